This is an optimization exercise on Yosys and OpenROAD, whose aim is small area and a short achievable clock period, not a production implementation. Where RTL was checked, it was by simulation tests only, not by an equivalence proof against the original. Runs are listed by start time; runs that overlapped did not see each other's results, and the first one shown may already differ from the original design. Some runs may be left out. An edit can pass the tests and still lose a function that they never use. No functional check of the RTL was part of runs 3 and 4. No activity file was given, so power comes from the tool's default toggle rates.

<file path="flow/config.mk">
export PLATFORM = sky130hd
export DESIGN_NAME = sbfp_pipe
export DESIGN_NICKNAME = sbfp_pipe
export VERILOG_FILES = /design/flow/design.v
export SDC_FILE = /design/flow/constraint.sdc
export NUM_CORES = 4
export LEC_CHECK = 0
export CAP_MARGIN = 20
export CORE_MARGIN = 2
export CORE_UTILIZATION = 40
export SLEW_MARGIN = 20
</file>
<file path="flow/design.v">
module sbfp_encodeq (
    input  wire        s,
    input  wire [40:0] n,        
    input  wire [6:0]  k,        
    output reg  [15:0] result
);
    reg [5:0] p;
    integer i;
    always @* begin
        p = 6'd0;
        for (i = 0; i <= 40; i = i + 1)
            if (n[i]) p = i[5:0];
    end
    wire signed [7:0] ks = {k[6], k};
    wire signed [7:0] E  = $signed({2'b00, p}) + ks;
    wire signed [7:0] dsh = ks + 8'sd24;
    wire [40:0] dleft  = n << dsh[5:0];
    wire [40:0] dright = n >> (-dsh);
    wire [9:0]  dfrac  = dsh[7] ? dright[9:0] : dleft[9:0];
    wire [40:0] nn    = n << (6'd40 - p);
    wire [9:0]  nfrac = nn[39:30];
    wire [7:0]  ebias = E + 8'sd15;
    always @* begin
        if (n == 41'd0)
            result = 16'h0000;
        else if (E >= 8'sd16)
            result = {s, 5'd31, 10'd0};
        else if (E < -8'sd14)
            result = {s, 5'd0, dfrac};
        else
            result = {s, ebias[4:0], nfrac};
    end
endmodule
module sbfp_mul (
    input  wire [15:0] a,
    input  wire [15:0] b,
    output reg  [15:0] c
);
    localparam [15:0] CNAN = 16'h7C01;
    wire a_spec = (a[14:10] == 5'd31);
    wire b_spec = (b[14:10] == 5'd31);
    wire a_nan  = a_spec && (a[9:0] != 10'd0);
    wire b_nan  = b_spec && (b[9:0] != 10'd0);
    wire a_inf  = a_spec && (a[9:0] == 10'd0);
    wire b_inf  = b_spec && (b[9:0] == 10'd0);
    wire a_zero = (a[14:0] == 15'd0);
    wire b_zero = (b[14:0] == 15'd0);
    wire [10:0] sig_a = (a[14:10] == 5'd0) ? {1'b0, a[9:0]} : {1'b1, a[9:0]};
    wire [10:0] sig_b = (b[14:10] == 5'd0) ? {1'b0, b[9:0]} : {1'b1, b[9:0]};
    wire signed [6:0] exp_a = (a[14:10] == 5'd0) ? -7'sd14 : $signed({2'b00, a[14:10]}) - 7'sd15;
    wire signed [6:0] exp_b = (b[14:10] == 5'd0) ? -7'sd14 : $signed({2'b00, b[14:10]}) - 7'sd15;
    wire        s    = a[15] ^ b[15];
    wire [21:0] prod = sig_a * sig_b;
    wire signed [6:0] k = exp_a + exp_b - 7'sd20;
    wire [15:0] fin;
    sbfp_encodeq u_enc (
        .s      (s),
        .n      ({19'd0, prod}),
        .k      (k),
        .result (fin)
    );
    always @* begin
        if (a_nan || b_nan)
            c = CNAN;
        else if (a_inf || b_inf)
            c = (a_zero || b_zero) ? CNAN : {s, 5'd31, 10'd0};
        else
            c = fin;
    end
endmodule
module sbfp_add (
    input  wire [15:0] a,
    input  wire [15:0] b,
    output reg  [15:0] c
);
    localparam [15:0] CNAN = 16'h7C01;
    wire a_spec = (a[14:10] == 5'd31);
    wire b_spec = (b[14:10] == 5'd31);
    wire a_nan  = a_spec && (a[9:0] != 10'd0);
    wire b_nan  = b_spec && (b[9:0] != 10'd0);
    wire a_inf  = a_spec && (a[9:0] == 10'd0);
    wire b_inf  = b_spec && (b[9:0] == 10'd0);
    wire [10:0] sig_a = (a[14:10] == 5'd0) ? {1'b0, a[9:0]} : {1'b1, a[9:0]};
    wire [10:0] sig_b = (b[14:10] == 5'd0) ? {1'b0, b[9:0]} : {1'b1, b[9:0]};
    wire signed [6:0] exp_a = (a[14:10] == 5'd0) ? -7'sd14 : $signed({2'b00, a[14:10]}) - 7'sd15;
    wire signed [6:0] exp_b = (b[14:10] == 5'd0) ? -7'sd14 : $signed({2'b00, b[14:10]}) - 7'sd15;
    wire signed [6:0] exp_m = (exp_a < exp_b) ? exp_a : exp_b;
    wire [6:0]  sh_a = exp_a - exp_m;
    wire [6:0]  sh_b = exp_b - exp_m;
    wire [39:0] q_a  = {29'd0, sig_a} << sh_a;
    wire [39:0] q_b  = {29'd0, sig_b} << sh_b;
    wire signed [41:0] t_a = a[15] ? -$signed({2'b00, q_a}) : $signed({2'b00, q_a});
    wire signed [41:0] t_b = b[15] ? -$signed({2'b00, q_b}) : $signed({2'b00, q_b});
    wire signed [41:0] t   = t_a + t_b;
    wire        s   = t[41];
    wire [41:0] mag = s ? -t : t;
    wire [15:0] fin;
    sbfp_encodeq u_enc (
        .s      (s),
        .n      (mag[40:0]),
        .k      (exp_m - 7'sd10),
        .result (fin)
    );
    always @* begin
        if (a_nan || b_nan)
            c = CNAN;
        else if (a_inf && b_inf)
            c = (a[15] == b[15]) ? a : CNAN;
        else if (a_inf)
            c = a;
        else if (b_inf)
            c = b;
        else
            c = fin;
    end
endmodule
module sbfp_encoder (
    input  wire [63:0] value,
    output reg  [15:0] result
);
    wire        t = value[63];
    wire [10:0] x = value[62:52];
    wire [51:0] g = value[51:0];
    wire [10:0] dsh   = 11'd1051 - x;
    wire [52:0] dsig  = {1'b1, g} >> dsh;
    always @* begin
        if (x == 11'd2047) begin
            if (g == 52'd0)
                result = {t, 5'd31, 10'd0};
            else if (g[50:41] == 10'd0)
                result = {t, 5'd31, 10'd1};
            else
                result = {t, 5'd31, g[50:41]};
        end else if (x == 11'd0 && g == 52'd0)
            result = 16'h0000;
        else if (x >= 11'd1039)
            result = {t, 5'd31, 10'd0};
        else if (x >= 11'd1009)
            result = {t, x[4:0] + 5'd16, g[51:42]};    
        else if (x >= 11'd999)
            result = {t, 5'd0, dsig[9:0]};
        else
            result = {t, 15'd0};
    end
endmodule
module sbfp_decoder (
    input  wire [15:0] value,
    output reg  [63:0] result
);
    wire       s = value[15];
    wire [4:0] e = value[14:10];
    wire [9:0] f = value[9:0];
    reg [3:0] p;
    integer i;
    always @* begin
        p = 4'd0;
        for (i = 0; i <= 9; i = i + 1)
            if (f[i]) p = i[3:0];
    end
    wire [52:0] dnorm = {43'd0, f} << (6'd52 - {2'b00, p});
    always @* begin
        if (e == 5'd31) begin
            if (f == 10'd0)
                result = {s, 11'd2047, 52'd0};
            else
                result = {s, 11'd2047, 1'b1, f, 41'd0};
        end else if (e != 5'd0)
            result = {s, {6'd0, e} + 11'd1008, f, 42'd0};
        else if (f == 10'd0)
            result = {s, 63'd0};
        else
            result = {s, {7'd0, p} + 11'd999, dnorm[51:0]};
    end
endmodule
module sbfp_core (
    input  wire [1:0]  op,
    input  wire [63:0] x,
    input  wire [15:0] y,
    output reg  [63:0] r
);
    wire [15:0] enc_r;
    wire [63:0] dec_r;
    wire [15:0] mul_r;
    wire [15:0] add_r;
    sbfp_encoder u_encoder (.value(x),       .result(enc_r));
    sbfp_decoder u_decoder (.value(x[15:0]), .result(dec_r));
    sbfp_mul     u_mul     (.a(x[15:0]), .b(y), .c(mul_r));
    sbfp_add     u_add     (.a(x[15:0]), .b(y), .c(add_r));
    always @* begin
        case (op)
            2'b00:   r = {48'd0, enc_r};
            2'b01:   r = dec_r;
            2'b10:   r = {48'd0, mul_r};
            default: r = {48'd0, add_r};
        endcase
    end
endmodule
module sbfp_pipe (
    input  wire        clk,
    input  wire        rst,         
    input  wire        in_valid,
    input  wire [1:0]  op,
    input  wire [63:0] x,
    input  wire [15:0] y,
    output reg         out_valid,
    output reg  [63:0] r
);
    reg        v1;
    reg [1:0]  op1;
    reg [63:0] x1;
    reg [15:0] y1;
    always @(posedge clk) begin
        if (rst)
            v1 <= 1'b0;
        else
            v1 <= in_valid;
        op1 <= op;
        x1  <= x;
        y1  <= y;
    end
    wire [63:0] core_r;
    sbfp_core u_core (.op(op1), .x(x1), .y(y1), .r(core_r));
    always @(posedge clk) begin
        if (rst)
            out_valid <= 1'b0;
        else
            out_valid <= v1;
        r <= core_r;
    end
endmodule
</file>
<file path="flow/run.sh">
#!/bin/bash
# synth_recipe.tcl (not shown) runs the flow's synth.tcl, then flattens the netlist and writes it again
# the make line also repeats each setting of config.mk as NAME=value (left out here)
make -C /OpenROAD-flow-scripts/flow DESIGN_CONFIG=/design/flow/config.mk WORK_HOME=/design/flow/orfs CLKGATE_MAP_FILE= SYNTH_SCRIPT=/design/flow/synth_recipe.tcl finish
</file>
<file path="flow/constraint.sdc">
create_clock -name core_clock -period 14.0 [get_ports {clk}]
set_input_delay 2.8000 -clock core_clock [delete_from_list [all_inputs] [get_ports {clk}]]
set_output_delay 2.8000 -clock core_clock [all_outputs]
set_load 0.01 [all_outputs]
</file>
==> results of run 1 <==
[cells by family (layout without fill, tap and decap cells)]
kind of cell	Yosys count	after routing	share of synthesized area, %
buffers and inverters	524	641	7.23
other	1	20	0.0123
xor gates and xnor gates	223	223	6.45
AOI/OAI and AO/OA	1280	1280	27.8
and+or+nand+nor	1618	1619	25.9
muxes	272	272	11.8
adders and majority gates	253	253	12.4
DFF	128	128	8.37
[cells in the mapped netlist, types with 12 or more instances]
library cell                count  area [um^2]
sky130_fd_sc_hd__o32ai_1       12          105
sky130_fd_sc_hd__nor2b_1       30          188
sky130_fd_sc_hd__or2_2         34          213
sky130_fd_sc_hd__mux2_2        59          664
sky130_fd_sc_hd__nand4_1       32          200
sky130_fd_sc_hd__xor2_1        84          736
sky130_fd_sc_hd__buf_1         22         82.6
sky130_fd_sc_hd__nand3_1      136          681
sky130_fd_sc_hd__o211a_1       13          130
sky130_fd_sc_hd__a21oi_1      291         1460
sky130_fd_sc_hd__fa_1          85         1700
sky130_fd_sc_hd__a22oi_1       24          180
sky130_fd_sc_hd__buf_2         34          170
sky130_fd_sc_hd__a211oi_1      71          533
sky130_fd_sc_hd__mux4_2        64         1440
sky130_fd_sc_hd__nand2b_1      44          275
sky130_fd_sc_hd__and3_1        33          206
sky130_fd_sc_hd__a211o_1       20          175
sky130_fd_sc_hd__o21a_1        36          270
sky130_fd_sc_hd__a2111oi_0     18          158
sky130_fd_sc_hd__or4_1         12         90.1
sky130_fd_sc_hd__nor2_1       437         1640
sky130_fd_sc_hd__a21o_1        49          368
sky130_fd_sc_hd__buf_4         28          210
sky130_fd_sc_hd__nand2_1      414         1550
sky130_fd_sc_hd__and2_1       150          938
sky130_fd_sc_hd__o211ai_1      68          510
sky130_fd_sc_hd__mux2i_1      144         1440
sky130_fd_sc_hd__nor3_1       131          656
sky130_fd_sc_hd__nor4_1        41          257
sky130_fd_sc_hd__or3_1         49          307
sky130_fd_sc_hd__a32oi_1       13          114
sky130_fd_sc_hd__o31ai_1       42          315
sky130_fd_sc_hd__o21ai_0      291         1460
sky130_fd_sc_hd__inv_1        226          848
sky130_fd_sc_hd__dfxtp_1      128         2560
sky130_fd_sc_hd__a31oi_1       54          338
sky130_fd_sc_hd__o21bai_1      21          158
sky130_fd_sc_hd__xnor2_1      136         1190
sky130_fd_sc_hd__clkbuf_1     198          743
sky130_fd_sc_hd__o22ai_1       38          238
sky130_fd_sc_hd__o221ai_1      16          140
sky130_fd_sc_hd__ha_1         168         2100
sky130_fd_sc_hd__o21ai_1       30          150
sky130_fd_sc_hd__nor3b_1       16          120
[per-stage QoR]
step / utilization (%) / instances / TNS [ps] / setup WS (ps)
finish: 46.2 / 5414 / 0 / 480
floorplan: - / 4318 / 0 / 17.8
CTS: 45.2 / 5381 / 0 / 5.63
global placement: 44.3 / 5342 / -1040 / -158
global route: 46.2 / 5414 / -1280 / -137
detailed placement: 44.3 / 5342 / -4870 / -459
[cell usage in the layout, fill, tap and decap left out, drive strengths merged, types with 75 or more instances in the layout]
master         instances
a211oi                75
a21oi                292
and2                 152
buf                  241
clkdlybuf4s50        133
dfxtp                128
fa                    85
ha                   168
inv                  237
mux2i                145
nand2                416
nand3                136
nor2                 438
nor3                 135
o21ai                322
xnor2                138
xor2                  85
[sequential cells by signal (all words and copies together), names as in the netlist]
name	count
op1	2
out_valid	1
r	44
v1	1
x1	64
y1	16
[layout make-up]
cell class,count,area [um^2],share of cell area [%]
clock inverters,15,143,0.407
clock buffers,17,425,1.21
inverters,231,872,2.49
multi-input cells,3667,26500,75.7
flip-flops and latches,128,2570,7.33
well taps,978,1220,3.49
repair buffers,378,3300,9.41
[final timing paths]
path | startpoint | endpoint
hold reg to reg | v1 | out_valid
setup reg to reg | y1[10] | r[12]
hold / removal | v1 | out_valid
setup / recovery | y1[10] | r[12]
[layer usage]
| metal | part of all wire, % | routed length (um) | GRT usage (%) |
|---|---|---|---|
| met5 | 0 | 0 | 0 |
| met4 | 3.1 | 3710 | 7.72 |
| met1 | 45 | 54600 | 42.5 |
| met3 | 8.0 | 9700 | 3.79 |
| met2 | 44 | 52900 | 46.5 |
[repair_timing]
action                                  in CTS  in global routing
cloned                                       0                  5
endpoints found under the setup margin      15                 15
resized for setup                            8                 90
pin swaps                                    8                 24
hold endpoints to repair                     0                  0
setup buffers                                7                 27
==> flow_summary.yaml, run 1 <==
sta:
  achievable-frequency_mhz: 74.0
  hold_viol_final: 0
  worst_hold_slack_ps: 443
  worst_slew_margin_rel_pct: 23.7
  fin_crit_sh_pct: 96.6
  maxSlewViolCount: 0
  finalSetupViolations: 0
  fin_skew_ps: 15.6
  max_slew.worst_pin.slew_ps: 1130
  finalWorstPathRequiredPeriod_ps: 13520
worst_setup_path:
  worstPathArrival_ps: 13870
  worst_setup_path_end_kind: "flip-flop"
  worstSetupPathType: "reg2reg"
  cpLargestDelayFamily: "compound AO/OA/AOI/OAI gates"
  worst_path_max_delay_cell: "sky130_fd_sc_hd__fa_2"
  worst_path_largest_cell_delay_ps: 660
  timing.critical_path.buf_inv: 10
  critical_path_required_ps: 14350
  timing.reg2reg.setup_slack_ps: 480
  timing.critical_path.from_type: "flip-flop"
  number_of_gates_on_the_worst_path_with_buffers_counted: 63
  ff2ff_path_depth: 63
  critPathMaxFanout: 24
detailed_routing:
  routed_wire_length_per_instance_um: 22.3
  postRouteWirelength_um: 121000
  drt.antenna.violating_nets: 0
  post_drt_via_cell_ratio: 6.24
  drt-initial-drc-count: 3680
  first_pass_iters: 8
  via_count: 33790
  remaining_drc_errors: 0
hold_path:
  min-delay-path-class: "reg2reg"
  worstHoldPathCells: 1
placed_design:
  placement.cell_area_um2: 33600
  gp_routability_congestion: 1.01
  io_buffers: 133
  detailed_place_hpwl_um: 95100
final_layout:
  layout.filler_cells: 7740
  layout-area-overhead-vs-synth_pct: 14.5
  fin_nets: 4761
  fin_area_um2: 35000
  post_route_cells_drive_above_1_share_pct: 13.2
  insertedDiodeCount: 0
floorplanning:
  io_pins: 150
  core.rowCount: 101
  floorplan.die_area_um2: 78800
  die_h_um: 281
  initial_standard_cell_utilization_of_the_core_pct: 40.4
  core-area_um2: 75800
  fp.dieW_um: 281
clock_tree:
  clk_latency_ps: 470
  max-clock-path-buffers: 2
  cts_inserted_buffers: 17
  root_buffer_cell: "sky130_fd_sc_hd__clkbuf_16"
  clkSinkCount: 128
  clkSlewWorstSetupHoldPaths_ps: 70
  htree_levels: 4
  tritoncts: "built"
  post_cts_hold_buffer_count: 0
global_route:
  antenna_found_initial: 0
  number_of_global_route_vias_before_repair: 30871
  grt-ovfl-total: 0
  grt_start_max_net_pins: 63
  tot_gr_track_use_pct: 29.6
  global_route_wire_length_before_repair_um: 184000
yosys:
  yosysWarnings: 7
  instance_count_of_the_mapped_netlist: 4299
  synthDistinctLibCells: 129
  yosysSeqAreaShare_pct: 8.37
  synth_seq_cells: 128
  synthesis.area_um2: 30600
  most_used_flip_flop_cell_after_synthesis: "sky130_fd_sc_hd__dfxtp_1"
  share_of_synthesized_registers_carrying_an_async_set_or_reset_pct: 0
  post_synth_edffs: 0
  syn_area_per_cell_um2: 7.12
run:
  cap_violations: 0
run_status:
  outcome: "no timing/DRC/antenna violations"
Power of run 1 is not shown: default switching activity piles up to over one toggle a cycle in this logic, so the estimate is an artifact.
==> run 2, diff against run 1 <==
==> flow/design.v (replaced) <==
module sbfp_pipe (
    input  wire        clk,
    input  wire        rst,         
    input  wire        in_valid,
    input  wire [1:0]  op,
    input  wire [63:0] x,
    input  wire [15:0] y,
    output reg         out_valid,
    output wire [63:0] r
);
    wire [15:0] a = x[15:0];
    wire [15:0] b = y;
    wire       sa = a[15], sb = b[15];
    wire [4:0] ea = a[14:10], eb = b[14:10];
    wire [9:0] fa = a[9:0],   fb = b[9:0];
    wire       na = |ea, nb = |eb;
    wire [4:0] Ea = {ea[4:1], ea[0] | ~na};         
    wire [4:0] Eb = {eb[4:1], eb[0] | ~nb};
    wire [10:0] siga = {na, fa};
    wire [10:0] sigb = {nb, fb};
    wire       amax = &ea, bmax = &eb;
    wire       fa_nz = |fa, fb_nz = |fb;
    wire       a_nan = amax & fa_nz, b_nan = bmax & fb_nz;
    wire       a_inf = amax & ~fa_nz, b_inf = bmax & ~fb_nz;
    wire       a_zero = ~na & ~fa_nz, b_zero = ~nb & ~fb_nz;
    wire [21:0] prod = siga * sigb;
    wire [6:0]  e21_mul = {2'b00, Ea} + {2'b00, Eb} - 7'd14;
    wire        m_nan = a_nan | b_nan | (a_inf & b_zero) | (b_inf & a_zero);
    wire        m_inf = a_inf | b_inf;
    wire        m_sign = (sa ^ sb) & ~a_zero & ~b_zero;
    wire        swap = b[14:0] > a[14:0];
    wire [4:0]  EL   = swap ? Eb : Ea;
    wire [4:0]  ES   = swap ? Ea : Eb;
    wire [10:0] sigl = swap ? sigb : siga;
    wire [10:0] sigs = swap ? siga : sigb;
    wire [4:0]  d    = EL - ES;
    wire [11:0] bsh  = {sigs, 1'b0} >> d;
    reg  [10:0] smask;
    integer i;
    always @* for (i = 0; i <= 10; i = i + 1) smask[i] = (d >= i + 2);
    wire        sticky = |(sigs & smask);
    wire        eff_sub = sa ^ sb;
    wire [13:0] opl = {1'b0, sigl, 2'b00};
    wire [13:0] ops = {1'b0, bsh, sticky};
    wire [13:0] sum = eff_sub ? opl - ops : opl + ops;
    wire        a_cancel = (a[14:0] == b[14:0]) & (eff_sub | a_zero);
    wire        s_sign = (swap ? sb : sa) & ~a_cancel;
    wire        s_nan = a_nan | b_nan | (a_inf & b_inf & eff_sub);
    wire        s_inf = a_inf | b_inf;
    wire        s_isign = a_inf ? sa : sb;
    wire        t  = x[63];
    wire [10:0] xe = x[62:52];
    wire [51:0] g  = x[51:0];
    wire        g_nz = |g;
    wire        x_max = &xe;
    wire        x_zero = ~|xe & ~g_nz;
    wire [9:0]  nan_pl = g_nz ? ((|g[50:41]) ? g[50:41] : 10'd1) : 10'd0;
    wire [11:0] xe_m = {1'b0, xe} - 12'd1008;
    wire [6:0]  e21_enc = xe_m[11] ? ((xe < 11'd996) ? 7'h74 : xe_m[6:0])
                        : ((xe > 11'd1039) ? 7'd31 : xe_m[6:0]);
    reg  [21:0] V;
    reg  [6:0]  E21;
    reg         sgn, spec;
    always @* begin
        case (op)
            2'b00: begin    
                spec = x_max;
                sgn  = t & ~x_zero;
                if (x_max) begin
                    V = {1'b1, nan_pl, 11'd0}; E21 = 7'd1;
                end else begin
                    V = x_zero ? 22'd0 : {1'b1, g[51:42], 11'd0}; E21 = e21_enc;
                end
            end
            2'b01: begin    
                spec = amax;
                sgn  = sa;
                V    = amax ? {1'b1, fa_nz, fa, 10'd0} : {na, fa, 11'd0};
                E21  = {2'b00, Ea};
            end
            2'b10: begin    
                spec = m_nan | m_inf;
                sgn  = m_nan ? 1'b0 : m_sign | (m_inf & (sa ^ sb));
                V    = (m_nan | m_inf) ? {1'b1, 9'd0, m_nan, 11'd0} : prod;
                E21  = (m_nan | m_inf) ? 7'd1 : e21_mul;
            end
            default: begin  
                spec = s_nan | s_inf;
                sgn  = s_nan ? 1'b0 : (s_inf ? s_isign : s_sign);
                V    = (s_nan | s_inf) ? {1'b1, 9'd0, s_nan, 11'd0} : {sum, 8'd0};
                E21  = (s_nan | s_inf) ? 7'd1 : {2'b00, EL} + 7'd1;
            end
        endcase
    end
    reg         v1;
    reg  [21:0] V1;
    reg  [6:0]  E1;
    reg         sgn1, spec1, dec1;
    always @(posedge clk) begin
        out_valid <= in_valid & ~rst;
        V1   <= V;
        E1   <= E21;
        sgn1 <= sgn;
        spec1 <= spec;
        dec1 <= (op == 2'b01);
    end
    wire        rmode = E1[6] | (E1 == 7'd0);           
    reg  [21:0] lim;
    integer j;
    always @* for (j = 0; j <= 21; j = j + 1)
        lim[j] = ~dec1 & (E1 == 7'd22 - j);
    wire [21:0] Vm = V1 | lim;
    reg  [4:0]  lz;
    integer k;
    always @* begin
        lz = 5'd22;
        for (k = 0; k <= 21; k = k + 1)
            if (Vm[k]) lz = 5'd21 - k;
    end
    wire [5:0]  sh = rmode ? (6'd32 - E1[5:0]) : {1'b0, ~lz};
    wire [54:0] U  = {13'd0, V1, 20'd0} >> sh;
    wire [10:0] W  = U[10:0];
    wire [6:0]  ex = E1 - {2'b00, lz};
    wire        ovf = W[10] & ~ex[6] & (ex[5] | (&ex[4:0]));    
    wire [4:0]  ef = (spec1 | ovf) ? 5'd31 : (W[10] ? ex[4:0] : 5'd0);
    wire [9:0]  ff = (ovf & ~spec1) ? 10'd0 : W[9:0];
    wire [10:0] dex = spec1 ? 11'h7FF : (W[10] ? 11'd1008 + {{4{ex[6]}}, ex} : 11'd0);
    assign r[63]    = dec1 & sgn1;
    assign r[62:52] = dec1 ? dex : 11'd0;
    assign r[51:42] = dec1 ? W[9:0] : 10'd0;
    assign r[41]    = dec1 & spec1 & V1[10];
    assign r[40:16] = 25'd0;
    assign r[15]    = ~dec1 & sgn1;
    assign r[14:10] = dec1 ? 5'd0 : ef;
    assign r[9:0]   = dec1 ? 10'd0 : ff;
endmodule
==> run 2 against run 1 <==
  * Still clean
  * Utilization is 0.11 points higher
  * Final cell count is 63% lower
  * Critical path depth is 31 lower
  * Hold slack better by 2600 ps
  * Largest cell class unchanged
  * Highest routed layer unchanged
==> flow_summary.yaml, run 2 <==
hold_path:
  min-delay-path-class: "in2reg"
clock_tree:
  post_cts_hold_buffer_count: 0
  htree_levels: 2
  root_buffer_cell: "sky130_fd_sc_hd__clkbuf_16"
  tritoncts: "built"
  cts_inserted_buffers: 5
  clkSlewWorstSetupHoldPaths_ps: 60
  count_of_buffers_added_by_post_cts_timing_repair_for_setup: 0
  postCtsResizedCells: 0
  clkSinkCount: 33
  max-clock-path-buffers: 2
yosys:
  synthesis.area_um2: 11400
  yosysWarnings: 1
  yosysTopAreaCellShare_pct: 14.7
  synth.area.top_cells: "sky130_fd_sc_hd__ha_1 15%, sky130_fd_sc_hd__fa_1 15%, sky130_fd_sc_hd__nand2_1 6.2%"
  post_synth_edffs: 0
  share_of_synthesized_registers_carrying_an_async_set_or_reset_pct: 0
  most_used_flip_flop_cell_after_synthesis: "sky130_fd_sc_hd__dfxtp_1"
  synthDistinctLibCells: 84
  synth_seq_cells: 33
  yosys.cell_count.top_type: "sky130_fd_sc_hd__nand2_1"
  instance_count_of_the_mapped_netlist: 1556
  top_cell_types_by_occurrence_after_synthesis: "189 x sky130_fd_sc_hd__nand2_1, 168 x sky130_fd_sc_hd__inv_1, 134 x sky130_fd_sc_hd__ha_1, 129 x sky130_fd_sc_hd__nor2_1, 88 x sky130_fd_sc_hd__o21ai_0"
  yosysSeqAreaShare_pct: 5.81
  syn_area_per_cell_um2: 7.31
  synth_top_area_cell: "sky130_fd_sc_hd__ha_1"
final_layout:
  insertedDiodeCount: 0
  multi_input_comb_area_um2: 9650
  layout.area.seq_um2: 661
  fin_nets: 1917
  post_layout_util_pct: 46.3
  fin_area_um2: 12900
  post_route_cells_drive_above_1_share_pct: 4.52
  layout.filler_cells: 2853
  most-common-layout-cells: "189 x sky130_fd_sc_hd__nand2_1, 168 x sky130_fd_sc_hd__inv_1, 134 x sky130_fd_sc_hd__ha_1"
  layout.cells.most_common: "sky130_fd_sc_hd__nand2_1"
  largest_register_ffs: 22
  biggestRegsByFlops: "V1 x22, E1 x7"
  regMostFlops: "V1"
  layout-area-overhead-vs-synth_pct: 13.5
floorplanning:
  floorplan.die_area_um2: 29800
  core-area_um2: 27900
  fp.dieW_um: 173
  core.rowCount: 61
  io_pins: 150
  initial_standard_cell_utilization_of_the_core_pct: 40.8
  die_h_um: 173
sta:
  setup-tns-final_ps: 0
  rsz0062_at_grt: "no"
  worst_hold_slack_ps: 3050
  max_slew.worst_pin.slew_ps: 967
  worst_slew_margin_rel_pct: 34.7
  achievable-frequency_mhz: 95.6
  hold_viol_final: 0
  maxSlewViolCount: 0
  finalSetupViolations: 0
  setup_slack_ps: 3540
  finalWorstPathRequiredPeriod_ps: 10460
  fin_crit_sh_pct: 74.7
worst_setup_path:
  worstPathArrival_ps: 10600
  worstSetupPathType: "in2reg"
  worst_path_largest_cell_delay_ps: 940
  critPathMaxFanout: 17
  worst_path_max_delay_cell: "sky130_fd_sc_hd__clkdlybuf4s50_1"
  timing.critical_path.from_type: "input port"
  critical_path_required_ps: 14150
  worst_setup_path_end_kind: "flip-flop"
placed_design:
  io_buffers: 124
  detailedPlace.worstSlack_ps: 3490
  detailed_place_hpwl_um: 31300
  placement.cell_area_um2: 12700
  gp_routability_congestion: 0.947
detailed_routing:
  routed_wire_length_per_instance_um: 19.4
  postRouteWirelength_um: 38600
  drt-initial-drc-count: 1011
  via_count: 11436
  first_pass_iters: 6
  drt.antenna.violating_nets: 0
  remaining_drc_errors: 0
  post_drt_via_cell_ratio: 5.74
global_route:
  grt_start_max_net_pins: 35
  grt-ovfl-total: 0
  antenna_found_initial: 0
  tot_gr_track_use_pct: 25.2
  global_route_wire_length_before_repair_um: 60900
  number_of_global_route_vias_before_repair: 11081
run:
  cap_violations: 0
run_status:
  outcome: "no timing/DRC/antenna violations"
power_and_ir_drop:
  leakagePower_uw: 0.00595
  worst_ir_drop_vdd_v: 0.000162
  powerDensity_nw_per_um2: 162
[run 2: cell families (layout without fill, tap and decap cells)]
family          Yosys count  in the layout  synth area share [%]
simple gates            530            530                  22.0
fa+ha+maj               217            217                  29.4
xor+xnor                 44             44                  3.39
mux                      76             76                  7.33
compound gates          375            375                  21.8
flops                    33             33                  5.81
other cells               1             25                0.0330
buf+inv                 280            316                  10.4
[run 2: layout make-up]
class / count / area share (%)
repair buffers: 138 / 10.4
flip-flops and latches: 33 / 5.12
multi-input cells: 1267 / 74.7
well taps: 378 / 3.66
inverters: 170 / 4.94
clock buffers: 5 / 0.969
clock inverters: 3 / 0.136
[run 2: final timing paths]
check,from,end,slack [ps],cells past startpoint
max,x[4],V1[20],3540,32
min,rst,out_valid,3050,2
[run 2: critical path, delay by kind of cell]
| family | cells | cell delay (ps) |
|---|---|---|
| XOR/XNOR | 1 | 170 |
| AO/OA/AOI/OAI | 18 | 4270 |
| adder cells (fa/ha/maj) | 4 | 1070 |
| AND/OR/NAND/NOR | 4 | 860 |
| buffers and inverters | 5 | 1440 |
[run 2: through the flow]
stage	std cells	power (uW)
4_1_cts	1994	2060
5_1_grt	1994	2260
3_3_place_gp	1986	1930
6_report	1994	2080
2_1_floorplan	1580	1390
3_5_place_dp	1986	1930
[run 2: where the power goes]
group	total (uW)	internal [uW]	switching, uW
Clock	110	65.2	45.0
Sequential	175	122	52.9
Combinational	1800	746	1050
Total	2080	933	1150
[run 2: metal layers]
layer  track usage [%]  wire length (um)
met3              2.18              2340
met1              33.3             16800
met5                 0                 0
met2              43.4             18200
met4              8.08              1220
==> run 3, diff against run 2 <==
--- a/flow/design.v
+++ b/flow/design.v
@@ -1 +1,118 @@
+module sbfp_mul11 (
+    input  wire [10:0] a,
+    input  wire [10:0] b,
+    output wire [21:0] ra,
+    output wire [21:0] rb
+);
+    wire [120:0] pp;
+    genvar gi, gj;
+    generate for (gi = 0; gi < 11; gi = gi + 1) begin : g_r
+        for (gj = 0; gj < 11; gj = gj + 1) begin : g_c
+            assign pp[gi*11+gj] = a[gi] & b[gj];
+        end end endgenerate
+    wire n1, n2, n3, n4, n5, n6, n7, n8, n9, n10, n11, n12, n13, n14, n15, n16;
+    wire n17, n18, n19, n20, n21, n22, n23, n24, n25, n26, n27, n28, n29, n30, n31, n32;
+    wire n33, n34, n35, n36, n37, n38, n39, n40, n41, n42, n43, n44, n45, n46, n47, n48;
+    wire n49, n50, n51, n52, n53, n54, n55, n56, n57, n58, n59, n60, n61, n62, n63, n64;
+    wire n65, n66, n67, n68, n69, n70, n71, n72, n73, n74, n75, n76, n77, n78, n79, n80;
+    wire n81, n82, n83, n84, n85, n86, n87, n88, n89, n90, n91, n92, n93, n94, n95, n96;
+    wire n97, n98, n99, n100, n101, n102, n103, n104, n105, n106, n107, n108, n109, n110, n111, n112;
+    wire n113, n114, n115, n116, n117, n118, n119, n120, n121, n122, n123, n124, n125, n126, n127, n128;
+    wire n129, n130, n131, n132, n133, n134, n135, n136, n137, n138, n139, n140, n141, n142, n143, n144;
+    wire n145, n146, n147, n148, n149, n150, n151, n152, n153, n154, n155, n156, n157, n158, n159, n160;
+    wire n161, n162, n163, n164, n165, n166, n167, n168, n169, n170, n171, n172, n173, n174, n175, n176;
+    wire n177, n178, n179, n180;
+    assign n1 = pp[9] ^ pp[19]; assign n2 = pp[9] & pp[19];
+    assign n3 = pp[10] ^ pp[20] ^ pp[30]; assign n4 = (pp[10] & pp[20]) | (pp[10] & pp[30]) | (pp[20] & pp[30]);
+    assign n5 = pp[40] ^ pp[50]; assign n6 = pp[40] & pp[50];
+    assign n7 = pp[21] ^ pp[31] ^ pp[41]; assign n8 = (pp[21] & pp[31]) | (pp[21] & pp[41]) | (pp[31] & pp[41]);
+    assign n9 = pp[51] ^ pp[61]; assign n10 = pp[51] & pp[61];
+    assign n11 = pp[32] ^ pp[42] ^ pp[52]; assign n12 = (pp[32] & pp[42]) | (pp[32] & pp[52]) | (pp[42] & pp[52]);
+    assign n13 = pp[6] ^ pp[16]; assign n14 = pp[6] & pp[16];
+    assign n15 = pp[7] ^ pp[17] ^ pp[27]; assign n16 = (pp[7] & pp[17]) | (pp[7] & pp[27]) | (pp[17] & pp[27]);
+    assign n17 = pp[37] ^ pp[47]; assign n18 = pp[37] & pp[47];
+    assign n19 = pp[8] ^ pp[18] ^ pp[28]; assign n20 = (pp[8] & pp[18]) | (pp[8] & pp[28]) | (pp[18] & pp[28]);
+    assign n21 = pp[38] ^ pp[48] ^ pp[58]; assign n22 = (pp[38] & pp[48]) | (pp[38] & pp[58]) | (pp[48] & pp[58]);
+    assign n23 = pp[68] ^ pp[78]; assign n24 = pp[68] & pp[78];
+    assign n25 = pp[29] ^ pp[39] ^ pp[49]; assign n26 = (pp[29] & pp[39]) | (pp[29] & pp[49]) | (pp[39] & pp[49]);
+    assign n27 = pp[59] ^ pp[69] ^ pp[79]; assign n28 = (pp[59] & pp[69]) | (pp[59] & pp[79]) | (pp[69] & pp[79]);
+    assign n29 = pp[89] ^ pp[99] ^ n1; assign n30 = (pp[89] & pp[99]) | (pp[89] & n1) | (pp[99] & n1);
+    assign n31 = pp[60] ^ pp[70] ^ pp[80]; assign n32 = (pp[60] & pp[70]) | (pp[60] & pp[80]) | (pp[70] & pp[80]);
+    assign n33 = pp[90] ^ pp[100] ^ pp[110]; assign n34 = (pp[90] & pp[100]) | (pp[90] & pp[110]) | (pp[100] & pp[110]);
+    assign n35 = n2 ^ n3 ^ n5; assign n36 = (n2 & n3) | (n2 & n5) | (n3 & n5);
+    assign n37 = pp[71] ^ pp[81] ^ pp[91]; assign n38 = (pp[71] & pp[81]) | (pp[71] & pp[91]) | (pp[81] & pp[91]);
+    assign n39 = pp[101] ^ pp[111] ^ n4; assign n40 = (pp[101] & pp[111]) | (pp[101] & n4) | (pp[111] & n4);
+    assign n41 = n6 ^ n7 ^ n9; assign n42 = (n6 & n7) | (n6 & n9) | (n7 & n9);
+    assign n43 = pp[62] ^ pp[72] ^ pp[82]; assign n44 = (pp[62] & pp[72]) | (pp[62] & pp[82]) | (pp[72] & pp[82]);
+    assign n45 = pp[92] ^ pp[102] ^ pp[112]; assign n46 = (pp[92] & pp[102]) | (pp[92] & pp[112]) | (pp[102] & pp[112]);
+    assign n47 = n8 ^ n10 ^ n11; assign n48 = (n8 & n10) | (n8 & n11) | (n10 & n11);
+    assign n49 = pp[43] ^ pp[53] ^ pp[63]; assign n50 = (pp[43] & pp[53]) | (pp[43] & pp[63]) | (pp[53] & pp[63]);
+    assign n51 = pp[73] ^ pp[83] ^ pp[93]; assign n52 = (pp[73] & pp[83]) | (pp[73] & pp[93]) | (pp[83] & pp[93]);
+    assign n53 = pp[103] ^ pp[113] ^ n12; assign n54 = (pp[103] & pp[113]) | (pp[103] & n12) | (pp[113] & n12);
+    assign n55 = pp[54] ^ pp[64] ^ pp[74]; assign n56 = (pp[54] & pp[64]) | (pp[54] & pp[74]) | (pp[64] & pp[74]);
+    assign n57 = pp[84] ^ pp[94] ^ pp[104]; assign n58 = (pp[84] & pp[94]) | (pp[84] & pp[104]) | (pp[94] & pp[104]);
+    assign n59 = pp[65] ^ pp[75] ^ pp[85]; assign n60 = (pp[65] & pp[75]) | (pp[65] & pp[85]) | (pp[75] & pp[85]);
+    assign n61 = pp[4] ^ pp[14]; assign n62 = pp[4] & pp[14];
+    assign n63 = pp[5] ^ pp[15] ^ pp[25]; assign n64 = (pp[5] & pp[15]) | (pp[5] & pp[25]) | (pp[15] & pp[25]);
+    assign n65 = pp[35] ^ pp[45]; assign n66 = pp[35] & pp[45];
+    assign n67 = pp[26] ^ pp[36] ^ pp[46]; assign n68 = (pp[26] & pp[36]) | (pp[26] & pp[46]) | (pp[36] & pp[46]);
+    assign n69 = pp[56] ^ pp[66] ^ n13; assign n70 = (pp[56] & pp[66]) | (pp[56] & n13) | (pp[66] & n13);
+    assign n71 = pp[57] ^ pp[67] ^ pp[77]; assign n72 = (pp[57] & pp[67]) | (pp[57] & pp[77]) | (pp[67] & pp[77]);
+    assign n73 = n14 ^ n15 ^ n17; assign n74 = (n14 & n15) | (n14 & n17) | (n15 & n17);
+    assign n75 = pp[88] ^ n16 ^ n18; assign n76 = (pp[88] & n16) | (pp[88] & n18) | (n16 & n18);
+    assign n77 = n19 ^ n21 ^ n23; assign n78 = (n19 & n21) | (n19 & n23) | (n21 & n23);
+    assign n79 = n20 ^ n22 ^ n24; assign n80 = (n20 & n22) | (n20 & n24) | (n22 & n24);
+    assign n81 = n25 ^ n27 ^ n29; assign n82 = (n25 & n27) | (n25 & n29) | (n27 & n29);
+    assign n83 = n26 ^ n28 ^ n30; assign n84 = (n26 & n28) | (n26 & n30) | (n28 & n30);
+    assign n85 = n31 ^ n33 ^ n35; assign n86 = (n31 & n33) | (n31 & n35) | (n33 & n35);
+    assign n87 = n32 ^ n34 ^ n36; assign n88 = (n32 & n34) | (n32 & n36) | (n34 & n36);
+    assign n89 = n37 ^ n39 ^ n41; assign n90 = (n37 & n39) | (n37 & n41) | (n39 & n41);
+    assign n91 = n38 ^ n40 ^ n42; assign n92 = (n38 & n40) | (n38 & n42) | (n40 & n42);
+    assign n93 = n43 ^ n45 ^ n47; assign n94 = (n43 & n45) | (n43 & n47) | (n45 & n47);
+    assign n95 = n44 ^ n46 ^ n48; assign n96 = (n44 & n46) | (n44 & n48) | (n46 & n48);
+    assign n97 = n49 ^ n51 ^ n53; assign n98 = (n49 & n51) | (n49 & n53) | (n51 & n53);
+    assign n99 = pp[114] ^ n50 ^ n52; assign n100 = (pp[114] & n50) | (pp[114] & n52) | (n50 & n52);
+    assign n101 = n54 ^ n55 ^ n57; assign n102 = (n54 & n55) | (n54 & n57) | (n55 & n57);
+    assign n103 = pp[95] ^ pp[105] ^ pp[115]; assign n104 = (pp[95] & pp[105]) | (pp[95] & pp[115]) | (pp[105] & pp[115]);
+    assign n105 = n56 ^ n58 ^ n59; assign n106 = (n56 & n58) | (n56 & n59) | (n58 & n59);
+    assign n107 = pp[76] ^ pp[86] ^ pp[96]; assign n108 = (pp[76] & pp[86]) | (pp[76] & pp[96]) | (pp[86] & pp[96]);
+    assign n109 = pp[106] ^ pp[116] ^ n60; assign n110 = (pp[106] & pp[116]) | (pp[106] & n60) | (pp[116] & n60);
+    assign n111 = pp[87] ^ pp[97] ^ pp[107]; assign n112 = (pp[87] & pp[97]) | (pp[87] & pp[107]) | (pp[97] & pp[107]);
+    assign n113 = pp[3] ^ pp[13]; assign n114 = pp[3] & pp[13];
+    assign n115 = pp[24] ^ pp[34] ^ pp[44]; assign n116 = (pp[24] & pp[34]) | (pp[24] & pp[44]) | (pp[34] & pp[44]);
+    assign n117 = pp[55] ^ n62 ^ n63; assign n118 = (pp[55] & n62) | (pp[55] & n63) | (n62 & n63);
+    assign n119 = n64 ^ n66 ^ n67; assign n120 = (n64 & n66) | (n64 & n67) | (n66 & n67);
+    assign n121 = n68 ^ n70 ^ n71; assign n122 = (n68 & n70) | (n68 & n71) | (n70 & n71);
+    assign n123 = n72 ^ n74 ^ n75; assign n124 = (n72 & n74) | (n72 & n75) | (n74 & n75);
+    assign n125 = n76 ^ n78 ^ n79; assign n126 = (n76 & n78) | (n76 & n79) | (n78 & n79);
+    assign n127 = n80 ^ n82 ^ n83; assign n128 = (n80 & n82) | (n80 & n83) | (n82 & n83);
+    assign n129 = n84 ^ n86 ^ n87; assign n130 = (n84 & n86) | (n84 & n87) | (n86 & n87);
+    assign n131 = n88 ^ n90 ^ n91; assign n132 = (n88 & n90) | (n88 & n91) | (n90 & n91);
+    assign n133 = n92 ^ n94 ^ n95; assign n134 = (n92 & n94) | (n92 & n95) | (n94 & n95);
+    assign n135 = n96 ^ n98 ^ n99; assign n136 = (n96 & n98) | (n96 & n99) | (n98 & n99);
+    assign n137 = n100 ^ n102 ^ n103; assign n138 = (n100 & n102) | (n100 & n103) | (n102 & n103);
+    assign n139 = n104 ^ n106 ^ n107; assign n140 = (n104 & n106) | (n104 & n107) | (n106 & n107);
+    assign n141 = pp[117] ^ n108 ^ n110; assign n142 = (pp[117] & n108) | (pp[117] & n110) | (n108 & n110);
+    assign n143 = pp[98] ^ pp[108] ^ pp[118]; assign n144 = (pp[98] & pp[108]) | (pp[98] & pp[118]) | (pp[108] & pp[118]);
+    assign n145 = pp[2] ^ pp[12]; assign n146 = pp[2] & pp[12];
+    assign n147 = pp[23] ^ pp[33] ^ n113; assign n148 = (pp[23] & pp[33]) | (pp[23] & n113) | (pp[33] & n113);
+    assign n149 = n61 ^ n114 ^ n115; assign n150 = (n61 & n114) | (n61 & n115) | (n114 & n115);
+    assign n151 = n65 ^ n116 ^ n117; assign n152 = (n65 & n116) | (n65 & n117) | (n116 & n117);
+    assign n153 = n69 ^ n118 ^ n119; assign n154 = (n69 & n118) | (n69 & n119) | (n118 & n119);
+    assign n155 = n73 ^ n120 ^ n121; assign n156 = (n73 & n120) | (n73 & n121) | (n120 & n121);
+    assign n157 = n77 ^ n122 ^ n123; assign n158 = (n77 & n122) | (n77 & n123) | (n122 & n123);
+    assign n159 = n81 ^ n124 ^ n125; assign n160 = (n81 & n124) | (n81 & n125) | (n124 & n125);
+    assign n161 = n85 ^ n126 ^ n127; assign n162 = (n85 & n126) | (n85 & n127) | (n126 & n127);
+    assign n163 = n89 ^ n128 ^ n129; assign n164 = (n89 & n128) | (n89 & n129) | (n128 & n129);
+    assign n165 = n93 ^ n130 ^ n131; assign n166 = (n93 & n130) | (n93 & n131) | (n130 & n131);
+    assign n167 = n97 ^ n132 ^ n133; assign n168 = (n97 & n132) | (n97 & n133) | (n132 & n133);
+    assign n169 = n101 ^ n134 ^ n135; assign n170 = (n101 & n134) | (n101 & n135) | (n134 & n135);
+    assign n171 = n105 ^ n136 ^ n137; assign n172 = (n105 & n136) | (n105 & n137) | (n136 & n137);
+    assign n173 = n109 ^ n138 ^ n139; assign n174 = (n109 & n138) | (n109 & n139) | (n138 & n139);
+    assign n175 = n111 ^ n140 ^ n141; assign n176 = (n111 & n140) | (n111 & n141) | (n140 & n141);
+    assign n177 = n112 ^ n142 ^ n143; assign n178 = (n112 & n142) | (n112 & n143) | (n142 & n143);
+    assign n179 = pp[109] ^ pp[119] ^ n144; assign n180 = (pp[109] & pp[119]) | (pp[109] & n144) | (pp[119] & n144);
+    assign ra = {1'b0, pp[120], n178, n176, n174, n172, n170, n168, n166, n164, n162, n160, n158, n156, n154, n152, n150, n148, n146, pp[22], pp[1], pp[0]};
+    assign rb = {1'b0, n180, n179, n177, n175, n173, n171, n169, n167, n165, n163, n161, n159, n157, n155, n153, n151, n149, n147, n145, pp[11], 1'b0};
+endmodule
 module sbfp_pipe (
@@ -25,3 +142,4 @@
     wire       a_zero = ~na & ~fa_nz, b_zero = ~nb & ~fb_nz;
-    wire [21:0] prod = siga * sigb;
+    wire [21:0] ra, rb;
+    sbfp_mul11 u_mul (.a(siga), .b(sigb), .ra(ra), .rb(rb));
     wire [6:0]  e21_mul = {2'b00, Ea} + {2'b00, Eb} - 7'd14;
@@ -44,3 +162,6 @@
     wire [13:0] ops = {1'b0, bsh, sticky};
-    wire [13:0] sum = eff_sub ? opl - ops : opl + ops;
+    wire        is_add = op[0];
+    wire [21:0] ca = is_add ? {opl, eff_sub, 7'd0} : ra;
+    wire [21:0] cb = is_add ? {ops ^ {14{eff_sub}}, eff_sub, 7'd0} : rb;
+    wire [21:0] csum = ca + cb;
     wire        a_cancel = (a[14:0] == b[14:0]) & (eff_sub | a_zero);
@@ -83,3 +204,3 @@
                 sgn  = m_nan ? 1'b0 : m_sign | (m_inf & (sa ^ sb));
-                V    = (m_nan | m_inf) ? {1'b1, 9'd0, m_nan, 11'd0} : prod;
+                V    = (m_nan | m_inf) ? {1'b1, 9'd0, m_nan, 11'd0} : csum;
                 E21  = (m_nan | m_inf) ? 7'd1 : e21_mul;
@@ -89,3 +210,3 @@
                 sgn  = s_nan ? 1'b0 : (s_inf ? s_isign : s_sign);
-                V    = (s_nan | s_inf) ? {1'b1, 9'd0, s_nan, 11'd0} : {sum, 8'd0};
+                V    = (s_nan | s_inf) ? {1'b1, 9'd0, s_nan, 11'd0} : {csum[21:8], 8'd0};
                 E21  = (s_nan | s_inf) ? 7'd1 : {2'b00, EL} + 7'd1;
==> run 3 against run 2 <==
  * Sequential power rose by 4%
  * Utilization about the same
  * Final area fell by 3.4%
  * Final cell count decreased by 7.9%
  * Die area decreased by 3.8%
  * Still clean on timing, DRC and antenna
==> flow_summary.yaml, run 3 <==
detailed_routing:
  via_count: 11163
  drt-initial-drc-count: 1276
  routed_wire_length_per_instance_um: 20.6
  drt.antenna.violating_nets: 0
  postRouteWirelength_um: 37800
  post_drt_via_cell_ratio: 6.08
  remaining_drc_errors: 0
  first_pass_iters: 9
power_and_ir_drop:
  leakagePower_uw: 0.00539
  worst_ir_drop_vdd_v: 0.0000644
  powerDensity_nw_per_um2: 127
sta:
  finalWorstPathRequiredPeriod_ps: 10950
  setup-tns-final_ps: 0
  worst_slew_margin_rel_pct: 27.5
  hold_viol_final: 0
  achievable-frequency_mhz: 91.3
  max_slew.worst_pin.slew_ps: 1080
  rsz0062_at_grt: "no"
  maxSlewViolCount: 0
  finalSetupViolations: 0
  setup_slack_ps: 3050
  fin_crit_sh_pct: 78.2
global_route:
  tot_gr_track_use_pct: 25.9
  global_route_wire_length_before_repair_um: 59400
  antenna_found_initial: 0
  grt-ovfl-total: 0
  grt_start_max_net_pins: 66
  number_of_global_route_vias_before_repair: 10713
yosys:
  most_used_flip_flop_cell_after_synthesis: "sky130_fd_sc_hd__dfxtp_1"
  synthDistinctLibCells: 90
  post_synth_and_or_nand_nor_area_fraction_pct: 24.3
  synth_comb_area_leader: "adder cells"
  top_cell_types_by_occurrence_after_synthesis: "137 x sky130_fd_sc_hd__nand2_1, 131 x sky130_fd_sc_hd__inv_1, 119 x sky130_fd_sc_hd__nor2_1, 85 x sky130_fd_sc_hd__mux2i_1, 83 x sky130_fd_sc_hd__fa_1"
  yosysWarnings: 1
  yosys.cell_count.top_type: "sky130_fd_sc_hd__nand2_1"
  synth_xor_area_share_pct: 2.40
  syn_area_per_cell_um2: 7.65
  synth_top_area_cell: "sky130_fd_sc_hd__fa_1"
  synth_seq_cells: 33
  synth.area.top_cells: "sky130_fd_sc_hd__fa_1 15%, sky130_fd_sc_hd__ha_1 9.3%, sky130_fd_sc_hd__mux2i_1 7.8%"
  yosysSeqAreaShare_pct: 6.04
  synth_mux_area_share_pct: 11.6
  synth_compound_gate_area_share_pct: 21.2
  synthesis.area_um2: 10900
  post_synth_edffs: 0
  share_of_synthesized_registers_carrying_an_async_set_or_reset_pct: 0
  synthAdderAreaFrac_pct: 24.5
  yosysTopAreaCellShare_pct: 15.2
  instance_count_of_the_mapped_netlist: 1429
placed_design:
  gp_routability_congestion: 0.987
  io_buffers: 124
  detailedPlace.worstSlack_ps: 2820
  detailed_place_hpwl_um: 29400
worst_setup_path:
  timing.critical_path.buf_inv: 4
  critPathMaxFanout: 29
  timing.critical_path.from_type: "input port"
  worst_path_max_delay_cell: "sky130_fd_sc_hd__a2111oi_0"
  worstSetupPathType: "in2reg"
  worstPathArrival_ps: 11180
  cpLargestDelayFamily: "compound AO/OA/AOI/OAI gates"
  critical_path_required_ps: 14220
  worst_setup_path_end_kind: "flip-flop"
  crit_path_frequent_cell: "sky130_fd_sc_hd__ha_1"
  worst_path_largest_cell_delay_ps: 870
final_layout:
  layout.cells.most_common: "sky130_fd_sc_hd__nand2_1"
  regMostFlops: "V1"
  fin_nets: 1744
  layout.filler_cells: 2730
  biggestRegsByFlops: "V1 x22, E1 x7"
  layout.area.seq_um2: 661
  post_route_cells_drive_above_1_share_pct: 6.42
  insertedDiodeCount: 0
  layout-area-overhead-vs-synth_pct: 14.0
  most-common-layout-cells: "137 x sky130_fd_sc_hd__nand2_1, 131 x sky130_fd_sc_hd__inv_1, 123 x sky130_fd_sc_hd__clkdlybuf4s50_1"
  largest_register_ffs: 22
  multi_input_comb_area_um2: 9290
floorplanning:
  core-area_um2: 26900
  fp.dieW_um: 169
  io_pins: 150
  core.rowCount: 60
  initial_standard_cell_utilization_of_the_core_pct: 40.7
  die_h_um: 169
  floorplan.die_area_um2: 28700
clock_tree:
  max-clock-path-buffers: 2
  tritoncts: "built"
  root_buffer_cell: "sky130_fd_sc_hd__clkbuf_16"
  post_cts_hold_buffer_count: 0
  cts_inserted_buffers: 5
  clkSlewWorstSetupHoldPaths_ps: 60
  clkSinkCount: 33
  htree_levels: 2
  postCtsResizedCells: 0
  count_of_buffers_added_by_post_cts_timing_repair_for_setup: 0
run_status:
  outcome: "no timing/DRC/antenna violations"
run:
  cap_violations: 0
hold_path:
  min-delay-path-class: "in2reg"
run 3: cell count changes after synthesis, sizes merged, moves of 14 or more:
cell	delta
a21oi	-14
and2	+25
ha	-53
inv	-37
mux2i	+31
nand2	-51
o21ai	-45
run 3: path summary, 6_finish.rpt:
| check | from | to | slack [ps] | depth (start not counted) |
|---|---|---|---|---|
| worst max-delay path | y[0] | V1[20] | 3050 | 31 |
| worst min-delay path | rst | out_valid | 3050 | 2 |
run 3: per-stage QoR:
stage | cells | cell area (um^2) | hold WS, ps | util [%] | power [uW]
6_report | 1837 | 12500 | 3050 | 46.4 | 1590
3_3_place_gp | 1829 | 12300 | 3340 | 45.6 | 1410
5_1_grt | 1837 | 12500 | 3070 | 46.4 | 1720
4_1_cts | 1837 | 12500 | 3050 | 46.3 | 1570
2_1_floorplan | 1453 | 11000 | 2870 | - | 1060
3_5_place_dp | 1829 | 12300 | 3340 | 45.6 | 1420
run 3: layout make-up:
cell class	count	share of cell area, %
clock buffers	5	1.00
clock inverters	3	0.552
inverters	133	4.01
multi-input cells	1177	74.5
flip-flops and latches	33	5.30
well taps	341	3.42
repair buffers	145	11.2
run 3: report_power, final:
part | switching [uW] | total [uW] | internal (uW)
clock network | 43.5 | 146 | 103
logic | 706 | 1260 | 554
registers | 62.3 | 182 | 119
run 3: logic make-up after synthesis:
group | after synthesis
buffers and inverters | 243
multiplexers | 112
XOR/XNOR | 30
flip-flops | 33
other | 1
AO/OA/AOI/OAI | 329
adder cells (fa/ha/maj) | 164
AND/OR/NAND/NOR | 517
run 3: metal layers:
layer | global-route usage (%) | share of wire (%) | up-vias | wire length [um]
met5 | 0 | 0 | - | 0
met4 | 6.21 | 2.2 | 0 | 823
li1 | - | - | 5197 | -
met2 | 43.5 | 46 | 537 | 17600
met1 | 35.1 | 43 | 5367 | 16400
met3 | 3.85 | 8.1 | 62 | 3060
==> run 4, diff against run 3 <==
--- a/flow/config.mk
+++ b/flow/config.mk
@@ -7,2 +7,3 @@
 export LEC_CHECK = 0
+export ABC_CLOCK_PERIOD_IN_PS = 6000
 export CAP_MARGIN = 20
@@ -10,2 +11,3 @@
 export CORE_UTILIZATION = 40
+export SETUP_SLACK_MARGIN = 5
 export SLEW_MARGIN = 20
==> run 4 against run 3 <==
  * Still clean
  * Hold slack got worse by 80 ps
  * Highest routed layer unchanged
  * Global-route usage up 0.088 points
  * Critical path depth is 1 higher
  * Largest power group unchanged
==> flow_summary.yaml, run 4 <==
yosys:
  most_used_flip_flop_cell_after_synthesis: "sky130_fd_sc_hd__dfxtp_1"
  synth_top_area_cell: "sky130_fd_sc_hd__fa_1"
  synthDistinctLibCells: 90
  synth_seq_cells: 33
  yosysTopAreaCellShare_pct: 15.2
  yosys.cell_count.top_type: "sky130_fd_sc_hd__nand2_1"
  yosysSeqAreaShare_pct: 6.04
  yosysWarnings: 1
  top_cell_types_by_occurrence_after_synthesis: "137 x sky130_fd_sc_hd__nand2_1, 131 x sky130_fd_sc_hd__inv_1, 119 x sky130_fd_sc_hd__nor2_1, 85 x sky130_fd_sc_hd__mux2i_1, 83 x sky130_fd_sc_hd__fa_1"
  synth.area.top_cells: "sky130_fd_sc_hd__fa_1 15%, sky130_fd_sc_hd__ha_1 9.3%, sky130_fd_sc_hd__mux2i_1 7.8%"
  instance_count_of_the_mapped_netlist: 1429
  post_synth_edffs: 0
  syn_area_per_cell_um2: 7.65
  synthesis.area_um2: 10900
  share_of_synthesized_registers_carrying_an_async_set_or_reset_pct: 0
placed_design:
  io_buffers: 124
  detailed_place_hpwl_um: 28800
  gp_routability_congestion: 0.965
  detailedPlace.worstSlack_ps: 3070
  placement.cell_area_um2: 12300
floorplanning:
  initial_standard_cell_utilization_of_the_core_pct: 40.7
  core.rowCount: 60
  fp.dieW_um: 169
  floorplan.die_area_um2: 28700
  die_h_um: 169
  io_pins: 150
  core-area_um2: 26900
sta:
  setup-tns-final_ps: 0
  finalWorstPathRequiredPeriod_ps: 9010
  finalSetupViolations: 0
  achievable-frequency_mhz: 111
  setup_slack_ps: 4990
  fin_crit_sh_pct: 64.4
  hold_viol_final: 0
  max_slew.worst_pin.slew_ps: 911
  rsz0062_at_grt: "yes"
  maxSlewViolCount: 0
  worst_slew_margin_rel_pct: 39.2
worst_setup_path:
  critical_path_required_ps: 14210
  timing.critical_path.from_type: "input port"
  worst_path_largest_cell_delay_ps: 570
  worstSetupPathType: "in2reg"
  critPathMaxFanout: 5
  worst_setup_path_end_kind: "flip-flop"
  worstPathArrival_ps: 9220
  worst_path_max_delay_cell: "sky130_fd_sc_hd__or4_4"
hold_path:
  min-delay-path-class: "in2reg"
  worstHoldPathCells: 3
  min_from: "x[14]"
  hold_end: "E1[4]"
final_layout:
  multi_input_comb_area_um2: 9580
  insertedDiodeCount: 0
  layout-area-overhead-vs-synth_pct: 20.7
  fin_nets: 1792
  regMostFlops: "V1"
  layout.filler_cells: 2653
  largest_register_ffs: 22
  fin_area_um2: 13200
  most-common-layout-cells: "135 x sky130_fd_sc_hd__nand2_1, 128 x sky130_fd_sc_hd__inv_1, 116 x sky130_fd_sc_hd__nor2_1"
  biggestRegsByFlops: "V1 x22, E1 x7"
  layout.area.seq_um2: 661
  post_route_cells_drive_above_1_share_pct: 12.6
  layout.cells.most_common: "sky130_fd_sc_hd__nand2_1"
power_and_ir_drop:
  leakagePower_uw: 0.00573
  powerDensity_nw_per_um2: 127
  power.total_uw: 1670
  worst_ir_drop_vdd_v: 0.0000558
clock_tree:
  tritoncts: "built"
  post_cts_hold_buffer_count: 0
  cts_inserted_buffers: 5
  clkSlewWorstSetupHoldPaths_ps: 60
  clkSinkCount: 33
  max-clock-path-buffers: 2
  root_buffer_cell: "sky130_fd_sc_hd__clkbuf_16"
  htree_levels: 2
global_route:
  grt-ovfl-total: 0
  tot_gr_track_use_pct: 26.0
  global_route_wire_length_before_repair_um: 59600
  grt_start_max_net_pins: 66
  antenna_found_initial: 0
  number_of_global_route_vias_before_repair: 10746
detailed_routing:
  first_pass_iters: 6
  post_drt_via_cell_ratio: 6.07
  via_count: 11448
  drt.antenna.violating_nets: 0
  drt-initial-drc-count: 1390
  postRouteWirelength_um: 38400
  remaining_drc_errors: 0
  routed_wire_length_per_instance_um: 20.4
run_status:
  outcome: "no timing/DRC/antenna violations"
run:
  cap_violations: 0
-- run 4: changes by cell type in the layout (fill, tap and decap cells not counted), sizes merged --
cell / previous run / this run
clkinvlp: 0 / 3
clkdlybuf4s15: 0 / 6
clkdlybuf4s50: 123 / 106
dlymetal6s2s: 0 / 5
clkinv: 2 / 1
inv: 132 / 130
o21ai: 49 / 50
buf: 22 / 69
clkbuf: 5 / 8
dlygate4sd2: 0 / 3
-- run 4: layout make-up --
| type | instances | area share, % |
|---|---|---|
| multi-input combinational | 1178 | 72.6 |
| timing repair buffer | 192 | 13.8 |
| sequential | 33 | 5.01 |
| inverter | 133 | 3.88 |
| tap | 341 | 3.23 |
| clock buffer | 5 | 0.948 |
| clock inverter | 3 | 0.521 |
-- run 4: report_power, final --
part | total, uW | switching (uW) | internal, uW | leakage, uW
registers | 179 | 60.1 | 119 | 0.000275
clock network | 145 | 42.9 | 103 | 0.0000944
logic | 1350 | 740 | 610 | 0.00536
total | 1670 | 843 | 832 | 0.00573
-- run 4: kinds of logic after synthesis --
family / synth area share (%)
AND/OR/NAND/NOR: 24.3
AO/OA/AOI/OAI: 21.2
buffers and inverters: 9.97
adder cells (fa/ha/maj): 24.5
multiplexers: 11.6
flip-flops: 6.04
XOR/XNOR: 2.40
other: 0.0343
-- run 4: repair_timing --
action,CTS,global route
gates cloned,1,1
setup buffers,24,19
pin swaps,14,23
resized for setup,46,55
endpoints found under the setup margin,14,7
-- run 4: worst max path at each step --
stage / startpoint / to / slack, ps / depth (start not counted)
floorplan: x[9] / V1[20] / 5000 / 33
global placement: x[4] / V1[20] / 3210 / 31
detailed placement: x[4] / V1[20] / 3070 / 31
CTS: x[9] / V1[20] / 5000 / 29
global route: x[8] / V1[20] / 4740 / 32
finish: x[8] / V1[20] / 4990 / 32
-- run 4: critical path, delay by kind of cell --
family,cells,cell delay [ps]
AO/OA/AOI/OAI,12,2280
adder cells (fa/ha/maj),4,1010
buffers and inverters,5,1000
AND/OR/NAND/NOR,11,2150
-- run 4: layer usage --
layer	GRT usage (%)	part of all wire [%]	vias up
met5	0	0	-
met3	2.66	7.6	101
met1	35.0	43	5476
li1	-	-	5302
met4	8.81	3.3	0
met2	43.6	46	569
-- run 4: metrics by stage --
stage	utilization, %	instances	hold WS, ps
2_1_floorplan	-	1453	2870
3_3_place_gp	45.8	1832	3330
3_5_place_dp	45.8	1832	3350
4_1_cts	47.6	1865	3050
5_1_grt	49.1	1885	2970
6_report	49.1	1885	2970
==> run 5, diff against run 4 <==
--- a/flow/design.v
+++ b/flow/design.v
@@ -127,4 +127,26 @@
 );
-    wire [15:0] a = x[15:0];
-    wire [15:0] b = y;
+    wire        t  = x[63];
+    wire [10:0] xe = x[62:52];
+    wire [51:0] g  = x[51:0];
+    wire        g_nz   = |g;
+    wire        x_max  = &xe;
+    wire        x_zero = ~|xe & ~g_nz;
+    wire [9:0]  nan_pl = g_nz ? ((|g[50:41]) ? g[50:41] : 10'd1) : 10'd0;
+    wire [6:0]  xe_lo  = xe[6:0] + 7'd16;              
+    wire        xe_big = (xe > 11'd1039);
+    wire        xe_sml = (xe < 11'd996);
+    wire [6:0]  e21_enc = x_max ? 7'd1 : xe_big ? 7'd31 : xe_sml ? 7'h74 : xe_lo;
+    wire [10:0] v_enc   = x_max ? {1'b1, nan_pl} : x_zero ? 11'd0 : {1'b1, g[51:42]};
+    wire        swap = op[1] & (y[14:0] > x[14:0]);
+    reg         v1;
+    reg  [1:0]  op1;
+    reg  [15:0] A1, B1;
+    always @(posedge clk) begin
+        v1  <= in_valid & ~rst;
+        op1 <= op;
+        A1  <= (op == 2'b00) ? {t & ~x_zero, x_max, 3'b000, v_enc} : swap ? y : x[15:0];
+        B1  <= (op == 2'b00) ? {9'd0, e21_enc} : swap ? x[15:0] : y;
+    end
+    wire [15:0] a = A1;
+    wire [15:0] b = B1;
     wire       sa = a[15], sb = b[15];
@@ -148,7 +170,6 @@
     wire        m_sign = (sa ^ sb) & ~a_zero & ~b_zero;
-    wire        swap = b[14:0] > a[14:0];
-    wire [4:0]  EL   = swap ? Eb : Ea;
-    wire [4:0]  ES   = swap ? Ea : Eb;
-    wire [10:0] sigl = swap ? sigb : siga;
-    wire [10:0] sigs = swap ? siga : sigb;
+    wire [4:0]  EL   = Ea;
+    wire [4:0]  ES   = Eb;
+    wire [10:0] sigl = siga;
+    wire [10:0] sigs = sigb;
     wire [4:0]  d    = EL - ES;
@@ -162,3 +183,3 @@
     wire [13:0] ops = {1'b0, bsh, sticky};
-    wire        is_add = op[0];
+    wire        is_add = op1[0];
     wire [21:0] ca = is_add ? {opl, eff_sub, 7'd0} : ra;
@@ -167,3 +188,3 @@
     wire        a_cancel = (a[14:0] == b[14:0]) & (eff_sub | a_zero);
-    wire        s_sign = (swap ? sb : sa) & ~a_cancel;
+    wire        s_sign = sa & ~a_cancel;
     wire        s_nan = a_nan | b_nan | (a_inf & b_inf & eff_sub);
@@ -171,12 +192,2 @@
     wire        s_isign = a_inf ? sa : sb;
-    wire        t  = x[63];
-    wire [10:0] xe = x[62:52];
-    wire [51:0] g  = x[51:0];
-    wire        g_nz = |g;
-    wire        x_max = &xe;
-    wire        x_zero = ~|xe & ~g_nz;
-    wire [9:0]  nan_pl = g_nz ? ((|g[50:41]) ? g[50:41] : 10'd1) : 10'd0;
-    wire [11:0] xe_m = {1'b0, xe} - 12'd1008;
-    wire [6:0]  e21_enc = xe_m[11] ? ((xe < 11'd996) ? 7'h74 : xe_m[6:0])
-                        : ((xe > 11'd1039) ? 7'd31 : xe_m[6:0]);
     reg  [21:0] V;
@@ -185,11 +196,8 @@
     always @* begin
-        case (op)
+        case (op1)
             2'b00: begin    
-                spec = x_max;
-                sgn  = t & ~x_zero;
-                if (x_max) begin
-                    V = {1'b1, nan_pl, 11'd0}; E21 = 7'd1;
-                end else begin
-                    V = x_zero ? 22'd0 : {1'b1, g[51:42], 11'd0}; E21 = e21_enc;
-                end
+                spec = a[14];
+                sgn  = a[15];
+                V    = {a[10:0], 11'd0};
+                E21  = b[6:0];
             end
@@ -215,15 +223,15 @@
     end
-    reg         v1;
-    reg  [21:0] V1;
-    reg  [6:0]  E1;
-    reg         sgn1, spec1, dec1;
+    reg         v2;
+    reg  [21:0] V2;
+    reg  [6:0]  E2;
+    reg         sgn2, spec2, dec2;
     always @(posedge clk) begin
-        out_valid <= in_valid & ~rst;
-        V1   <= V;
-        E1   <= E21;
-        sgn1 <= sgn;
-        spec1 <= spec;
-        dec1 <= (op == 2'b01);
-    end
-    wire        rmode = E1[6] | (E1 == 7'd0);           
+        v2    <= v1 & ~rst;
+        V2    <= V;
+        E2    <= E21;
+        sgn2  <= sgn;
+        spec2 <= spec;
+        dec2  <= (op1 == 2'b01);
+    end
+    wire        rmode = E2[6] | (E2 == 7'd0);           
     reg  [21:0] lim;
@@ -231,4 +239,4 @@
     always @* for (j = 0; j <= 21; j = j + 1)
-        lim[j] = ~dec1 & (E1 == 7'd22 - j);
-    wire [21:0] Vm = V1 | lim;
+        lim[j] = ~dec2 & (E2 == 7'd22 - j);
+    wire [21:0] Vm = V2 | lim;
     reg  [4:0]  lz;
@@ -240,18 +248,18 @@
     end
-    wire [5:0]  sh = rmode ? (6'd32 - E1[5:0]) : {1'b0, ~lz};
-    wire [54:0] U  = {13'd0, V1, 20'd0} >> sh;
+    wire [5:0]  sh = rmode ? (6'd32 - E2[5:0]) : {1'b0, ~lz};
+    wire [54:0] U  = {13'd0, V2, 20'd0} >> sh;
     wire [10:0] W  = U[10:0];
-    wire [6:0]  ex = E1 - {2'b00, lz};
+    wire [6:0]  ex = E2 - {2'b00, lz};
     wire        ovf = W[10] & ~ex[6] & (ex[5] | (&ex[4:0]));    
-    wire [4:0]  ef = (spec1 | ovf) ? 5'd31 : (W[10] ? ex[4:0] : 5'd0);
-    wire [9:0]  ff = (ovf & ~spec1) ? 10'd0 : W[9:0];
-    wire [10:0] dex = spec1 ? 11'h7FF : (W[10] ? 11'd1008 + {{4{ex[6]}}, ex} : 11'd0);
-    assign r[63]    = dec1 & sgn1;
-    assign r[62:52] = dec1 ? dex : 11'd0;
-    assign r[51:42] = dec1 ? W[9:0] : 10'd0;
-    assign r[41]    = dec1 & spec1 & V1[10];
-    assign r[40:16] = 25'd0;
-    assign r[15]    = ~dec1 & sgn1;
-    assign r[14:10] = dec1 ? 5'd0 : ef;
-    assign r[9:0]   = dec1 ? 10'd0 : ff;
+    wire [4:0]  ef = (spec2 | ovf) ? 5'd31 : (W[10] ? ex[4:0] : 5'd0);
+    wire [9:0]  ff = (ovf & ~spec2) ? 10'd0 : W[9:0];
+    wire [10:0] dex = spec2 ? 11'h7FF : (W[10] ? 11'd1008 + {{4{ex[6]}}, ex} : 11'd0);
+    reg  [22:0] rhi;    
+    reg  [15:0] rlo;    
+    always @(posedge clk) begin
+        out_valid <= v2 & ~rst;
+        rhi <= dec2 ? {sgn2, dex, W[9:0], spec2 & V2[10]} : 23'd0;
+        rlo <= dec2 ? 16'd0 : {sgn2, ef, ff};
+    end
+    assign r = {rhi, 25'd0, rlo};
 endmodule
==> flow/flow/run.sh (new file) <==
#!/bin/bash
set -euo pipefail
bash standard.sh SETUP_SLACK_MARGIN=9 finish > make.log 2>&1
==> flow/standard.sh (new file) <==
#!/bin/bash
# synth_recipe.tcl (not shown) runs the flow's synth.tcl, then flattens the netlist and writes it again
# the make line also repeats each setting of config.mk as NAME=value (left out here)
make -C /OpenROAD-flow-scripts/flow DESIGN_CONFIG=/design/flow/config.mk WORK_HOME=/design/flow/orfs CLKGATE_MAP_FILE= SYNTH_SCRIPT=/design/flow/synth_recipe.tcl "${@:-finish}"
--- a/flow/config.mk
+++ b/flow/config.mk
@@ -7,3 +7,2 @@
 export LEC_CHECK = 0
-export ABC_CLOCK_PERIOD_IN_PS = 6000
 export CAP_MARGIN = 20
@@ -11,3 +10,2 @@
 export CORE_UTILIZATION = 40
-export SETUP_SLACK_MARGIN = 5
 export SLEW_MARGIN = 20
removed: flow/run.sh
==> run 5 against run 4 <==
  * Utilization down 1.2 points
  * Die area up 15%
  * Global-route usage down 2.0 points
  * Combinational power up about 70%
  * Final area up 14%
  * Sequential power rose to 2.8 times the previous value
  * Clock power up 92%
  * Non-clock buffer count down 21
  * Setup slack better by 3700 ps
  * Fmax up 70%
  * Critical endpoint is now V2[20]
  * Largest cell class unchanged
==> flow_summary.yaml, run 5 <==
clock_tree:
  clkSlewWorstSetupHoldPaths_ps: 80
  max-clock-path-buffers: 2
  clkSinkCount: 108
  cts_inserted_buffers: 9
  clk_latency_ps: 370
  tritoncts: "built"
  htree_levels: 3
  root_buffer_cell: "sky130_fd_sc_hd__clkbuf_16"
yosys:
  yosysSeqAreaShare_pct: 17.1
  share_of_synthesized_registers_carrying_an_async_set_or_reset_pct: 0
  top_cell_types_by_occurrence_after_synthesis: "125 x sky130_fd_sc_hd__inv_1, 117 x sky130_fd_sc_hd__nand2_1, 108 x sky130_fd_sc_hd__dfxtp_1, 101 x sky130_fd_sc_hd__nor2_1, 84 x sky130_fd_sc_hd__fa_1"
  synth.area.top_cells: "sky130_fd_sc_hd__dfxtp_1 17%, sky130_fd_sc_hd__fa_1 13%, sky130_fd_sc_hd__ha_1 8.2%"
  synth_top_area_cell: "sky130_fd_sc_hd__dfxtp_1"
  yosysTopAreaCellShare_pct: 17.1
  synthesis.area_um2: 12600
  most_used_flip_flop_cell_after_synthesis: "sky130_fd_sc_hd__dfxtp_1"
  instance_count_of_the_mapped_netlist: 1540
  syn_area_per_cell_um2: 8.19
  post_synth_edffs: 0
  synthDistinctLibCells: 88
  synth_seq_cells: 108
  yosys.cell_count.top_type: "sky130_fd_sc_hd__inv_1"
  yosysWarnings: 1
detailed_routing:
  remaining_drc_errors: 0
  drt.antenna.violating_nets: 0
  first_pass_iters: 7
  via_count: 11827
  post_drt_via_cell_ratio: 5.80
  drt-initial-drc-count: 937
  postRouteWirelength_um: 40300
  routed_wire_length_per_instance_um: 19.7
final_layout:
  layout-area-overhead-vs-synth_pct: 18.9
  layout.filler_cells: 3068
  biggestRegsByFlops: "rhi x23, V2 x22"
  insertedDiodeCount: 0
  post_route_cells_drive_above_1_share_pct: 13.7
  fin_area_um2: 15000
  regMostFlops: "rhi"
  largest_register_ffs: 23
  most-common-layout-cells: "118 x sky130_fd_sc_hd__inv_1, 117 x sky130_fd_sc_hd__clkdlybuf4s50_1, 114 x sky130_fd_sc_hd__nand2_1"
  fin_nets: 1885
  layout.cells.most_common: "sky130_fd_sc_hd__inv_1"
run:
  cap_violations: 0
floorplanning:
  core.rowCount: 65
  fp.dieW_um: 182
  io_pins: 150
  die_h_um: 182
  floorplan.die_area_um2: 33000
  core-area_um2: 31300
  initial_standard_cell_utilization_of_the_core_pct: 40.3
hold_path:
  hold_end: "out_valid"
  worstHoldPathCells: 1
  min-delay-path-class: "reg2reg"
  min_from: "v2"
run_status:
  outcome: "no timing/DRC/antenna violations"
worst_setup_path:
  crit_path_frequent_cell: "sky130_fd_sc_hd__fa_1"
  timing.critical_path.from_type: "flip-flop"
  worst_setup_path_end_kind: "flip-flop"
  timing.reg2reg.setup_slack_ps: 8700
  reg2reg_from: "B1[13]"
  cells_traversed_along_the_worst_timing_path: "inv_2, nand4_1, or2_4, and2_4, fa_1, fa_2, fa_2, fa_1, fa_1, mux2_4, ha_4, buf_4, a21oi_4, a31oi_4, a41oi_2, a21oi_2, and4_1, a2111oi_4, xor2_1, o22ai_1"
  timing.critical_path.buf_inv: 2
  critical_path_required_ps: 14220
  cpLargestDelayFamily: "adder cells"
  worst_path_max_delay_cell: "sky130_fd_sc_hd__fa_1"
  ff2ff_path_depth: 20
  worst_r2r_endpoint: "V2[20]"
  critPathMaxFanout: 4
  worst_path_largest_cell_delay_ps: 500
  worstSetupPathType: "reg2reg"
  worstPathArrival_ps: 5510
global_route:
  grt_start_max_net_pins: 54
  global_route_wire_length_before_repair_um: 63100
  antenna_found_initial: 0
  tot_gr_track_use_pct: 24.0
  number_of_global_route_vias_before_repair: 11510
  grt-ovfl-total: 0
sta:
  setup_slack_ps: 8700
  hold_viol_final: 0
  setup-tns-final_ps: 0
  worst_slew_margin_rel_pct: 33.2
  fin_skew_ps: 16.0
  rsz0062_at_grt: "yes"
  max_slew.worst_pin.slew_ps: 1000
  fin_crit_sh_pct: 37.8
  achievable-frequency_mhz: 189
  finalWorstPathRequiredPeriod_ps: 5300
  maxSlewViolCount: 0
  finalSetupViolations: 0
power_and_ir_drop:
  worst_ir_drop_vdd_v: 0.000121
  power.total_uw: 3080
  powerDensity_nw_per_um2: 206
  leakagePower_uw: 0.00655
placed_design:
  placement.cell_area_um2: 14100
  detailed_place_hpwl_um: 29700
  io_buffers: 124
  gp_routability_congestion: 0.937
  detailedPlace.worstSlack_ps: 7870
run 5: cell count changes in the layout (fill, tap and decap cells not counted), moves of 10 or more:
cell,delta
sky130_fd_sc_hd__dfxtp_1,+52
sky130_fd_sc_hd__dfxtp_2,+23
sky130_fd_sc_hd__nand2_1,-21
sky130_fd_sc_hd__nand3_1,+21
sky130_fd_sc_hd__a211oi_1,+19
sky130_fd_sc_hd__nor2b_1,+17
sky130_fd_sc_hd__nor2_1,-16
sky130_fd_sc_hd__o21ai_1,+15
sky130_fd_sc_hd__buf_4,-14
sky130_fd_sc_hd__nor3_1,-13
sky130_fd_sc_hd__a41o_1,-11
sky130_fd_sc_hd__clkdlybuf4s50_1,+11
sky130_fd_sc_hd__inv_1,-10
run 5: final cells by class:
class	count	area, um^2	share of cell area (%)
clock buffers	10	239	1.59
clock inverters	6	78.8	0.526
inverters	126	473	3.15
multi-input cells	1217	9850	65.7
flip-flops and latches	108	2190	14.6
well taps	402	503	3.35
repair buffers	171	1660	11.0
run 5: kinds of logic after synthesis:
group	synth area share [%]
fa+ha+maj	21.7
simple gates	21.4
compound gates	18.8
mux	9.31
xor+xnor	3.20
buf+inv	8.42
other cells	0.0297
flops	17.1
run 5: where the power goes:
part           leakage [uW]  switching (uW)  internal, uW  total (uW)
clock network      0.000157             130           148         278
logic               0.00549            1210          1090        2300
registers          0.000903             119           391         510
run 5: worst max path at each step:
stage	startpoint	end	slack [ps]	cells past startpoint
2_1_floorplan	B1[11]	V2[21]	8770	21
3_3_place_gp	A1[11]	V2[20]	8040	23
3_5_place_dp	A1[11]	V2[20]	7870	28
4_1_cts	B1[12]	V2[21]	8680	22
5_1_grt	B1[13]	V2[20]	8500	20
6_report	B1[13]	V2[20]	8700	20
run 5: what timing repair did:
action,in CTS,in global routing
hold buffers,0,0
gates resized for setup,45,50
pin swaps,23,24
setup buffers,19,7
endpoints found under the setup margin,64,70
cloned,2,0
run 5: stage by stage:
step                      hold slack [ps]  util [%]  cells
after CTS                             453      47.1   2033
after global placement                418      45.0   1996
after floorplan                       414         -   1564
final                                 444      47.9   2040
after global routing                  469      47.9   2040
after detailed placement              433      45.0   1996
run 5: worst register-to-register path: stages, from the launching register on:
cell                        delay [ps]
sky130_fd_sc_hd__dfxtp_2           340
sky130_fd_sc_hd__inv_2              60
sky130_fd_sc_hd__nand4_1           130
sky130_fd_sc_hd__or2_4             330
sky130_fd_sc_hd__and2_4            180
sky130_fd_sc_hd__fa_1              500
sky130_fd_sc_hd__fa_2              460
sky130_fd_sc_hd__fa_2              370
sky130_fd_sc_hd__fa_1              500
sky130_fd_sc_hd__fa_1              410
sky130_fd_sc_hd__mux2_4            290
sky130_fd_sc_hd__ha_4              240
sky130_fd_sc_hd__buf_4             140
sky130_fd_sc_hd__a21oi_4           140
sky130_fd_sc_hd__a31oi_4            50
sky130_fd_sc_hd__a41oi_2           220
sky130_fd_sc_hd__a21oi_2           110
sky130_fd_sc_hd__and4_1            240
sky130_fd_sc_hd__a2111oi_4         200
sky130_fd_sc_hd__xor2_1            170
sky130_fd_sc_hd__o22ai_1           100
run 5: routing by layer:
layer	global-route usage [%]	vias to the layer above	wire, um
met1	29.5	5703	16800
li1	-	5564	-
met5	0	-	0
met3	2.91	87	2200
met2	43.1	473	20000
met4	8.62	0	1300
==> run 6, diff against run 5 <==
--- a/flow/design.v
+++ b/flow/design.v
@@ -139,3 +139,2 @@
     wire [10:0] v_enc   = x_max ? {1'b1, nan_pl} : x_zero ? 11'd0 : {1'b1, g[51:42]};
-    wire        swap = op[1] & (y[14:0] > x[14:0]);
     reg         v1;
@@ -146,4 +145,4 @@
         op1 <= op;
-        A1  <= (op == 2'b00) ? {t & ~x_zero, x_max, 3'b000, v_enc} : swap ? y : x[15:0];
-        B1  <= (op == 2'b00) ? {9'd0, e21_enc} : swap ? x[15:0] : y;
+        A1  <= (op == 2'b00) ? {t & ~x_zero, x_max, 3'b000, v_enc} : x[15:0];
+        B1  <= (op == 2'b00) ? {9'd0, e21_enc} : y;
     end
@@ -170,6 +169,7 @@
     wire        m_sign = (sa ^ sb) & ~a_zero & ~b_zero;
-    wire [4:0]  EL   = Ea;
-    wire [4:0]  ES   = Eb;
-    wire [10:0] sigl = siga;
-    wire [10:0] sigs = sigb;
+    wire        swap = b[14:0] > a[14:0];
+    wire [4:0]  EL   = swap ? Eb : Ea;
+    wire [4:0]  ES   = swap ? Ea : Eb;
+    wire [10:0] sigl = swap ? sigb : siga;
+    wire [10:0] sigs = swap ? siga : sigb;
     wire [4:0]  d    = EL - ES;
@@ -183,8 +183,4 @@
     wire [13:0] ops = {1'b0, bsh, sticky};
-    wire        is_add = op1[0];
-    wire [21:0] ca = is_add ? {opl, eff_sub, 7'd0} : ra;
-    wire [21:0] cb = is_add ? {ops ^ {14{eff_sub}}, eff_sub, 7'd0} : rb;
-    wire [21:0] csum = ca + cb;
     wire        a_cancel = (a[14:0] == b[14:0]) & (eff_sub | a_zero);
-    wire        s_sign = sa & ~a_cancel;
+    wire        s_sign = (swap ? sb : sa) & ~a_cancel;
     wire        s_nan = a_nan | b_nan | (a_inf & b_inf & eff_sub);
@@ -192,3 +188,3 @@
     wire        s_isign = a_inf ? sa : sb;
-    reg  [21:0] V;
+    reg  [21:0] CA, CB;
     reg  [6:0]  E21;
@@ -196,2 +192,3 @@
     always @* begin
+        CB = 22'd0;
         case (op1)
@@ -200,3 +197,3 @@
                 sgn  = a[15];
-                V    = {a[10:0], 11'd0};
+                CA   = {a[10:0], 11'd0};
                 E21  = b[6:0];
@@ -206,3 +203,3 @@
                 sgn  = sa;
-                V    = amax ? {1'b1, fa_nz, fa, 10'd0} : {na, fa, 11'd0};
+                CA   = amax ? {1'b1, fa_nz, fa, 10'd0} : {na, fa, 11'd0};
                 E21  = {2'b00, Ea};
@@ -212,3 +209,4 @@
                 sgn  = m_nan ? 1'b0 : m_sign | (m_inf & (sa ^ sb));
-                V    = (m_nan | m_inf) ? {1'b1, 9'd0, m_nan, 11'd0} : csum;
+                CA   = (m_nan | m_inf) ? {1'b1, 9'd0, m_nan, 11'd0} : ra;
+                CB   = (m_nan | m_inf) ? 22'd0 : rb;
                 E21  = (m_nan | m_inf) ? 7'd1 : e21_mul;
@@ -218,3 +216,4 @@
                 sgn  = s_nan ? 1'b0 : (s_inf ? s_isign : s_sign);
-                V    = (s_nan | s_inf) ? {1'b1, 9'd0, s_nan, 11'd0} : {csum[21:8], 8'd0};
+                CA   = (s_nan | s_inf) ? {1'b1, 9'd0, s_nan, 11'd0} : {opl, eff_sub, 7'd0};
+                CB   = (s_nan | s_inf) ? 22'd0 : {ops ^ {14{eff_sub}}, eff_sub, 7'd0};
                 E21  = (s_nan | s_inf) ? 7'd1 : {2'b00, EL} + 7'd1;
@@ -224,3 +223,3 @@
     reg         v2;
-    reg  [21:0] V2;
+    reg  [21:0] CA2, CB2;
     reg  [6:0]  E2;
@@ -229,3 +228,4 @@
         v2    <= v1 & ~rst;
-        V2    <= V;
+        CA2   <= CA;
+        CB2   <= CB;
         E2    <= E21;
@@ -235,3 +235,15 @@
     end
-    wire        rmode = E2[6] | (E2 == 7'd0);           
+    reg         v3;
+    reg  [21:0] V3;
+    reg  [6:0]  E3;
+    reg         sgn3, spec3, dec3;
+    always @(posedge clk) begin
+        v3    <= v2 & ~rst;
+        V3    <= CA2 + CB2;
+        E3    <= E2;
+        sgn3  <= sgn2;
+        spec3 <= spec2;
+        dec3  <= dec2;
+    end
+    wire        rmode = E3[6] | (E3 == 7'd0);           
     reg  [21:0] lim;
@@ -239,4 +251,4 @@
     always @* for (j = 0; j <= 21; j = j + 1)
-        lim[j] = ~dec2 & (E2 == 7'd22 - j);
-    wire [21:0] Vm = V2 | lim;
+        lim[j] = ~dec3 & (E3 == 7'd22 - j);
+    wire [21:0] Vm = V3 | lim;
     reg  [4:0]  lz;
@@ -248,10 +260,10 @@
     end
-    wire [5:0]  sh = rmode ? (6'd32 - E2[5:0]) : {1'b0, ~lz};
-    wire [54:0] U  = {13'd0, V2, 20'd0} >> sh;
+    wire [5:0]  sh = rmode ? (6'd32 - E3[5:0]) : {1'b0, ~lz};
+    wire [54:0] U  = {13'd0, V3, 20'd0} >> sh;
     wire [10:0] W  = U[10:0];
-    wire [6:0]  ex = E2 - {2'b00, lz};
+    wire [6:0]  ex = E3 - {2'b00, lz};
     wire        ovf = W[10] & ~ex[6] & (ex[5] | (&ex[4:0]));    
-    wire [4:0]  ef = (spec2 | ovf) ? 5'd31 : (W[10] ? ex[4:0] : 5'd0);
-    wire [9:0]  ff = (ovf & ~spec2) ? 10'd0 : W[9:0];
-    wire [10:0] dex = spec2 ? 11'h7FF : (W[10] ? 11'd1008 + {{4{ex[6]}}, ex} : 11'd0);
+    wire [4:0]  ef = (spec3 | ovf) ? 5'd31 : (W[10] ? ex[4:0] : 5'd0);
+    wire [9:0]  ff = (ovf & ~spec3) ? 10'd0 : W[9:0];
+    wire [10:0] dex = spec3 ? 11'h7FF : (W[10] ? 11'd1008 + {{4{ex[6]}}, ex} : 11'd0);
     reg  [22:0] rhi;    
@@ -259,5 +271,5 @@
     always @(posedge clk) begin
-        out_valid <= v2 & ~rst;
-        rhi <= dec2 ? {sgn2, dex, W[9:0], spec2 & V2[10]} : 23'd0;
-        rlo <= dec2 ? 16'd0 : {sgn2, ef, ff};
+        out_valid <= v3 & ~rst;
+        rhi <= dec3 ? {sgn3, dex, W[9:0], spec3 & V3[10]} : 23'd0;
+        rlo <= dec3 ? 16'd0 : {sgn3, ef, ff};
     end
==> flow/flow/run.sh (replaced) <==
#!/bin/bash
set -euo pipefail
bash standard.sh SETUP_SLACK_MARGIN=10 ADDER_MAP_FILE= ABC_AREA=1 finish > make.log 2>&1
==> run 6 against run 5 <==
  * Power is 24% lower
  * Hold slack worse by 120 ps
  * Clock skew decreased by 1.0 ps
  * Still clean on timing, DRC and antenna
  * Critical path depth decreased by 14
  * First-iteration DRC count increased by 9.3%
==> flow_summary.yaml, run 6 <==
floorplanning:
  floorplan.die_area_um2: 33700
  initial_standard_cell_utilization_of_the_core_pct: 40.8
  core-area_um2: 31600
  io_pins: 150
  fp.dieW_um: 184
  core.rowCount: 65
  die_h_um: 184
worst_setup_path:
  cpLargestDelayFamily: "buffers and inverters"
  timing.critical_path.buf_inv: 2
  worst_path_largest_cell_delay_ps: 570
  worst_path_max_delay_cell: "sky130_fd_sc_hd__clkdlybuf4s50_1"
  worst_setup_path_end_kind: "flip-flop"
  worstPathArrival_ps: 4290
  cells_traversed_along_the_worst_timing_path: "clkdlybuf4s50_1, inv_1, nor3_2, nand3_2, a21oi_1, a21oi_2"
  timing.critical_path.from_type: "input port"
  worstSetupPathType: "in2reg"
  critPathMaxFanout: 5
  critical_path_required_ps: 14320
placed_design:
  placement.cell_area_um2: 14500
  io_buffers: 124
  detailed_place_hpwl_um: 33600
  gp_routability_congestion: 0.975
yosys:
  top_cell_types_by_occurrence_after_synthesis: "612 x sky130_fd_sc_hd__nand2_1, 315 x sky130_fd_sc_hd__inv_1, 272 x sky130_fd_sc_hd__nor2_1, 190 x sky130_fd_sc_hd__o21ai_0, 162 x sky130_fd_sc_hd__dfxtp_1"
  instance_count_of_the_mapped_netlist: 2231
  yosysTopAreaCellShare_pct: 25.1
  most_used_flip_flop_cell_after_synthesis: "sky130_fd_sc_hd__dfxtp_1"
  yosysWarnings: 1
  yosys.cell_count.top_type: "sky130_fd_sc_hd__nand2_1"
  synth_top_area_cell: "sky130_fd_sc_hd__dfxtp_1"
  post_synth_edffs: 0
  synth_seq_cells: 162
  share_of_synthesized_registers_carrying_an_async_set_or_reset_pct: 0
  syn_area_per_cell_um2: 5.79
  yosysSeqAreaShare_pct: 25.1
  synthDistinctLibCells: 56
  synthesis.area_um2: 12900
  synth.area.top_cells: "sky130_fd_sc_hd__dfxtp_1 25%, sky130_fd_sc_hd__nand2_1 18%, sky130_fd_sc_hd__inv_1 9.2%"
clock_tree:
  tritoncts: "built"
  htree_levels: 4
  max-clock-path-buffers: 2
  clkSlewWorstSetupHoldPaths_ps: 70
  post_cts_hold_buffer_count: 0
  clkSinkCount: 162
  clk_latency_ps: 450
  root_buffer_cell: "sky130_fd_sc_hd__clkbuf_16"
  cts_inserted_buffers: 17
sta:
  finalSetupViolations: 0
  fin_crit_sh_pct: 28.4
  hold_viol_final: 0
  fin_skew_ps: 15.0
  maxSlewViolCount: 0
  finalWorstPathRequiredPeriod_ps: 3980
  rsz0062_at_grt: "yes"
  worst_slew_margin_rel_pct: 42.6
  setup-tns-final_ps: 0
  worst_hold_slack_ps: 324
  max_slew.worst_pin.slew_ps: 860
  achievable-frequency_mhz: 251
run_status:
  outcome: "no timing/DRC/antenna violations"
global_route:
  global_route_wire_length_before_repair_um: 68100
  grt-ovfl-total: 0
  tot_gr_track_use_pct: 25.4
  antenna_found_initial: 0
  grt_start_max_net_pins: 31
  number_of_global_route_vias_before_repair: 13429
final_layout:
  insertedDiodeCount: 0
  biggestRegsByFlops: "rhi x23, CA2 x22, V3 x22"
  fin_area_um2: 15900
  most-common-layout-cells: "603 x sky130_fd_sc_hd__nand2_1, 295 x sky130_fd_sc_hd__inv_1, 264 x sky130_fd_sc_hd__nor2_1"
  layout.cells.most_common: "sky130_fd_sc_hd__nand2_1"
  fin_nets: 2473
  largest_register_ffs: 23
  layout-area-overhead-vs-synth_pct: 23.0
  regMostFlops: "rhi"
  layout.filler_cells: 3282
  post_route_cells_drive_above_1_share_pct: 10.2
detailed_routing:
  via_count: 14730
  routed_wire_length_per_instance_um: 15.6
  postRouteWirelength_um: 43800
  drt.antenna.violating_nets: 0
  remaining_drc_errors: 0
  post_drt_via_cell_ratio: 5.26
  drt-initial-drc-count: 1024
  first_pass_iters: 6
power_and_ir_drop:
  powerDensity_nw_per_um2: 148
  leakagePower_uw: 0.00811
  worst_ir_drop_vdd_v: 0.0000915
hold_path:
  min-delay-path-class: "reg2reg"
run:
  cap_violations: 0
-- run 6: report_power, final --
| part | leakage, uW | internal [uW] | total [uW] | switching, uW |
|---|---|---|---|---|
| combinational | 0.00646 | 446 | 1250 | 808 |
| sequential | 0.00135 | 562 | 619 | 56.7 |
| clock | 0.000297 | 269 | 485 | 215 |
-- run 6: cell type report --
type | instances | area, um^2 | share of cell area (%)
clock inverters | 14 | 175 | 1.10
inverters | 329 | 1270 | 7.99
well taps | 402 | 503 | 3.17
repair inverters | 2 | 10.0 | 0.0630
clock buffers | 18 | 429 | 2.70
multi-input cells | 1688 | 8490 | 53.4
repair buffers | 188 | 1730 | 10.9
flip-flops and latches | 162 | 3280 | 20.6
-- run 6: cell families (layout without fill, tap and decap cells) --
logic type      Yosys count  after routing  synth area share [%]
compound gates          426            426                  18.6
xor+xnor                 95             95                  6.45
mux                       2              2                 0.155
flops                   162            162                  25.1
other cells               1             25                0.0291
simple gates           1133           1139                  36.6
fa+ha+maj                 1              1                0.0775
buf+inv                 411            551                  13.0
-- run 6: what timing repair did --
item / 4_1_cts / 5_1_grt
cloned: 3 / 5
endpoints found under the setup margin: 84 / 67
setup buffers: 4 / 38
pin swaps: 17 / 37
gates resized for setup: 96 / 128
-- run 6: routing by layer --
layer	GRT usage, %	routed length [um]	part of all wire [%]	vias up
met3	3.74	2850	6.5	116
met2	45.5	21200	48	590
met1	30.0	17900	41	6564
met4	11.0	1810	4.1	0
li1	-	-	-	7460
met5	0	0	0	-
-- run 6: path summary, 6_finish.rpt --
kind | startpoint | to | depth (start not counted) | slack (ps)
worst max-delay path | x[62] | A1[1] | 6 | 10020
worst min-delay path | dec2 | dec3 | 0 | 320
worst max register to register | E3[2] | rlo[5] | 18 | 10260
worst min register to register | dec2 | dec3 | 0 | 320
-- run 6: through the flow --
stage / instances / worst slack [ps] / util (%) / power (uW)
6_report: 2803 / 10020 / 50.2 / 2360
2_1_floorplan: 2255 / 9830 / - / 1480
3_3_place_gp: 2721 / 9130 / 45.7 / 1790
4_1_cts: 2760 / 9980 / 48.1 / 2280
5_1_grt: 2803 / 9940 / 50.2 / 2540
3_5_place_dp: 2721 / 9160 / 45.7 / 1800
-- run 6: worst reg2reg max path, stage by stage (launching register included) --
cell and delay [ps]:
sky130_fd_sc_hd__dfxtp_4 360, sky130_fd_sc_hd__inv_2 100, sky130_fd_sc_hd__nand2_1 110, sky130_fd_sc_hd__nor2_1 290, sky130_fd_sc_hd__inv_1 100, sky130_fd_sc_hd__nor2_1 180, sky130_fd_sc_hd__nand2_1 100, sky130_fd_sc_hd__nand2_1 200
sky130_fd_sc_hd__inv_1 160, sky130_fd_sc_hd__o21ai_1 190, sky130_fd_sc_hd__buf_4 320, sky130_fd_sc_hd__clkinvlp_4 430, sky130_fd_sc_hd__nand3_1 250, sky130_fd_sc_hd__nand3_1 150, sky130_fd_sc_hd__nand3_4 170, sky130_fd_sc_hd__nand4_4 150
sky130_fd_sc_hd__o21bai_4 190, sky130_fd_sc_hd__buf_12 140, sky130_fd_sc_hd__nor2_1 50
==> run 7, diff against run 6 <==
==> flow/flow/run.sh (replaced) <==
#!/bin/bash
set -euo pipefail
bash standard.sh SETUP_SLACK_MARGIN=10 ADDER_MAP_FILE= ABC_AREA=1 \
    "BUFFER_PORTS_ARGS=-buffer_cell sky130_fd_sc_hd__buf_1" finish > make.log 2>&1
==> run 7 against run 6 <==
  * Critical path depth is 1 higher
  * Register-to-register slack worse by 20 ps
  * Flip-flop and latch count is the same
  * Non-clock buffer count is 23 lower
  * Final area decreased by 7.4%
  * Die area unchanged
  * Critical path type unchanged
  * Largest cell class unchanged
  * Largest power group unchanged
==> flow_summary.yaml, run 7 <==
run_status:
  outcome: "no timing/DRC/antenna violations"
yosys:
  share_of_synthesized_registers_carrying_an_async_set_or_reset_pct: 0
  yosysWarnings: 1
  yosysSeqAreaShare_pct: 25.1
  synth.area.top_cells: "sky130_fd_sc_hd__dfxtp_1 25%, sky130_fd_sc_hd__nand2_1 18%, sky130_fd_sc_hd__inv_1 9.2%"
  yosys.cell_count.top_type: "sky130_fd_sc_hd__nand2_1"
  yosysTopAreaCellShare_pct: 25.1
  post_synth_edffs: 0
  most_used_flip_flop_cell_after_synthesis: "sky130_fd_sc_hd__dfxtp_1"
  synthDistinctLibCells: 56
  top_cell_types_by_occurrence_after_synthesis: "612 x sky130_fd_sc_hd__nand2_1, 315 x sky130_fd_sc_hd__inv_1, 272 x sky130_fd_sc_hd__nor2_1, 190 x sky130_fd_sc_hd__o21ai_0, 162 x sky130_fd_sc_hd__dfxtp_1"
  synth_seq_cells: 162
  synthesis.area_um2: 12900
  syn_area_per_cell_um2: 5.79
  instance_count_of_the_mapped_netlist: 2231
  synth_top_area_cell: "sky130_fd_sc_hd__dfxtp_1"
worst_setup_path:
  worstSetupPathType: "in2reg"
  timing.reg2reg.setup_slack_ps: 10240
  critPathMaxFanout: 6
  timing.critical_path.from_type: "input port"
  worst_setup_path_startpoint: "x[54]"
  reg2reg_from: "B1[12]"
  worst_r2r_endpoint: "CA2[11]"
  worstPathArrival_ps: 4270
  worst_setup_path_end_kind: "flip-flop"
  ff2ff_path_depth: 15
  critical_path_required_ps: 14320
clock_tree:
  post_cts_hold_buffer_count: 0
  root_buffer_cell: "sky130_fd_sc_hd__clkbuf_16"
  clk_latency_ps: 440
  htree_levels: 4
  max-clock-path-buffers: 2
  clkSinkCount: 162
  cts_inserted_buffers: 17
  tritoncts: "built"
  clkSlewWorstSetupHoldPaths_ps: 80
detailed_routing:
  first_pass_iters: 6
  postRouteWirelength_um: 42800
  via_count: 14698
  drt-initial-drc-count: 1310
  post_drt_via_cell_ratio: 5.29
  drt.antenna.violating_nets: 0
  routed_wire_length_per_instance_um: 15.4
  remaining_drc_errors: 0
floorplanning:
  core.rowCount: 65
  floorplan.die_area_um2: 33700
  fp.dieW_um: 184
  die_h_um: 184
  core-area_um2: 31600
  initial_standard_cell_utilization_of_the_core_pct: 40.8
  io_pins: 150
global_route:
  tot_gr_track_use_pct: 24.5
  grt_use_met3_pct: 3.51
  global_route.peak_usage_layer: "met2"
  groute.layer.met1.usage_pct: 29.5
  number_of_global_route_vias_before_repair: 13116
  antenna_found_initial: 0
  grt-ovfl-total: 0
  global_route_wire_length_before_repair_um: 65800
  use_met2_pct: 42.3
  grt_start_max_net_pins: 47
sta:
  finalSetupViolations: 0
  setup_slack_ps: 10040
  setup-tns-final_ps: 0
  rsz0062_at_grt: "yes"
  worst_slew_margin_rel_pct: 44.5
  max_slew.worst_pin.slew_ps: 829
  achievable-frequency_mhz: 253
  fin_skew_ps: 15.7
  fin_crit_sh_pct: 28.3
  finalWorstPathRequiredPeriod_ps: 3960
  hold_viol_final: 0
  maxSlewViolCount: 0
hold_path:
  hold_end: "dec3"
  worstHoldPathCells: 0
  min-delay-path-class: "reg2reg"
  min_from: "dec2"
final_layout:
  post_route_cells_drive_above_1_share_pct: 7.49
  most-common-layout-cells: "608 x sky130_fd_sc_hd__nand2_1, 309 x sky130_fd_sc_hd__inv_1, 266 x sky130_fd_sc_hd__nor2_1"
  layout.cells.most_common: "sky130_fd_sc_hd__nand2_1"
  fin_nets: 2450
  insertedDiodeCount: 0
  largest_register_ffs: 23
  fin_area_um2: 14700
  biggestRegsByFlops: "rhi x23, CA2 x22, V3 x22"
  layout-area-overhead-vs-synth_pct: 13.9
  regMostFlops: "rhi"
placed_design:
  detailedPlace.worstSlack_ps: 9560
  gp_routability_congestion: 0.966
  io_buffers: 124
  detailed_place_hpwl_um: 32900
  placement.cell_area_um2: 13700
power_and_ir_drop:
  leakagePower_uw: 0.00717
  worst_ir_drop_vdd_v: 0.0000909
  powerDensity_nw_per_um2: 155
run:
  cap_violations: 0
run 7: cell counts after synthesis:
No cell type changed its count.
run 7: layout make-up:
type                       instances  area (um^2)
clock buffer                      17          425
inverter                         329         1260
multi-input combinational       1687         8320
clock inverter                    14          120
fill                            3323        16900
timing repair inverter             3         15.0
timing repair buffer             165          793
tap                              402          503
sequential                       162         3260
run 7: critical path: stages:
cell                      delay [ps]
sky130_fd_sc_hd__buf_1           180
sky130_fd_sc_hd__inv_1            80
sky130_fd_sc_hd__nor3_1          270
sky130_fd_sc_hd__nand4_1         330
sky130_fd_sc_hd__o21ai_0         250
sky130_fd_sc_hd__a21oi_1          60
sky130_fd_sc_hd__a21oi_1         310
run 7: per-stage QoR:
step	total power (uW)	hold slack, ps	instances	utilization, %
5_1_grt	2470	330	2779	46.5
3_5_place_dp	1740	312	2720	43.3
3_3_place_gp	1740	310	2720	43.3
4_1_cts	2200	327	2753	45.2
6_report	2280	325	2779	46.5
2_1_floorplan	1480	310	2255	-
run 7: logic make-up after synthesis:
| family | share of synthesized area [%] |
|---|---|
| and+or+nand+nor | 36.6 |
| AOI/OAI and AO/OA | 18.6 |
| buffers and inverters | 13.0 |
| DFF | 25.1 |
| xor gates and xnor gates | 6.45 |
| muxes | 0.155 |
| adders and majority gates | 0.0775 |
| other | 0.0291 |
run 7: repair_timing:
action | 4_1_cts | 5_1_grt
setup buffers | 0 | 20
pin swaps | 1 | 10
resized for setup | 13 | 47
endpoints found under the setup margin | 25 | 51
gates cloned | 2 | 6
run 7: per-layer routing:
layer  vias to the layer above  wire (um)
met3                       139       2980
met2                       679      19800
met5                         -          0
met4                         0       2240
met1                      6458      17700
li1                       7422          -
run 7: where the power goes:
| part | internal (uW) | switching, uW |
|---|---|---|
| Sequential | 562 | 59.7 |
| Clock | 231 | 208 |
| Combinational | 411 | 810 |
| Total | 1200 | 1080 |
run 7: worst max-delay path by stage:
stage	endpoint	slack, ps	depth (start not counted)
floorplan	A1[15]	9830	6
global placement	CB2[9]	9550	22
detailed placement	CB2[9]	9560	22
CTS	CB2[9]	9970	14
global route	A1[2]	9970	7
finish	A1[1]	10040	7
==> run 8, diff against run 7 <==
--- a/flow/design.v
+++ b/flow/design.v
@@ -252,9 +252,18 @@
         lim[j] = ~dec3 & (E3 == 7'd22 - j);
-    wire [21:0] Vm = V3 | lim;
+    wire [23:0] Vm = {V3 | lim, 2'b11};
+    reg  [5:0]  gany;
+    reg  [11:0] gpos;
+    integer q;
+    always @* for (q = 0; q < 6; q = q + 1) begin
+        gany[q] = |Vm[4*q +: 4];
+        gpos[2*q +: 2] = Vm[4*q+3] ? 2'd0 : Vm[4*q+2] ? 2'd1 : Vm[4*q+1] ? 2'd2 : 2'd3;
+    end
     reg  [4:0]  lz;
-    integer k;
     always @* begin
-        lz = 5'd22;
-        for (k = 0; k <= 21; k = k + 1)
-            if (Vm[k]) lz = 5'd21 - k;
+        if      (gany[5]) lz = {3'd0, gpos[11:10]};
+        else if (gany[4]) lz = {3'd1, gpos[9:8]};
+        else if (gany[3]) lz = {3'd2, gpos[7:6]};
+        else if (gany[2]) lz = {3'd3, gpos[5:4]};
+        else if (gany[1]) lz = {3'd4, gpos[3:2]};
+        else              lz = {3'd5, gpos[1:0]};
     end
@@ -267,3 +276,3 @@
     wire [9:0]  ff = (ovf & ~spec3) ? 10'd0 : W[9:0];
-    wire [10:0] dex = spec3 ? 11'h7FF : (W[10] ? 11'd1008 + {{4{ex[6]}}, ex} : 11'd0);
+    wire [10:0] dex = spec3 ? 11'h7FF : W[10] ? {ex[6] ? 7'h3E : ex[4] ? 7'h40 : 7'h3F, ex[3:0]} : 11'd0;
     reg  [22:0] rhi;    
==> flow/flow/run.sh (replaced) <==
#!/bin/bash
# The standard layout (standard.sh: ORFS from synthesis to finish, with
# the standard flow's synthesis script, config and constraints), with these changes:
#  - DONT_USE_CELLS: the platform's list plus the half-adder cells, so that
#    synthesis extracts only full adders (the multiplier's tree) and leaves
#    half adders to ABC;
#  - ABC_AREA=1: ABC's area script;
#  - BUFFER_PORTS_ARGS: every input and output port still gets its buffer,
#    but a sky130_fd_sc_hd__buf_1 (the resizer upsizes it where timing
#    needs) instead of the default clkdlybuf4s50_1.
# Registers are untouched: same synthesis script, same flip-flops and names.
# make's output goes to make.log; each ORFS step keeps its own log under
# orfs/logs/.
set -euo pipefail
DU=$(make -s -C "$FLOW_HOME" DESIGN_CONFIG="$PWD/config.mk" print-DONT_USE_CELLS 2> dontuse.log | tail -1 | sed 's/^DONT_USE_CELLS: //')
echo "$DU" >> dontuse.log
bash standard.sh SETUP_SLACK_MARGIN=10 ABC_AREA=1 \
    "BUFFER_PORTS_ARGS=-buffer_cell sky130_fd_sc_hd__buf_1" \
    "DONT_USE_CELLS=$DU sky130_fd_sc_hd__ha_1 sky130_fd_sc_hd__ha_2 sky130_fd_sc_hd__ha_4" \
    finish > make.log 2>&1
==> run 8 against run 7 <==
  * Flip-flop and latch count shrank 4
  * Sequential share of layout area grew 0.050 points
  * First-iteration DRC count shrank 20%
  * Global-route usage shrank 0.65 points
  * Fmax grew 3.1%
  * Setup slack gained 120 ps
  * Area after synthesis grew 0.12%
  * Largest cell class unchanged
==> flow_summary.yaml, run 8 <==
hold_path:
  min_from: "E2[2]"
  hold_end: "E3[2]"
  worstHoldPathCells: 0
  min-delay-path-class: "reg2reg"
worst_setup_path:
  worstPathArrival_ps: 4200
  worst_setup_path_end_kind: "flip-flop"
  critPathMaxFanout: 42
  worst_r2r_endpoint: "CB2[13]"
  ff2ff_path_depth: 17
  timing.critical_path.from_type: "flip-flop"
  worstSetupPathType: "reg2reg"
  timing.reg2reg.setup_slack_ps: 10160
  reg2reg_from: "B1[7]"
  critical_path_required_ps: 14360
yosys:
  synthesis.area_um2: 12900
  most_used_flip_flop_cell_after_synthesis: "sky130_fd_sc_hd__dfxtp_1"
  synth_top_area_cell: "sky130_fd_sc_hd__dfxtp_1"
  post_synth_edffs: 0
  top_cell_types_by_occurrence_after_synthesis: "552 x sky130_fd_sc_hd__nand2_1, 325 x sky130_fd_sc_hd__inv_1, 203 x sky130_fd_sc_hd__nor2_1, 158 x sky130_fd_sc_hd__dfxtp_1, 118 x sky130_fd_sc_hd__nand3_1"
  synthDistinctLibCells: 50
  instance_count_of_the_mapped_netlist: 2004
  syn_area_per_cell_um2: 6.45
  yosys.cell_count.top_type: "sky130_fd_sc_hd__nand2_1"
  yosysTopAreaCellShare_pct: 24.5
  yosysWarnings: 1
  synth.area.top_cells: "sky130_fd_sc_hd__dfxtp_1 24%, sky130_fd_sc_hd__nand2_1 16%, sky130_fd_sc_hd__fa_1 13%"
  yosysSeqAreaShare_pct: 24.5
  share_of_synthesized_registers_carrying_an_async_set_or_reset_pct: 0
  synth_seq_cells: 158
final_layout:
  fin_nets: 2259
  insertedDiodeCount: 0
  post_layout_util_pct: 45.2
  most-common-layout-cells: "548 x sky130_fd_sc_hd__nand2_1, 321 x sky130_fd_sc_hd__inv_1, 200 x sky130_fd_sc_hd__nor2_1"
  multi_input_comb_area_um2: 8140
  layout-area-overhead-vs-synth_pct: 10.9
  biggestRegsByFlops: "CA2 x22, V3 x22, CB2 x21"
  post_route_cells_drive_above_1_share_pct: 7.80
  layout.area.seq_um2: 3190
  fin_area_um2: 14300
  layout.cells.most_common: "sky130_fd_sc_hd__nand2_1"
  layout.filler_cells: 3372
run:
  cap_violations: 0
floorplanning:
  floorplan.die_area_um2: 33800
  fp.dieW_um: 184
  core-area_um2: 31700
  initial_standard_cell_utilization_of_the_core_pct: 40.7
  die_h_um: 184
  io_pins: 150
  core.rowCount: 65
power_and_ir_drop:
  power.share.sequential_pct: 26.6
  p_comb_share_pct: 52.5
  powerDensity_nw_per_um2: 163
  leakagePower_uw: 0.00704
  total_switching_power_uw: 1080
  worst_ir_drop_vdd_v: 0.0000996
  p_clk_share_pct: 20.9
  power_report.internal_total_uw: 1260
  swShare_pct: 46.3
placed_design:
  io_buffers: 124
  detailed_place_hpwl_um: 30600
  gp_routability_congestion: 0.976
  placement.cell_area_um2: 13600
global_route:
  grt-ovfl-total: 0
  antenna_found_initial: 0
  grt_start_max_net_pins: 43
  global_route_wire_length_before_repair_um: 63000
  number_of_global_route_vias_before_repair: 12263
  tot_gr_track_use_pct: 23.9
sta:
  max_slew.worst_pin.slew_ps: 928
  rsz0062_at_grt: "no"
  hold_viol_final: 0
  achievable-frequency_mhz: 260
  fin_skew_ps: 9.94
  worst_slew_margin_rel_pct: 37.9
  finalWorstPathRequiredPeriod_ps: 3840
  fin_crit_sh_pct: 27.4
  finalSetupViolations: 0
  setup-tns-final_ps: 0
  maxSlewViolCount: 0
clock_tree:
  post_cts_hold_buffer_count: 0
  htree_levels: 4
  tritoncts: "built"
  root_buffer_cell: "sky130_fd_sc_hd__clkbuf_16"
  clkSlewWorstSetupHoldPaths_ps: 70
  clkSinkCount: 158
  max-clock-path-buffers: 2
  cts_inserted_buffers: 17
  clk_latency_ps: 440
detailed_routing:
  post_drt_via_cell_ratio: 5.14
  routed_wire_length_per_instance_um: 16.0
  drt.antenna.violating_nets: 0
  via_count: 12888
  drt-initial-drc-count: 1043
  remaining_drc_errors: 0
  postRouteWirelength_um: 40000
  first_pass_iters: 7
run_status:
  outcome: "no timing/DRC/antenna violations"
-- run 8: changes by cell type after synthesis, sizes merged, moves of 10 or more --
cell and change:
nor2 -52, a31oi -19, xor2 -41, nand4 +13, fa +83, or2 -18, a21oi -38, nand2 -37
nand3 -10, xnor2 -20, nor3 -14, o21ai -71
-- run 8: critical path, cell delays in order, from the launching register on --
cell and delay [ps]:
sky130_fd_sc_hd__dfxtp_1 870, sky130_fd_sc_hd__xor2_1 220, sky130_fd_sc_hd__nor3_1 290, sky130_fd_sc_hd__nand4_1 270
sky130_fd_sc_hd__nand2_4 210, sky130_fd_sc_hd__buf_8 260, sky130_fd_sc_hd__nand2_1 80, sky130_fd_sc_hd__o21ai_1 260
sky130_fd_sc_hd__inv_1 110, sky130_fd_sc_hd__nand2_1 70, sky130_fd_sc_hd__o21ai_0 100, sky130_fd_sc_hd__o21ai_0 240
sky130_fd_sc_hd__o21ai_0 160, sky130_fd_sc_hd__nor2_1 190, sky130_fd_sc_hd__nand2_1 70, sky130_fd_sc_hd__nand2_1 60
sky130_fd_sc_hd__nand3_1 140, sky130_fd_sc_hd__o21ai_0 130
-- run 8: how the worst max path moves through the flow --
stage / startpoint / endpoint
6_report: B1[7] / CB2[13]
5_1_grt: A1[12] / CB2[11]
4_1_cts: A1[11] / CB2[9]
3_5_place_dp: op[1] / B1[5]
3_3_place_gp: op[1] / B1[6]
2_1_floorplan: x[61] / B1[4]
-- run 8: layout make-up --
class                           instances  share of cell area, %
Tap cell                              402                   3.51
Inverter                              338                   8.96
Timing Repair inverter                  2                 0.0698
Timing Repair Buffer                  139                   4.17
Clock buffer                           17                   2.97
Sequential cell                       158                   22.2
Multi-Input combinational cell       1435                   56.8
Clock inverter                         14                   1.28
-- run 8: metal layers --
metal | global-route usage (%) | wire length, um
met1 | 30.0 | 17100
met2 | 41.9 | 19600
met3 | 3.59 | 2460
met4 | 7.71 | 952
met5 | 0 | 0
-- run 8: stage by stage --
step / hold WS, ps / instances / setup WS [ps] / power (uW)
detailed placement: 312 / 2468 / 9200 / 1820
global route: 332 / 2505 / 9980 / 2540
floorplan: 310 / 2028 / 10050 / 1510
finish: 325 / 2505 / 10160 / 2340
global placement: 313 / 2468 / 9200 / 1820
CTS: 327 / 2500 / 10010 / 2330
-- run 8: cells by family after synthesis --
| group | share of synthesized area [%] |
|---|---|
| other | 0.0290 |
| flip-flops | 24.5 |
| adder cells (fa/ha/maj) | 12.9 |
| AO/OA/AOI/OAI | 12.5 |
| XOR/XNOR | 2.30 |
| multiplexers | 0.155 |
| buffers and inverters | 13.8 |
| AND/OR/NAND/NOR | 33.8 |
-- run 8: timing repair --
action,in CTS,in global routing
hold endpoints to repair,0,0
pin swaps,1,4
setup buffers,1,2
cloned,0,3
resized for setup,21,30
setup endpoints to repair,49,42
-- run 8: power by group through the flow --
stage / clock network, uW / logic [uW] / registers (uW)
3_3_place_gp: 0 / 1190 / 630
3_5_place_dp: 0 / 1190 / 632
4_1_cts: 499 / 1200 / 623
2_1_floorplan: 0 / 898 / 614
6_report: 488 / 1230 / 622
5_1_grt: 519 / 1390 / 635
==> run 9, diff against run 8 <==
--- a/flow/design.v
+++ b/flow/design.v
@@ -222,4 +222,6 @@
     end
+    wire [8:0]  lo8 = CA[7:0] + CB[7:0];
     reg         v2;
-    reg  [21:0] CA2, CB2;
+    reg  [21:8] CA2, CB2;
+    reg  [8:0]  L2;
     reg  [6:0]  E2;
@@ -228,4 +230,5 @@
         v2    <= v1 & ~rst;
-        CA2   <= CA;
-        CB2   <= CB;
+        CA2   <= CA[21:8];
+        CB2   <= CB[21:8];
+        L2    <= lo8;
         E2    <= E21;
@@ -241,3 +244,3 @@
         v3    <= v2 & ~rst;
-        V3    <= CA2 + CB2;
+        V3    <= {CA2 + CB2 + {13'd0, L2[8]}, L2[7:0]};
         E3    <= E2;
@@ -277,10 +280,18 @@
     wire [10:0] dex = spec3 ? 11'h7FF : W[10] ? {ex[6] ? 7'h3E : ex[4] ? 7'h40 : 7'h3F, ex[3:0]} : 11'd0;
-    reg  [22:0] rhi;    
-    reg  [15:0] rlo;    
+    reg         dec4, sgn4, r14, r41;
+    reg  [9:0]  f4;
+    reg  [3:0]  e4;
+    reg  [6:0]  dhi4;    
     always @(posedge clk) begin
         out_valid <= v3 & ~rst;
-        rhi <= dec3 ? {sgn3, dex, W[9:0], spec3 & V3[10]} : 23'd0;
-        rlo <= dec3 ? 16'd0 : {sgn3, ef, ff};
-    end
-    assign r = {rhi, 25'd0, rlo};
+        dec4 <= dec3;
+        sgn4 <= sgn3;
+        f4   <= ff;
+        e4   <= ef[3:0];
+        r14  <= ~dec3 & ef[4];
+        dhi4 <= dec3 ? dex[10:4] : 7'd0;
+        r41  <= dec3 & spec3 & V3[10];
+    end
+    assign r = {dec4 & sgn4, dhi4, e4 & {4{dec4}}, f4 & {10{dec4}}, r41, 25'd0,
+                ~dec4 & sgn4, r14, e4 & {4{~dec4}}, f4 & {10{~dec4}}};
 endmodule
--- a/flow/flow/run.sh
+++ b/flow/flow/run.sh
@@ -9,6 +9,10 @@
 #    but a sky130_fd_sc_hd__buf_1 (the resizer upsizes it where timing
-#    needs) instead of the default clkdlybuf4s50_1.
+#    needs) instead of the default clkdlybuf4s50_1;
+#  - after synthesis, flow/fapol.py chooses the polarity of each full-adder
+#    cell (a full adder is self-dual) to remove inverters around them, and
+#    Yosys proves the rewritten netlist equivalent to synthesis's (flow/eq.ys);
+#    if the proof fails, the layout uses synthesis's netlist unchanged.
 # Registers are untouched: same synthesis script, same flip-flops and names.
-# make's output goes to make.log; each ORFS step keeps its own log under
-# orfs/logs/.
+# Logs: make.log and make2.log (make's output; each ORFS step keeps its own
+# log under orfs/logs/), dontuse.log, fapol.log, eq.log.
 set -euo pipefail
@@ -16,5 +20,25 @@
 echo "$DU" >> dontuse.log
-bash standard.sh SETUP_SLACK_MARGIN=10 ABC_AREA=1 \
-    "BUFFER_PORTS_ARGS=-buffer_cell sky130_fd_sc_hd__buf_1" \
-    "DONT_USE_CELLS=$DU sky130_fd_sc_hd__ha_1 sky130_fd_sc_hd__ha_2 sky130_fd_sc_hd__ha_4" \
-    finish > make.log 2>&1
+case "$DU" in
+  *lpflow_bleeder*) ;;
+  *) echo "could not read the platform's DONT_USE_CELLS" >&2; exit 1 ;;
+esac
+ARGS=(SETUP_SLACK_MARGIN=10 ABC_AREA=1
+      "BUFFER_PORTS_ARGS=-buffer_cell sky130_fd_sc_hd__buf_1"
+      "DONT_USE_CELLS=$DU sky130_fd_sc_hd__ha_1 sky130_fd_sc_hd__ha_2 sky130_fd_sc_hd__ha_4")
+bash standard.sh "${ARGS[@]}" synth > make.log 2>&1
+
+RES=orfs/results/$FLOW_PLATFORM/sbfp_pipe/base
+LIB=$(ls "$FLOW_HOME"/platforms/sky130hd/lib/sky130_fd_sc_hd__tt_025C_1v80.lib)
+YOSYS=$(command -v yosys || echo "$FLOW_HOME/../tools/install/yosys/bin/yosys")
+mkdir -p fapol
+cp "$RES/1_2_yosys.v" fapol/gold.v
+if python3 flow/fapol.py fapol/gold.v fapol/gate.v > fapol.log 2>&1 \
+   && sed "s#LIBFILE#$LIB#" flow/eq.ys > fapol/eq.ys \
+   && (cd fapol && "$YOSYS" -q -l ../eq.log eq.ys > /dev/null 2>&1); then
+    cp fapol/gate.v "$RES/1_2_yosys.v"
+    rm -f "$RES/1_synth.odb" "$RES/1_synth.sdc"
+    echo "fapol: netlist rewritten and proven equivalent" >> fapol.log
+else
+    echo "fapol: not applied" >> fapol.log
+fi
+bash standard.sh "${ARGS[@]}" "${FLOW_TARGET:-finish}" > make2.log 2>&1
==> flow/flow/eq.ys (new file) <==
# Sequential equivalence of the netlist before (gold.v) and after (gate.v)
# fapol.py: registers paired by name, internal nets left unpaired.
read_liberty -ignore_miss_func LIBFILE
read_verilog gold.v
rename sbfp_pipe gold
read_verilog gate.v
rename sbfp_pipe gate
hierarchy -check
flatten
opt_clean
rename -hide gold/w:_* gold/w:*.* gate/w:_* gate/w:*.* gate/w:fapol*
equiv_make gold gate eq
hierarchy -top eq
equiv_simple
equiv_induct
equiv_status -assert
==> flow/flow/fapol.py (new file) <==
#!/usr/bin/env python3
"""Full-adder polarity optimisation on a flat Yosys gate netlist (sky130hd).

A full adder is self-dual: FA(~a, ~b, ~c) = (~cout, ~sum). Synthesis leaves
many inverters on full-adder inputs and outputs; this script chooses, for
each full adder, whether it computes the true or the complemented signals,
so as to need as few inverters as possible, and rewrites the netlist: every
inverter is removed and one inverter is made for each net that some pin
needs complemented. Registers, ports and every other cell are left as they
are. usage: fapol.py IN.v OUT.v"""
import re, sys

INV = ('sky130_fd_sc_hd__inv_1', 'sky130_fd_sc_hd__inv_2', 'sky130_fd_sc_hd__clkinv_1')
FA = ('sky130_fd_sc_hd__fa_1', 'sky130_fd_sc_hd__fa_2', 'sky130_fd_sc_hd__fa_4')
OUTPINS = {'X', 'Y', 'Q', 'Q_N', 'SUM', 'COUT', 'HI', 'LO'}

src = open(sys.argv[1]).read()
m = re.search(r'module\s+(\w+)\s*\((.*?)\);', src, re.S)
body_start = m.end()
end = src.rindex('endmodule')
body = src[body_start:end]
# statements
cell_re = re.compile(r'\s*(sky130_fd_sc_hd__\w+)\s+(\S+)\s*\((.*?)\);', re.S)
decls, cells = [], []
pos = 0
for st in re.finditer(r'[^;]*;', body, re.S):
    s = st.group(0)
    cm = cell_re.match(s)
    if cm:
        pins = [(p, n.strip()) for p, n in re.findall(r'\.(\w+)\(([^)]*)\)', cm.group(3))]
        cells.append([cm.group(1), cm.group(2), pins])
    else:
        decls.append(s)
ports = set()
for d in decls:
    dm = re.match(r'\s*(input|output)\s*(\[[^\]]*\])?\s*([^;]+);', d)
    if dm:
        name = dm.group(3).strip()
        if dm.group(2):
            hi, lo = map(int, dm.group(2)[1:-1].split(':'))
            for i in range(min(hi, lo), max(hi, lo) + 1):
                ports.add('%s[%d]' % (name, i))
        ports.add(name)

# literal of a net: (base, neg) following inverter chains
inv_of = {}   # inverter output net -> input net
for typ, name, pins in cells:
    if typ in INV:
        d = dict(pins)
        if d['Y'] not in ports:
            inv_of[d['Y']] = d['A']
def lit(n):
    neg = 0
    while n in inv_of:
        n = inv_of[n]; neg ^= 1
    return (n, neg)

fas = [c for c in cells if c[0] in FA]
others = [c for c in cells if c[0] not in FA and not (c[0] in INV and dict(c[2])['Y'] not in ports)]
fa_out = {}   # net -> (fa index)
for i, (typ, name, pins) in enumerate(fas):
    d = dict(pins)
    fa_out[d['COUT']] = i
    fa_out[d['SUM']] = i
flip = [0] * len(fas)

# consumers: list of (base, neg, owner FA index or -1)
def consumers():
    res = []
    for i, (typ, name, pins) in enumerate(fas):
        for p, n in pins:
            if p in ('A', 'B', 'CIN'):
                b, g = lit(n)
                res.append((b, g, i))
    for typ, name, pins in others:
        for p, n in pins:
            if p not in OUTPINS:
                b, g = lit(n)
                res.append((b, g, -1))
    return res
cons = consumers()
by_fa = {}
for k, (b, g, o) in enumerate(cons):
    if o >= 0:
        by_fa.setdefault(o, []).append(k)
by_base = {}
for k, (b, g, o) in enumerate(cons):
    by_base.setdefault(b, []).append(k)

def need(k):
    b, g, o = cons[k]
    phys = g ^ (flip[o] if o >= 0 else 0) ^ (flip[fa_out[b]] if b in fa_out else 0)
    return phys
def base_cost(b):
    return 1 if any(need(k) for k in by_base.get(b, [])) else 0

fa_bases = {}
for i, (typ, name, pins) in enumerate(fas):
    d = dict(pins)
    s = set([d['COUT'], d['SUM']])
    for k in by_fa.get(i, []):
        s.add(cons[k][0])
    fa_bases[i] = s
total = sum(base_cost(b) for b in by_base)
start = total
improved = True
it = 0
while improved and it < 50:
    improved = False; it += 1
    for i in range(len(fas)):
        bs = fa_bases[i]
        before = sum(base_cost(b) for b in bs)
        flip[i] ^= 1
        after = sum(base_cost(b) for b in bs)
        if after < before:
            total += after - before; improved = True
        else:
            flip[i] ^= 1
orig_inv = sum(1 for c in cells if c[0] in INV)
sys.stderr.write('fapol: %d full adders, %d flipped; inverters %d -> %d (plus %d kept on ports)\n' % (
    len(fas), sum(flip), orig_inv, total, orig_inv - len([1 for c in cells if c[0] in INV and dict(c[2])['Y'] not in ports])))

# rebuild
newinv = {}
def net_for(b, phys):
    if not phys:
        return b
    if b not in newinv:
        newinv[b] = 'fapol_n%d' % len(newinv)
    return newinv[b]
out_cells = []
for i, (typ, name, pins) in enumerate(fas):
    np_ = []
    for p, n in pins:
        if p in ('A', 'B', 'CIN'):
            b, g = lit(n)
            phys = g ^ flip[i] ^ (flip[fa_out[b]] if b in fa_out else 0)
            np_.append((p, net_for(b, phys)))
        else:
            np_.append((p, n))
    out_cells.append((typ, name, np_))
for typ, name, pins in cells:
    if typ in FA or (typ in INV and dict(pins)['Y'] not in ports):
        continue
    np_ = []
    for p, n in pins:
        if p in OUTPINS:
            np_.append((p, n))
        else:
            b, g = lit(n)
            phys = g ^ (flip[fa_out[b]] if b in fa_out else 0)
            np_.append((p, net_for(b, phys)))
    out_cells.append((typ, name, np_))
for b, n in newinv.items():
    out_cells.append(('sky130_fd_sc_hd__inv_1', 'fapol_inv%s' % n[7:], [('A', b), ('Y', n)]))
# write: keep declarations except wires of removed inverter outputs (harmless to keep)
out = [src[:body_start]]
for d in decls:
    out.append(d)
for n in newinv.values():
    out.append('\n  wire %s;' % n)
for typ, name, pins in out_cells:
    out.append('\n  %s %s (\n%s\n  );' % (typ, name, ',\n'.join('    .%s(%s)' % (p, n + ' ' if n.startswith('\\') else n) for p, n in pins)))
out.append('\n' + src[end:])
open(sys.argv[2], 'w').write(''.join(out))
==> run 9 against run 8 <==
  * Die area fell by 8.4%
  * Largest cell class unchanged
  * Utilization rose by 0.90 points
  * Register-to-register slack worse by 70 ps
  * Final area fell by 6.9%
  * Still clean
  * Via count shrank 4.1%
  * Largest power group unchanged
  * Routed wire length shrank 2.5%
  * Flip-flop and latch count fell by 20
  * Sequential power down 8.0%
  * Power shrank 7.1%
  * Critical path depth shrank 14
==> flow_summary.yaml, run 9 <==
global_route:
  number_of_global_route_vias_before_repair: 11716
  global_route_wire_length_before_repair_um: 61100
  antenna_found_initial: 2
  tot_gr_track_use_pct: 25.2
  grt-ovfl-total: 0
  grt_start_max_net_pins: 51
floorplanning:
  fp.dieW_um: 176
  io_pins: 150
  core.rowCount: 62
  die_h_um: 176
  floorplan.die_area_um2: 30900
  core-area_um2: 28900
  initial_standard_cell_utilization_of_the_core_pct: 40.8
clock_tree:
  clkSinkCount: 138
  max-clock-path-buffers: 2
  clkSlewWorstSetupHoldPaths_ps: 60
  htree_levels: 4
  clk_latency_ps: 440
  cts_inserted_buffers: 17
  root_buffer_cell: "sky130_fd_sc_hd__clkbuf_16"
  tritoncts: "built"
yosys:
  synthesis.area_um2: 11800
  syn_area_per_cell_um2: 6.43
  yosysWarnings: 1
  instance_count_of_the_mapped_netlist: 1838
sta:
  achievable-frequency_mhz: 251
  maxSlewViolCount: 0
  worst_slew_margin_rel_pct: 31.5
  fin_skew_ps: 15.0
  setup-tns-final_ps: 0
  worst_hold_slack_ps: 327
  max_slew.worst_pin.slew_ps: 1020
  fin_crit_sh_pct: 28.5
  finalWorstPathRequiredPeriod_ps: 3980
  rsz0062_at_grt: "yes"
  setup_slack_ps: 10020
  hold_viol_final: 0
  finalSetupViolations: 0
final_layout:
  post_route_cells_drive_above_1_share_pct: 7.96
  layout.area.seq_um2: 2790
  biggestRegsByFlops: "V3 x22, A1 x16, B1 x16"
  regMostFlops: "V3"
  largest_register_ffs: 22
  most-common-layout-cells: "549 x sky130_fd_sc_hd__nand2_1, 240 x sky130_fd_sc_hd__inv_1, 194 x sky130_fd_sc_hd__nor2_1"
  layout-area-overhead-vs-synth_pct: 12.9
  layout.cells.most_common: "sky130_fd_sc_hd__nand2_1"
  layout.filler_cells: 3008
  multi_input_comb_area_um2: 7870
  fin_nets: 2104
placed_design:
  detailed_place_hpwl_um: 30300
  io_buffers: 124
  gp_routability_congestion: 1.02
  detailedPlace.worstSlack_ps: 9180
power_and_ir_drop:
  leakagePower_uw: 0.00616
  p_clk_share_pct: 20.2
  swShare_pct: 48.1
  power_report.internal_total_uw: 1130
  power.share.sequential_pct: 26.3
  p_comb_share_pct: 53.5
  worst_ir_drop_vdd_v: 0.000122
  powerDensity_nw_per_um2: 163
  total_switching_power_uw: 1050
worst_setup_path:
  worst_setup_path_end_kind: "output port"
  worstPathArrival_ps: 1180
  timing.reg2reg.setup_slack_ps: 10090
  worstSetupPathType: "reg2out"
  critPathMaxFanout: 15
  timing.critical_path.from_type: "flip-flop"
  critical_path_required_ps: 11200
run:
  cap_violations: 0
detailed_routing:
  remaining_drc_errors: 0
  first_pass_iters: 6
  drt-initial-drc-count: 1137
  routed_wire_length_per_instance_um: 16.7
  drt.antenna.violating_nets: 0
  postRouteWirelength_um: 39000
  post_drt_via_cell_ratio: 5.30
  via_count: 12358
run_status:
  outcome: "no timing/DRC/antenna violations"
hold_path:
  min-delay-path-class: "reg2reg"
==> run 9: final timing paths <==
check | from | endpoint | cells after the start
max | dec4 | r[2] | 3
min reg2reg | L2[0] | V3[0] | 0
max reg2reg | B1[13] | CA2[15] | 11
min | L2[0] | V3[0] | 0
==> run 9: metal layers <==
layer	share of wire (%)	track usage, %
met1	45	34.4
met2	44	40.2
met3	8.1	4.20
met4	3.4	9.06
met5	0	0
==> run 9: stage by stage <==
step	total power, uW	util, %	area, um^2	std cells
floorplan	1360	-	11900	1862
global placement	1680	42.9	12400	2286
detailed placement	1690	42.9	12400	2286
CTS	2140	45.4	13100	2322
global route	2350	46.1	13300	2331
finish	2170	46.1	13300	2332
==> run 9: power groups by stage <==
stage,Clock (uW),Combinational [uW],Sequential (uW)
after floorplan,0,820,535
after global placement,0,1100,579
after detailed placement,0,1110,579
after CTS,446,1130,570
after global routing,464,1310,583
final,439,1160,572
==> run 9: critical path, stage by stage (launching register included) <==
cell and delay (ps):
sky130_fd_sc_hd__dfxtp_4 370, sky130_fd_sc_hd__buf_12 150, sky130_fd_sc_hd__nor2_1 90, sky130_fd_sc_hd__buf_2 140
==> run 9: layout make-up <==
cell class	instances	share of cell area (%)
clock inverter	15	1.13
sequential	138	20.9
clock buffer	17	3.19
multi-input combinational	1389	59.0
antenna	1	0.0188
tap	384	3.60
timing repair buffer	142	5.09
inverter	246	7.04
==> run 9: repair_timing <==
| action | 4_1_cts | 5_1_grt |
|---|---|---|
| setup endpoints to repair | 64 | 78 |
| hold buffers | 0 | 0 |
| setup buffers | 4 | 6 |
| pin swaps | 0 | 4 |
| gates resized for setup | 34 | 59 |
| cloned | 0 | 3 |

## re-timing with driven ports
In the flow no input, the clock included, has a driving cell. The finished layouts below were timed again as built, in two steps. Step 1, drivers: a clkbuf_16 drives clk and a buf_2 each remaining input, both assumed. Step 2 also shifts input and output timing later by t, the mid clock arrival at the registers, as if the neighbouring blocks saw the same clock. Slacks: ideal / step 1 / step 2; pairs: ideal / step 1.
| run | shift t [ns] | setup WS [ns] | worst register clock-pin slew, ns | worst slew at a driven data input, ns | cell pins on the clock port's net |
|---|---|---|---|---|---|
| run 1 | 0.530 | 0.480 / 0.480 / 0.480 | 0.08 / 0.08 | 0.08 | 1 |
| run 2 | 0.325 | 3.541 / 3.551 / 3.226 | 0.06 / 0.06 | 0.04 | 1 |
| run 3 | 0.312 | 3.046 / 3.058 / 2.746 | 0.06 / 0.06 | 0.05 | 1 |
| run 4 | 0.327 | 4.990 / 5.012 / 4.685 | 0.06 / 0.06 | 0.06 | 1 |
| run 5 | 0.412 | 8.705 / 8.705 / 8.705 | 0.09 / 0.09 | 0.05 | 1 |
| run 6 | 0.489 | 10.022 / 10.043 / 9.554 | 0.08 / 0.08 | 0.05 | 1 |
| run 7 | 0.490 | 10.043 / 10.075 / 9.585 | 0.08 / 0.08 | 0.04 | 1 |
| run 8 | 0.488 | 10.161 / 10.161 / 9.765 | 0.07 / 0.07 | 0.04 | 1 |
| run 9 | 0.483 | 10.016 / 9.963 / 9.777 | 0.07 / 0.07 | 0.04 | 1 |
After both steps every run listed still meets setup and hold. For run 6, which loses most, drivers alone change the setup slack by +0.021 ns; drivers and shift together by -0.468 ns.
